Source: an optimization exercise on an open RTL-to-GDS flow (aim: small area). Production flows keep margins and buffers that such runs may drop. Only simulation tests tie the RTL to the original design; equivalence was not proved. Runs are listed by start time; runs that overlapped did not see each other's results, and the first one shown may already differ from the original design. Some runs may be left out. An edit can pass the tests and still lose a function that they never use. The clock port is modelled as an ideal driver; clocking choices that lean on that would not hold on a real chip. Power and IR drop assume default switching activity.

==> design.v <==
module jd_beacon #(
    parameter integer F_CLK         = 4000000,
    parameter integer TICK_PRESCALE = 26,
    parameter integer FAST_COUNTS   = 20,
    parameter integer SLOW_DIV      = 40,
    parameter integer BIT_CYCLES    = 200
) (
    input  wire        clk,
    input  wire        rst,
    input  wire        cmd_valid,
    input  wire [15:0] cmd,
    input  wire        rx_line,
    input  wire [7:0]  prov_byte,
    output wire        carrier,
    output wire        tx_line,
    output wire [2:0]  led,
    output wire        fast_tick,
    output wire        slow_tick,
    output wire        irq_fast,
    output wire        irq_slow,
    output wire        irq_rx,
    output wire [7:0]  rx_byte,
    output wire        prov_take,
    output wire        tx_done,
    output wire        tx_ready,
    output wire [$clog2(FAST_COUNTS)-1:0] tick_count,
    output wire        cmd_fault
);
    localparam integer CARRIER_HALF = (F_CLK / 38000) / 2;
    localparam integer MID          = BIT_CYCLES / 2;
    localparam integer PRE_W  = (TICK_PRESCALE > 1) ? $clog2(TICK_PRESCALE) : 1;
    localparam integer BASE_W = (FAST_COUNTS   > 1) ? $clog2(FAST_COUNTS)   : 1;
    localparam integer SLOW_W = (SLOW_DIV      > 1) ? $clog2(SLOW_DIV)      : 1;
    localparam integer CAR_W  = (CARRIER_HALF  > 1) ? $clog2(CARRIER_HALF)  : 1;
    localparam integer BIT_W  = $clog2(BIT_CYCLES);
    localparam [1:0] H_NONE = 2'd0;
    localparam [1:0] H_PWM  = 2'd1;
    localparam [1:0] H_IRTX = 2'd2;
    localparam [1:0] H_EXT  = 2'd3;
    localparam [7:0] OP_NOP        = 8'h00;
    localparam [7:0] OP_TICK_INIT  = 8'h10;
    localparam [7:0] OP_REG_FAST   = 8'h11;
    localparam [7:0] OP_REG_SLOW   = 8'h12;
    localparam [7:0] OP_LIGHT_INIT = 8'h20;
    localparam [7:0] OP_SET_CHAN   = 8'h21;
    localparam [7:0] OP_ALL_OFF    = 8'h22;
    localparam [7:0] OP_SET_BRIGHT = 8'h23;
    localparam [7:0] OP_IR_INIT    = 8'h30;
    localparam [7:0] OP_RX_ENABLE  = 8'h31;
    localparam [7:0] OP_RX_DISABLE = 8'h32;
    localparam [7:0] OP_RX_SUSPEND = 8'h33;
    localparam [7:0] OP_REG_RXH    = 8'h34;
    localparam [7:0] OP_REG_TXP    = 8'h35;
    localparam [7:0] OP_TX_START   = 8'h36;
    localparam [7:0] OP_TX_STOP    = 8'h37;
    localparam [7:0] OP_TRANSMIT   = 8'h38;
    reg              tick_en;
    reg [PRE_W-1:0]  pre_cnt;
    reg [BASE_W-1:0] base_cnt;
    reg [SLOW_W-1:0] slow_cnt;
    reg [1:0]        fast_slot;
    reg [1:0]        slow_slot;
    reg              light_en;
    reg [2:0]        mask;
    reg [6:0]        brightness;
    reg [6:0]        pwm_cnt;
    reg              gate;
    reg              ir_en;
    reg [CAR_W-1:0]  car_cnt;
    reg              carrier_q;
    reg              tx_busy;
    reg [7:0]        tx_data;
    reg [3:0]        tx_idx;
    reg [BIT_W-1:0]  tx_cnt;
    reg              rx_intent;
    reg              rx_hw_en;
    reg              rx_prev;
    reg              rx_busy;
    reg [3:0]        rx_idx;
    reg [BIT_W-1:0]  rx_cnt;
    reg [7:0]        rx_shift;
    reg [7:0]        rx_data;
    reg              rxh_reg;
    reg              txp_reg;
    reg              ev_fast, ev_slow, irq_fast_q, irq_slow_q, irq_rx_q;
    reg              prov_take_q, tx_done_q;
    reg              cmd_fault_q;
    reg              n_tick_en;
    reg [PRE_W-1:0]  n_pre_cnt;
    reg [BASE_W-1:0] n_base_cnt;
    reg [SLOW_W-1:0] n_slow_cnt;
    reg [1:0]        n_fast_slot;
    reg [1:0]        n_slow_slot;
    reg              n_light_en;
    reg [2:0]        n_mask;
    reg [6:0]        n_brightness;
    reg [6:0]        n_pwm_cnt;
    reg              n_gate;
    reg              n_ir_en;
    reg [CAR_W-1:0]  n_car_cnt;
    reg              n_carrier;
    reg              n_tx_busy;
    reg [7:0]        n_tx_data;
    reg [3:0]        n_tx_idx;
    reg [BIT_W-1:0]  n_tx_cnt;
    reg              n_rx_intent;
    reg              n_rx_hw_en;
    reg              n_rx_prev;
    reg              n_rx_busy;
    reg [3:0]        n_rx_idx;
    reg [BIT_W-1:0]  n_rx_cnt;
    reg [7:0]        n_rx_shift;
    reg [7:0]        n_rx_data;
    reg              n_rxh_reg;
    reg              n_txp_reg;
    reg              n_ev_fast, n_ev_slow, n_irq_fast, n_irq_slow, n_irq_rx;
    reg              n_prov_take, n_tx_done;
    reg              n_cmd_fault;
    reg              fast_event;
    reg              slow_event;
    reg [1:0]        handler;
    reg [6:0]        pwm_next;
    reg              do_push;
    reg [7:0]        push_byte;
    reg [7:0]        op;
    reg [7:0]        k;
    integer          inv;
    always @* begin
        n_tick_en    = tick_en;
        n_pre_cnt    = pre_cnt;
        n_base_cnt   = base_cnt;
        n_slow_cnt   = slow_cnt;
        n_fast_slot  = fast_slot;
        n_slow_slot  = slow_slot;
        n_light_en   = light_en;
        n_mask       = mask;
        n_brightness = brightness;
        n_pwm_cnt    = pwm_cnt;
        n_gate       = gate;
        n_ir_en      = ir_en;
        n_car_cnt    = car_cnt;
        n_carrier    = carrier_q;
        n_tx_busy    = tx_busy;
        n_tx_data    = tx_data;
        n_tx_idx     = tx_idx;
        n_tx_cnt     = tx_cnt;
        n_rx_intent  = rx_intent;
        n_rx_hw_en   = rx_hw_en;
        n_rx_prev    = rx_prev;
        n_rx_busy    = rx_busy;
        n_rx_idx     = rx_idx;
        n_rx_cnt     = rx_cnt;
        n_rx_shift   = rx_shift;
        n_rx_data    = rx_data;
        n_rxh_reg    = rxh_reg;
        n_txp_reg    = txp_reg;
        n_cmd_fault  = cmd_fault_q;
        n_ev_fast   = 1'b0;
        n_ev_slow   = 1'b0;
        n_irq_fast  = 1'b0;
        n_irq_slow  = 1'b0;
        n_irq_rx    = 1'b0;
        n_prov_take = 1'b0;
        n_tx_done   = 1'b0;
        fast_event = 1'b0;
        slow_event = 1'b0;
        handler    = H_NONE;
        pwm_next   = 7'd0;
        do_push    = 1'b0;
        push_byte  = 8'h00;
        op         = cmd[15:8];
        k          = cmd[7:0];
        if (n_tx_busy) begin
            if (n_tx_cnt == BIT_CYCLES - 1) begin
                n_tx_cnt = {BIT_W{1'b0}};
                if (n_tx_idx == 4'd9) begin
                    n_tx_busy = 1'b0;
                    n_tx_idx  = 4'd0;
                    n_tx_done = 1'b1;
                    if (n_rx_intent)
                        n_rx_hw_en = 1'b1;
                end else begin
                    n_tx_idx = n_tx_idx + 4'd1;
                end
            end else begin
                n_tx_cnt = n_tx_cnt + 1'b1;
            end
        end
        if (n_ir_en && n_rx_hw_en) begin
            if (!n_rx_busy) begin
                if (n_rx_prev && !rx_line) begin
                    n_rx_busy = 1'b1;
                    n_rx_idx  = 4'd0;
                    n_rx_cnt  = {BIT_W{1'b0}};
                end
            end else begin
                if (n_rx_cnt == BIT_CYCLES - 1) begin
                    n_rx_idx = n_rx_idx + 4'd1;
                    n_rx_cnt = {BIT_W{1'b0}};
                end else begin
                    n_rx_cnt = n_rx_cnt + 1'b1;
                end
                if (n_rx_cnt == MID) begin
                    if (n_rx_idx >= 4'd1 && n_rx_idx <= 4'd8)
                        n_rx_shift[n_rx_idx - 4'd1] = rx_line;
                    if (n_rx_idx == 4'd9) begin
                        n_rx_data = n_rx_shift;
                        n_rx_busy = 1'b0;
                        n_rx_idx  = 4'd0;
                        n_rx_cnt  = {BIT_W{1'b0}};
                        if (n_rxh_reg)
                            n_irq_rx = 1'b1;
                    end
                end
            end
        end
        n_rx_prev = rx_line;
        if (n_ir_en) begin
            if (n_car_cnt == CARRIER_HALF - 1) begin
                n_car_cnt = {CAR_W{1'b0}};
                n_carrier = ~n_carrier;
            end else begin
                n_car_cnt = n_car_cnt + 1'b1;
            end
        end
        if (n_tick_en) begin
            if (n_pre_cnt == TICK_PRESCALE - 1) begin
                n_pre_cnt = {PRE_W{1'b0}};
                if (n_base_cnt == FAST_COUNTS - 1) begin
                    n_base_cnt = {BASE_W{1'b0}};
                    fast_event = 1'b1;
                end else begin
                    n_base_cnt = n_base_cnt + 1'b1;
                end
            end else begin
                n_pre_cnt = n_pre_cnt + 1'b1;
            end
        end
        if (fast_event) begin
            n_ev_fast = 1'b1;
            if (n_slow_cnt == SLOW_DIV - 1)
                n_slow_cnt = {SLOW_W{1'b0}};
            else
                n_slow_cnt = n_slow_cnt + 1'b1;
            if (n_slow_cnt == 0) begin
                slow_event = 1'b1;
                n_ev_slow  = 1'b1;
            end
        end
        for (inv = 0; inv < 2; inv = inv + 1) begin
            if ((inv == 0 && fast_event) || (inv == 1 && slow_event)) begin
                handler = (inv == 0) ? fast_slot : slow_slot;
                case (handler)
                    H_PWM: begin
                        pwm_next  = (n_pwm_cnt == 7'd99) ? 7'd0 : n_pwm_cnt + 7'd1;
                        n_pwm_cnt = pwm_next;
                        if (pwm_next == 7'd0)
                            n_gate = 1'b1;
                        if (pwm_next == n_brightness)
                            n_gate = 1'b0;
                    end
                    H_IRTX: begin
                        if (n_ir_en && n_txp_reg) begin
                            n_rx_hw_en  = 1'b0;
                            n_rx_busy   = 1'b0;
                            n_prov_take = 1'b1;
                            if (!n_tx_busy) begin
                                n_tx_busy = 1'b1;
                                n_tx_data = prov_byte;
                                n_tx_idx  = 4'd0;
                                n_tx_cnt  = {BIT_W{1'b0}};
                            end
                        end
                    end
                    H_EXT: begin
                        if (inv == 0)
                            n_irq_fast = 1'b1;
                        else
                            n_irq_slow = 1'b1;
                    end
                    default: ;
                endcase
            end
        end
        if (cmd_valid) begin
            case (op)
                OP_NOP:
                    if (k != 8'h00) n_cmd_fault = 1'b1;
                OP_TICK_INIT:
                    if (k != 8'h00) n_cmd_fault = 1'b1;
                    else n_tick_en = 1'b1;
                OP_REG_FAST:
                    if (k > 8'd3) n_cmd_fault = 1'b1;
                    else n_fast_slot = k[1:0];
                OP_REG_SLOW:
                    if (k > 8'd3) n_cmd_fault = 1'b1;
                    else n_slow_slot = k[1:0];
                OP_LIGHT_INIT:
                    if (k != 8'h00) n_cmd_fault = 1'b1;
                    else begin
                        n_tick_en   = 1'b1;
                        n_light_en  = 1'b1;
                        n_fast_slot = H_PWM;
                    end
                OP_SET_CHAN:
                    if (k[6:2] != 5'd0 || k[1:0] == 2'd3) n_cmd_fault = 1'b1;
                    else n_mask[k[1:0]] = k[7];
                OP_ALL_OFF:
                    if (k != 8'h00) n_cmd_fault = 1'b1;
                    else n_mask = 3'b000;
                OP_SET_BRIGHT:
                    n_brightness = (k > 8'd100) ? 7'd100 : k[6:0];
                OP_IR_INIT:
                    if (k != 8'h00) n_cmd_fault = 1'b1;
                    else begin
                        n_tick_en = 1'b1;
                        n_ir_en   = 1'b1;
                    end
                OP_RX_ENABLE:
                    if (k != 8'h00) n_cmd_fault = 1'b1;
                    else begin
                        n_rx_intent = 1'b1;
                        n_rx_hw_en  = 1'b1;
                    end
                OP_RX_DISABLE:
                    if (k != 8'h00) n_cmd_fault = 1'b1;
                    else begin
                        n_rx_intent = 1'b0;
                        n_rx_hw_en  = 1'b0;
                        n_rx_busy   = 1'b0;
                    end
                OP_RX_SUSPEND:
                    if (k != 8'h00) n_cmd_fault = 1'b1;
                    else begin
                        n_rx_hw_en = 1'b0;
                        n_rx_busy  = 1'b0;
                    end
                OP_REG_RXH:
                    if (k > 8'd1) n_cmd_fault = 1'b1;
                    else n_rxh_reg = k[0];
                OP_REG_TXP:
                    if (k > 8'd1) n_cmd_fault = 1'b1;
                    else n_txp_reg = k[0];
                OP_TX_START:
                    if (k != 8'h00) n_cmd_fault = 1'b1;
                    else n_slow_slot = H_IRTX;
                OP_TX_STOP:
                    if (k != 8'h00) n_cmd_fault = 1'b1;
                    else n_slow_slot = H_NONE;
                OP_TRANSMIT:
                    if (n_ir_en && !n_tx_busy) begin
                        n_tx_busy = 1'b1;
                        n_tx_data = k;
                        n_tx_idx  = 4'd0;
                        n_tx_cnt  = {BIT_W{1'b0}};
                    end
                default:
                    n_cmd_fault = 1'b1;
            endcase
        end
    end
    always @(posedge clk) begin
        if (rst) begin
            tick_en     <= 1'b0;
            pre_cnt     <= {PRE_W{1'b0}};
            base_cnt    <= {BASE_W{1'b0}};
            slow_cnt    <= {SLOW_W{1'b0}};
            fast_slot   <= H_NONE;
            slow_slot   <= H_NONE;
            light_en    <= 1'b0;
            mask        <= 3'b000;
            brightness  <= 7'd0;
            pwm_cnt     <= 7'd0;
            gate        <= 1'b0;
            ir_en       <= 1'b0;
            car_cnt     <= {CAR_W{1'b0}};
            carrier_q   <= 1'b0;
            tx_busy     <= 1'b0;
            tx_data     <= 8'h00;
            tx_idx      <= 4'd0;
            tx_cnt      <= {BIT_W{1'b0}};
            rx_intent   <= 1'b0;
            rx_hw_en    <= 1'b0;
            rx_prev     <= 1'b1;
            rx_busy     <= 1'b0;
            rx_idx      <= 4'd0;
            rx_cnt      <= {BIT_W{1'b0}};
            rx_shift    <= 8'h00;
            rx_data     <= 8'h00;
            rxh_reg     <= 1'b0;
            txp_reg     <= 1'b0;
            ev_fast     <= 1'b0;
            ev_slow     <= 1'b0;
            irq_fast_q  <= 1'b0;
            irq_slow_q  <= 1'b0;
            irq_rx_q    <= 1'b0;
            prov_take_q <= 1'b0;
            tx_done_q   <= 1'b0;
            cmd_fault_q <= 1'b0;
        end else begin
            tick_en     <= n_tick_en;
            pre_cnt     <= n_pre_cnt;
            base_cnt    <= n_base_cnt;
            slow_cnt    <= n_slow_cnt;
            fast_slot   <= n_fast_slot;
            slow_slot   <= n_slow_slot;
            light_en    <= n_light_en;
            mask        <= n_mask;
            brightness  <= n_brightness;
            pwm_cnt     <= n_pwm_cnt;
            gate        <= n_gate;
            ir_en       <= n_ir_en;
            car_cnt     <= n_car_cnt;
            carrier_q   <= n_carrier;
            tx_busy     <= n_tx_busy;
            tx_data     <= n_tx_data;
            tx_idx      <= n_tx_idx;
            tx_cnt      <= n_tx_cnt;
            rx_intent   <= n_rx_intent;
            rx_hw_en    <= n_rx_hw_en;
            rx_prev     <= n_rx_prev;
            rx_busy     <= n_rx_busy;
            rx_idx      <= n_rx_idx;
            rx_cnt      <= n_rx_cnt;
            rx_shift    <= n_rx_shift;
            rx_data     <= n_rx_data;
            rxh_reg     <= n_rxh_reg;
            txp_reg     <= n_txp_reg;
            ev_fast     <= n_ev_fast;
            ev_slow     <= n_ev_slow;
            irq_fast_q  <= n_irq_fast;
            irq_slow_q  <= n_irq_slow;
            irq_rx_q    <= n_irq_rx;
            prov_take_q <= n_prov_take;
            tx_done_q   <= n_tx_done;
            cmd_fault_q <= n_cmd_fault;
        end
    end
    reg tx_level;
    always @* begin
        if (!tx_busy)
            tx_level = 1'b1;             
        else if (tx_idx == 4'd0)
            tx_level = 1'b0;             
        else if (tx_idx == 4'd9)
            tx_level = 1'b1;             
        else
            tx_level = tx_data[tx_idx - 4'd1];
    end
    assign carrier    = carrier_q;
    assign tx_line    = tx_level;
    assign led        = (light_en && gate) ? mask : 3'b000;
    assign fast_tick  = ev_fast;
    assign slow_tick  = ev_slow;
    assign irq_fast   = irq_fast_q;
    assign irq_slow   = irq_slow_q;
    assign irq_rx     = irq_rx_q;
    assign rx_byte    = rx_data;
    assign prov_take  = prov_take_q;
    assign tx_done    = tx_done_q;
    assign tx_ready   = ir_en && !tx_busy;
    assign tick_count = base_cnt;
    assign cmd_fault  = cmd_fault_q;
endmodule
==> run.sh <==
#!/bin/bash
# synth_recipe.tcl (not shown) runs the flow's synth.tcl, then flattens the netlist and writes it again
# the make line also repeats each setting of config.mk as NAME=value (left out here)
make -C /OpenROAD-flow-scripts/flow DESIGN_CONFIG=/design/flow/config.mk WORK_HOME=/design/flow/orfs CLKGATE_MAP_FILE= SYNTH_SCRIPT=/design/flow/synth_recipe.tcl finish
==> config.mk <==
export PLATFORM = sky130hd
export DESIGN_NAME = jd_beacon
export DESIGN_NICKNAME = jd_beacon
export VERILOG_FILES = /design/flow/design.v
export SDC_FILE = /design/flow/constraint.sdc
export NUM_CORES = 4
export LEC_CHECK = 0
export CAP_MARGIN = 20
export CORE_MARGIN = 2
export CORE_UTILIZATION = 40
export SLEW_MARGIN = 20
==> constraint.sdc <==
create_clock -name core_clock -period 10.0 [get_ports {clk}]
set_input_delay 2.0000 -clock core_clock [delete_from_list [all_inputs] [get_ports {clk}]]
set_output_delay 2.0000 -clock core_clock [all_outputs]
set_load 0.01 [all_outputs]
==> results of run 1 <==
## metal layers
layer	GRT usage (%)	routed length (um)
met5	0	0
met4	3.92	195
met3	4.88	962
met2	29.6	7340
met1	27.2	8590
## final timing paths
check                           startpoint              endpoint  slack, ps  depth (start not counted)
setup / recovery      tx_idx[0]$_SDFF_PP0_               tx_line       5180                          8
hold / removal        mask[2]$_SDFFE_PP0P_  mask[2]$_SDFFE_PP0P_        480                          2
setup reg to reg  base_cnt[0]$_SDFFE_PP0P_       gate$_SDFF_PP0_       5840                         10
hold reg to reg       mask[2]$_SDFFE_PP0P_  mask[2]$_SDFFE_PP0P_        480                          2
## logic make-up after synthesis
| family | synth area share (%) |
|---|---|
| mux | 3.97 |
| compound gates | 18.5 |
| fa+ha+maj | 4.41 |
| flops | 32.6 |
| simple gates | 30.8 |
| buf+inv | 3.36 |
| xor+xnor | 6.36 |
## per-stage QoR
step                hold slack [ps]  std cells  setup slack [ps]  utilization (%)
finish                          480       1100              5180             46.7
global route                    525       1100              5000             46.7
CTS                             482       1100              5140             46.7
detailed placement              470       1084              5250             45.0
global placement                468       1084              5320             45.0
floorplan                       445        844              6030                -
## layout by cell type (no fill, tap or decap), types with 18 or more instances in the layout
cell / n
ha_1: 24
o21ai_0: 39
clkdlybuf4s50_1: 53
xor2_1: 18
nor2_1: 122
dfxtp_1: 111
xnor2_1: 21
mux2i_1: 18
a21oi_1: 46
inv_1: 22
nand2_1: 77
nor3_1: 34
nand3_1: 29
## layout make-up
| type | count | area [sq um] | share of cell area [%] |
|---|---|---|---|
| timing repair buffer | 56 | 553 | 7.11 |
| clock buffer | 9 | 225 | 2.90 |
| tap | 220 | 275 | 3.54 |
| inverter | 22 | 82.6 | 1.06 |
| multi-input combinational | 675 | 4360 | 56.1 |
| clock inverter | 7 | 55.1 | 0.708 |
| sequential | 111 | 2220 | 28.6 |
## where the power goes
group	switching [uW]	internal, uW	total (uW)
Clock	176	172	347
Combinational	20.5	14.5	35.0
Sequential	0.293	442	442
Total	196	628	824
## critical path: cells and delay by family (launching register included)
| family | cells | cell delay, ps |
|---|---|---|
| multiplexers | 1 | 550 |
| adder cells (fa/ha/maj) | 1 | 360 |
| flip-flops | 1 | 510 |
| AND/OR/NAND/NOR | 1 | 70 |
| AO/OA/AOI/OAI | 3 | 400 |
| buffers and inverters | 2 | 570 |
==> impl_metrics.yaml, run 1 <==
logic_synthesis:
  synth.distinct_cells: 82
  ys_top_cells_by_area: "dfxtp_1 33%, nor2_1 6.7%, ha_1 4.4%, nand2_1 4.2%, a21oi_1 3.4%"
  synth_fp_nets: 896
  synthArstFlopShare_pct: 0
  yosys.area.top_type: "dfxtp_1"
  synth_flop_cell: "dfxtp_1"
  yosysMostFrequentCell: "nor2_1"
  netlist_area_sq_um: 6810
  synth_top_area_share_pct: 32.6
  synth_edf_count: 0
  yosys_warnings: 1
  syn-instance-count: 844
  synth_area_per_cell_sq_um: 8.07
  synth_common_cells: "122 x nor2_1, 111 x dfxtp_1, 77 x nand2_1"
  synth-seq-area-share_pct: 32.6
  synth_seq_cells: 111
clocking:
  htree_levels: 3
  cts_buffers: 9
  clockRootBuffer: "clkbuf_16"
  clock-sinks: 111
  ctsResizeCount: 0
  cts_hold_buf: 0
  cts.path.max_buffers: 2
  clk_latency_ps: 360
  cts_tree: "done"
  cts.reportedPaths.clkPinSlew_ps: 80
  cts_setup_buffers: 0
sta:
  fin_tns_setup_ps: 0
  finalMaxSlewViolations: 0
  hold_viol: 0
  tightest_slew_ps: 1080
  fmax_mhz: 208
  finalSetupViolCount: 0
  min_period_ps: 4820
  period_share_pct: 48.2
  rsz0062_at_grt: "no"
  clock_skew_ps: 9.63
  slew_headroom_pct: 27.0
setup_path:
  path_class: "register to output pin"
  crit_path_max_fanout: 8
  end_kind: "output pin"
  arrival_ps: 2820
  crit_required_ps: 8000
  start_kind: "register"
  path_cells: "inv_1 -> ha_1 -> mux4_2 -> a21oi_1 -> o22ai_1 -> o21ai_0 -> nand2_1 -> clkdlybuf4s50_1"
  slowest_stage: "mux4_2"
  cpPeakStageDelay_ps: 550
global_route:
  grtUsageTotal_pct: 19.2
  grt_overflow: 0
  grt_pass1_vias: 5581
  antenna_found_initial: 0
  grt_max_degree: 79
  grt_pass1_wl_mm: 28.5
finish:
  area_growth_pct: 14.1
  fillerInstances: 1671
  diodes: 0
  drive_gt1_share_pct: 6.14
  post-route-cell-area_sq_um: 7770
  nets: 927
placement:
  placed_area_sq_um: 7490
  dp_hpwl_mm: 12.3
  port-buffer-count: 54
  routabilityCongestion: 0.871
drt:
  firstDrtPassIters: 4
  via_per_inst: 5.53
  wl_per_cell_um: 15.5
  dr.first_iter.drc_count: 447
  drc_errors: 0
  vias: 6083
  wl_mm: 17.1
  drtAntennaViolNets: 0
die:
  coreArea_sq_um: 16600
  fp.dieH_um: 134
  start_util_pct: 40.9
  die_area_sq_um: 18100
  num_io_pins: 55
  die_w_um: 134
  rows: 47
flow_run:
  max-cap-violations: 0
run_status:
  status: "no timing/DRC/antenna violations"
min_path:
  hold_path.class: "register to register"
pwr:
  vdd_drop_max_mv: 0.112
  leakage_uw: 0.00270
  p_total_uw: 824
  power.density_nw_per_um2: 106
==> inputs of run 2 (changes only) <==
==> design.v (replaced) <==
module jd_beacon #(
    parameter integer F_CLK         = 4000000,
    parameter integer TICK_PRESCALE = 26,
    parameter integer FAST_COUNTS   = 20,
    parameter integer SLOW_DIV      = 40,
    parameter integer BIT_CYCLES    = 200
) (
    input  wire        clk,
    input  wire        rst,
    input  wire        cmd_valid,
    input  wire [15:0] cmd,
    input  wire        rx_line,
    input  wire [7:0]  prov_byte,
    output wire        carrier,
    output wire        tx_line,
    output wire [2:0]  led,
    output wire        fast_tick,
    output wire        slow_tick,
    output wire        irq_fast,
    output wire        irq_slow,
    output wire        irq_rx,
    output wire [7:0]  rx_byte,
    output wire        prov_take,
    output wire        tx_done,
    output wire        tx_ready,
    output wire [$clog2(FAST_COUNTS)-1:0] tick_count,
    output wire        cmd_fault
);
    localparam integer CARRIER_HALF = (F_CLK / 38000) / 2;
    localparam integer MID          = BIT_CYCLES / 2;
    reg        tick_en;
    reg [4:0]  pre_cnt;
    reg [4:0]  base_cnt;
    reg [5:0]  slow_cnt;
    reg [1:0]  fast_slot, slow_slot;
    reg        light_en;
    reg [2:0]  mask;
    reg [6:0]  brightness;
    reg [6:0]  pwm_cnt;
    reg        gate;
    reg        ir_en;
    reg [5:0]  car_cnt;
    reg        carrier_q;
    reg [9:0]  tx_sr;         
    reg [7:0]  tx_cnt;        
    reg        rx_intent, rx_hw_en, rx_prev, rx_busy;
    reg [9:0]  rx_sr;         
    reg [7:0]  rx_cnt;        
    reg [7:0]  rx_data;
    reg        rxh_reg, txp_reg;
    reg        ev_fast, irq_fast_q, irq_slow_q, irq_rx_q;
    reg        prov_take_q, tx_done_q, cmd_fault_q;
    wire [7:0] op = cmd[15:8];
    wire [7:0] k  = cmd[7:0];
    wire       tx_wrap  = (tx_cnt == 8'd76);             
    wire       tx_nz    = |tx_sr[9:1];
    wire       tx_busy  = tx_nz | tx_sr[0];
    wire       tx_fin   = tx_wrap & ~tx_nz & tx_sr[0];
    wire       tx_busy1 = tx_nz | (tx_sr[0] & ~tx_wrap);
    wire [9:0] tx_sh    = tx_wrap ? {1'b0, tx_sr[9:1]} : tx_sr;
    wire pre_term   = tick_en & (pre_cnt == 5'd13);      
    wire base_term  = (base_cnt == FAST_COUNTS - 1);
    wire fast_ev    = pre_term & base_term;
    wire slow_ev    = fast_ev & (slow_cnt == 6'd51);
    wire f_pwm  = fast_ev & (fast_slot == 2'd1);
    wire s_pwm  = slow_ev & (slow_slot == 2'd1);
    wire irtx   = ir_en & txp_reg & ((fast_ev & (fast_slot == 2'd2)) |
                                     (slow_ev & (slow_slot == 2'd2)));
    wire kz_hi = (k[7:2] == 6'd0);
    wire k0    = kz_hi & (k[1:0] == 2'd0);
    wire c_nop   = (op == 8'h00) & k0;
    wire c_tinit = (op == 8'h10) & k0;
    wire c_rfast = (op == 8'h11) & kz_hi;
    wire c_rslow = (op == 8'h12) & kz_hi;
    wire c_linit = (op == 8'h20) & k0;
    wire c_chan  = (op == 8'h21) & (k[6:2] == 5'd0) & ~(k[1] & k[0]);
    wire c_alloff= (op == 8'h22) & k0;
    wire c_bright= (op == 8'h23);
    wire c_irinit= (op == 8'h30) & k0;
    wire c_rxen  = (op == 8'h31) & k0;
    wire c_rxdis = (op == 8'h32) & k0;
    wire c_rxsus = (op == 8'h33) & k0;
    wire c_rxh   = (op == 8'h34) & kz_hi & ~k[1];
    wire c_txp   = (op == 8'h35) & kz_hi & ~k[1];
    wire c_txst  = (op == 8'h36) & k0;
    wire c_txsp  = (op == 8'h37) & k0;
    wire c_xmit  = (op == 8'h38);
    wire legal = c_nop | c_tinit | c_rfast | c_rslow | c_linit | c_chan | c_alloff |
                 c_bright | c_irinit | c_rxen | c_rxdis | c_rxsus | c_rxh | c_txp |
                 c_txst | c_txsp | c_xmit;
    wire v = cmd_valid;
    wire push_p = irtx & ~tx_busy1;
    wire push_c = v & c_xmit & ir_en & ~tx_busy1 & ~irtx;
    wire push   = push_p | push_c;
    wire [7:0] push_byte = irtx ? prov_byte : k;
    wire hw1      = rx_hw_en | (tx_fin & rx_intent);
    wire rx_start = ~rx_busy & ir_en & hw1 & rx_prev & ~rx_line;
    wire rx_ev    = rx_busy & (rx_cnt == 8'd39);       
    wire rx_fin   = rx_ev & rx_sr[0];
    wire rx_kill  = irtx | (v & (c_rxdis | c_rxsus));
    wire       pstep = f_pwm | s_pwm;
    wire       dbl   = f_pwm & s_pwm;
    wire       q0    = (pwm_cnt == 7'd0);
    wire       q99   = (pwm_cnt == 7'd99);
    wire [6:0] q1    = q99 ? 7'd0 : pwm_cnt + 7'd1;
    wire [6:0] q2    = (q1 == 7'd99) ? 7'd0 : q1 + 7'd1;
    wire       eqA   = (pwm_cnt == brightness);
    wire       eqB   = (q1 == brightness);
    wire       gA    = ~eqA & (q0 | gate);
    wire       g2    = ~pstep ? gate : ~dbl  ? gA : (~eqB & (q99 | gA));
    always @(posedge clk) begin
        tx_cnt <= push ? 8'd153 : {tx_cnt[6:0], ~(tx_cnt[7] ^ tx_cnt[2]) ^ tx_wrap};
        rx_cnt <= rx_start ? 8'd153 : {rx_cnt[6:0], ~(rx_cnt[7] ^ rx_cnt[2]) ^ (rx_cnt == 8'd76)};
        if (rx_start)
            rx_sr <= 10'b10_0000_0000;
        else if (rx_ev)
            rx_sr <= {rx_line, rx_sr[9:1]};
        if (rst) begin
            tick_en     <= 1'b0;
            pre_cnt     <= 5'd26;
            base_cnt    <= 5'd0;
            slow_cnt    <= 6'd38;
            fast_slot   <= 2'd0;
            slow_slot   <= 2'd0;
            light_en    <= 1'b0;
            mask        <= 3'b000;
            brightness  <= 7'd0;
            pwm_cnt     <= 7'd1;
            gate        <= 1'b0;
            ir_en       <= 1'b0;
            car_cnt     <= 6'd18;
            carrier_q   <= 1'b0;
            tx_sr       <= 10'd0;
            rx_intent   <= 1'b0;
            rx_hw_en    <= 1'b0;
            rx_prev     <= 1'b1;
            rx_busy     <= 1'b0;
            rx_data     <= 8'h00;
            rxh_reg     <= 1'b0;
            txp_reg     <= 1'b0;
            ev_fast     <= 1'b0;
            irq_fast_q  <= 1'b0;
            irq_slow_q  <= 1'b0;
            irq_rx_q    <= 1'b0;
            prov_take_q <= 1'b0;
            tx_done_q   <= 1'b0;
            cmd_fault_q <= 1'b0;
        end else begin
            tick_en  <= tick_en | (v & (c_tinit | c_linit | c_irinit));
            pre_cnt  <= tick_en ? {pre_cnt[3:0], ~(pre_cnt[4] ^ pre_cnt[1]) ^ pre_term} : 5'd26;
            if (pre_term)
                base_cnt <= base_term ? 5'd0 : base_cnt + 5'd1;
            if (fast_ev)
                slow_cnt <= {slow_cnt[4:0], ~(slow_cnt[5] ^ slow_cnt[0]) ^ (slow_cnt == 6'd51)};
            if (v & (c_rfast | c_linit))
                fast_slot <= c_linit ? 2'd1 : k[1:0];
            if (v & (c_rslow | c_txst | c_txsp))
                slow_slot <= c_txst ? 2'd2 : (c_txsp ? 2'd0 : k[1:0]);
            light_en <= light_en | (v & c_linit);
            if (v & c_alloff)
                mask <= 3'b000;
            else if (v & c_chan)
                mask[k[1:0]] <= k[7];
            if (v & c_bright)
                brightness <= k[6:0] | {7{k[7]}};    
            if (f_pwm | s_pwm)
                pwm_cnt <= dbl ? q2 : q1;
            gate <= g2;
            ir_en <= ir_en | (v & c_irinit);
            car_cnt   <= ir_en ? {car_cnt[4:0], ~(car_cnt[5] ^ car_cnt[0]) ^ (car_cnt == 6'd41)} : 6'd18;
            carrier_q <= ir_en & (carrier_q ^ (car_cnt == 6'd41));
            tx_sr <= push ? {1'b1, push_byte, 1'b0} : tx_sh;
            rx_intent <= (rx_intent | (v & c_rxen)) & ~(v & c_rxdis);
            rx_hw_en  <= ((hw1 & ~rx_kill) | (v & c_rxen));
            rx_prev   <= rx_line;
            rx_busy   <= (rx_start | (rx_busy & ~rx_fin)) & ~rx_kill;
            if (rx_fin)
                rx_data <= rx_sr[9:2];
            rxh_reg <= (v & c_rxh) ? k[0] : rxh_reg;
            txp_reg <= (v & c_txp) ? k[0] : txp_reg;
            ev_fast     <= fast_ev;
            irq_fast_q  <= fast_ev & (fast_slot == 2'd3);
            irq_slow_q  <= slow_ev & (slow_slot == 2'd3);
            irq_rx_q    <= rx_fin & rxh_reg;
            prov_take_q <= irtx;
            tx_done_q   <= tx_fin;
            cmd_fault_q <= cmd_fault_q | (v & ~legal);
        end
    end
    assign carrier    = carrier_q;
    assign tx_line    = tx_sr[0] | ~tx_nz;
    assign led        = (light_en & gate) ? mask : 3'b000;
    assign fast_tick  = ev_fast;
    assign slow_tick  = ev_fast & (slow_cnt == 6'd38);
    assign irq_fast   = irq_fast_q;
    assign irq_slow   = irq_slow_q;
    assign irq_rx     = irq_rx_q;
    assign rx_byte    = rx_data;
    assign prov_take  = prov_take_q;
    assign tx_done    = tx_done_q;
    assign tx_ready   = ir_en & ~tx_busy;
    assign tick_count = base_cnt;
    assign cmd_fault  = cmd_fault_q;
endmodule
==> impl_metrics.yaml, run 2 <==
finish:
  final_common_cell: "dfxtp_1"
  diodes: 0
  post-route-util_pct: 48.1
  mostFrequentLayoutCells: "105 x dfxtp_1, 53 x nor2_1, 53 x clkdlybuf4s50_1"
  nets: 646
  drive_gt1_share_pct: 7.32
  stdcell_count: 787
  reg.largest.list: "rx_sr: 10 flops, tx_sr: 10 flops"
  area_growth_pct: 18.6
logic_synthesis:
  synth_seq_cells: 105
  yosys_warnings: 1
  synth.distinct_cells: 72
  netlist_area_sq_um: 5080
  synthArstFlopShare_pct: 0
  synth_edf_count: 0
  syn-instance-count: 572
  ys_top_cells_by_area: "dfxtp_1 41%, mux2i_1 6.7%, nor2_1 3.9%, a21oi_1 3.7%, nand2_1 3.3%"
  synth_common_cells: "105 x dfxtp_1, 53 x nor2_1, 45 x nand2_1"
  synth_flop_cell: "dfxtp_1"
  synth-seq-area-share_pct: 41.4
  synth_top_area_share_pct: 41.4
  synth_area_per_cell_sq_um: 8.88
  yosys.area.top_type: "dfxtp_1"
  yosysMostFrequentCell: "dfxtp_1"
  synth_fp_nets: 608
sta:
  finalMaxSlewViolations: 0
  fin_tns_setup_ps: 0
  clock_skew_ps: 6.03
  min_period_ps: 4110
  fmax_mhz: 243
  finalSetupViolCount: 0
  tightest_slew_ps: 851
  period_share_pct: 41.1
  rsz0062_at_grt: "no"
  slew_headroom_pct: 43.1
  hold_viol: 0
  fin_ws_ps: 5890
min_path:
  hold-path-cell-count: 1
  hold_path.class: "register to register"
  min_from: "car_cnt[3]$_SDFF_PP0_"
  holdPathEnd: "car_cnt[4]$_SDFF_PP1_"
clocking:
  cts.path.max_buffers: 2
  cts_hold_buf: 0
  htree_levels: 3
  clk_latency_ps: 360
  clockRootBuffer: "clkbuf_16"
  cts.reportedPaths.clkPinSlew_ps: 70
  ctsResizeCount: 0
  cts_setup_buffers: 0
  clock-sinks: 105
  cts_buffers: 9
  cts_tree: "done"
setup_path:
  r2r-start: "tx_cnt[5]$_SDFF_PP0_"
  reg2regPathDepth: 6
  arrival_ps: 2110
  end_kind: "output pin"
  path_cells: "nor4_1 -> nand3_1 -> nor3b_1 -> clkdlybuf4s50_1"
  crit_start: "tx_sr[4]$_SDFFE_PP0P_"
  crit_path_max_fanout: 5
  crit_required_ps: 8000
  slowest_stage: "clkdlybuf4s50_1"
  start_kind: "register"
  reg2reg_slack_ps: 7080
  critPathTopFamily: "simple AND/OR/NAND/NOR gates"
  path_class: "register to output pin"
  critPathBufInv: 1
  cpPeakStageDelay_ps: 570
  r2r_end: "tx_sr[4]$_SDFFE_PP0P_"
die:
  die_w_um: 117
  start_util_pct: 40.6
  rows: 41
  die_area_sq_um: 13600
  fp.dieH_um: 117
  num_io_pins: 55
  coreArea_sq_um: 12500
pwr:
  power.density_nw_per_um2: 137
  power.internal_uw: 633
  power_frac_seq_pct: 50.9
  p_comb_share_pct: 4.1
  leakage_uw: 0.00228
  p_switching_uw: 190
  clkPwrFrac_pct: 45.0
  vdd_drop_max_mv: 0.118
  p_total_uw: 823
  p_sw_share_pct: 23.1
drt:
  wl_per_cell_um: 15.5
  dr.first_iter.drc_count: 437
  via_per_inst: 5.39
  firstDrtPassIters: 5
  drc_errors: 0
  wl_mm: 12.2
  vias: 4244
  drtAntennaViolNets: 0
global_route:
  grtUsageTotal_pct: 18.5
  grt_overflow: 0
  antenna_found_initial: 0
  grt_util_met1_pct: 23.8
  grt_pass1_wl_mm: 19.8
  grt_max_degree: 52
  met3_usage_pct: 6.33
  grt_pass1_vias: 4021
  met2_usage_pct: 29.6
  grt.busiest_layer: "met2"
flow_run:
  max-cap-violations: 0
placement:
  dp_cells: 771
  dp_hpwl_mm: 8.79
  routabilityCongestion: 0.906
  port-buffer-count: 54
  pre_cts_ws_ps: 5660
run_status:
  status: "no timing/DRC/antenna violations"
==> run 2: changes by cell type after synthesis, sizes merged, moves of 8 or more <==
cell / delta
nor3: -16
a22oi: -10
ha: -16
nand3: -9
a311oi: -15
clkbuf: -14
nand2: -31
a21oi: -8
nor2: -68
o21ai: -16
mux2i: +16
a211oi: -12
o221ai: +8
xnor2: -10
==> run 2: worst max-delay path by stage <==
stage | end | slack [ps] | cells past startpoint
final | tx_ready | 5890 | 4
after global routing | tx_ready | 5720 | 4
after CTS | tx_ready | 5840 | 4
after detailed placement | tx_sr[4]$_SDFFE_PP0P_ | 5660 | 7
after global placement | tx_sr[4]$_SDFFE_PP0P_ | 5750 | 7
after floorplan | mask[1]$_SDFFE_PP0P_ | 6520 | 7
==> run 2: cells by family (layout without fill, tap and decap cells) <==
family | count (synthesis) | after routing | synth area share (%)
and+or+nand+nor | 255 | 255 | 28.9
AOI/OAI and AO/OA | 97 | 97 | 12.5
xor gates and xnor gates | 22 | 22 | 3.79
DFF | 105 | 105 | 41.4
muxes | 37 | 37 | 7.37
buffers and inverters | 48 | 91 | 4.07
adders and majority gates | 8 | 8 | 1.97
==> run 2: area by class of cell <==
cell class	count	area, sq um
sequential	105	2100
fill	1246	6500
clock buffer	9	225
inverter	20	75.1
clock inverter	7	90.1
tap	172	215
timing repair buffer	55	543
multi-input combinational	419	2770
==> run 2: metrics by stage <==
stage          hold WS (ps)  cell area (sq um)
4_1_cts                 435               6020
6_report                431               6020
3_5_place_dp            415               5700
5_1_grt                 459               6020
3_3_place_gp            413               5700
2_1_floorplan           402               5080
==> run 2: power by group through the flow <==
stage / Combinational, uW / Clock, uW / Sequential (uW)
2_1_floorplan: 13.8 / 0 / 429
3_3_place_gp: 32.7 / 0 / 429
3_5_place_dp: 33.2 / 0 / 429
4_1_cts: 33.3 / 381 / 419
5_1_grt: 35.9 / 396 / 419
6_report: 33.4 / 370 / 419
==> run 2: layer usage <==
layer  share of wire (%)  up-vias
met2                  46      115
met4                 1.7        0
met1                  46     1988
li1                    -     2123
met5                   0        -
met3                 6.3       18
==> inputs of run 3 (changes only) <==
--- a/design.v
+++ b/design.v
@@ -99,12 +99,27 @@
     wire rx_fin   = rx_ev & rx_sr[0];
     wire rx_kill  = irtx | (v & (c_rxdis | c_rxsus));
+    genvar     gi;
     wire       pstep = f_pwm | s_pwm;
     wire       dbl   = f_pwm & s_pwm;
     wire       q0    = (pwm_cnt == 7'd0);
     wire       q99   = (pwm_cnt == 7'd99);
-    wire [6:0] q1    = q99 ? 7'd0 : pwm_cnt + 7'd1;
-    wire [6:0] q2    = (q1 == 7'd99) ? 7'd0 : q1 + 7'd1;
-    wire       eqA   = (pwm_cnt == brightness);
-    wire       eqB   = (q1 == brightness);
+    wire [6:0] qs;
+    wire [6:0] qk;                                        
+    assign qk[0] = pstep & ~dbl;
+    assign qk[1] = dbl | (pwm_cnt[0] & qk[0]);
+    generate for (gi = 2; gi < 7; gi = gi + 1) begin : g_qk
+        assign qk[gi] = qk[gi-1] & pwm_cnt[gi-1];
+    end endgenerate
+    assign qs = pwm_cnt ^ qk;
+    wire       qwrap = (qs[6:2] == 5'b11001);             
+    wire [6:0] qn    = qwrap ? {6'd0, qs[0]} : qs;
+    wire [6:0] qd    = pwm_cnt ^ brightness;
+    wire [6:0] qc;                                        
+    assign qc[0] = 1'b1;
+    generate for (gi = 1; gi < 7; gi = gi + 1) begin : g_qc
+        assign qc[gi] = qc[gi-1] & pwm_cnt[gi-1];
+    end endgenerate
+    wire       eqA   = (qd == 7'd0);
+    wire       eqB   = q99 ? (brightness == 7'd0) : (qd == qc);
     wire       gA    = ~eqA & (q0 | gate);
     wire       g2    = ~pstep ? gate : ~dbl  ? gA : (~eqB & (q99 | gA));
@@ -164,6 +179,5 @@
             if (v & c_bright)
                 brightness <= k[6:0] | {7{k[7]}};    
-            if (f_pwm | s_pwm)
-                pwm_cnt <= dbl ? q2 : q1;
+            pwm_cnt <= qn;
             gate <= g2;
             ir_en <= ir_en | (v & c_irinit);
==> flow/run.sh (new file) <==
#!/bin/bash
# Layout: the standard flow (standard.sh) with
#  - synthesis: the standard script, abc run with flow/area.abc;
#  - port buffers: sky130_fd_sc_hd__buf_1 on every input and output;
#  - CTS: small clock buffers, no dummy loads.
# Each tool's full output is in ORFS's logs (orfs/logs); make's output in flow.log.
set -euo pipefail
HERE=$(pwd)
export FLOW_ABC_SCRIPT=$HERE/flow/area.abc
sed -e "s|SYNTH_SCRIPT=[^ ]*|SYNTH_SCRIPT=$HERE/flow/my_synth.tcl|" standard.sh > my_standard.sh
bash my_standard.sh \
  BUFFER_PORTS_ARGS="-buffer_cell sky130_fd_sc_hd__buf_1" \
  CTS_ARGS="-sink_clustering_enable -repair_clock_nets -buf_list {sky130_fd_sc_hd__clkbuf_2 sky130_fd_sc_hd__clkbuf_4 sky130_fd_sc_hd__clkbuf_8} -dont_use_dummy_load" \
  finish > flow.log 2>&1
==> flow/area.abc (new file) <==
strash
dc2
dch -f
amap
topo
stime -c
==> flow/my_synth.tcl (new file) <==
# The standard synthesis script, with abc pointed at an area-oriented
# script (FLOW_ABC_SCRIPT). Registers are mapped before abc runs, so the
# registers, their names and cell types are those of the standard synthesis.
proc synth {args} { yosys synth -nofsm -noshare {*}$args }
proc abc {args} {
  set i [lsearch -exact $args -script]
  if { $i >= 0 && [info exists ::env(FLOW_ABC_SCRIPT)] } {
    lset args [expr {$i + 1}] $::env(FLOW_ABC_SCRIPT)
  }
  yosys abc {*}$args
}
source $::env(SCRIPTS_DIR)/synth.tcl
# left out here: clear keep_hierarchy, flatten, clean up, hide names made inside functions, write 1_2_yosys.v
==> standard.sh (new file) <==
#!/bin/bash
# synth_recipe.tcl (not shown) runs the flow's synth.tcl, then flattens the netlist and writes it again
# the make line also repeats each setting of config.mk as NAME=value (left out here)
make -C /OpenROAD-flow-scripts/flow DESIGN_CONFIG=/design/flow/config.mk WORK_HOME=/design/flow/orfs CLKGATE_MAP_FILE= SYNTH_SCRIPT=/design/flow/synth_recipe.tcl "${@:-finish}"
--- a/config.mk
+++ b/config.mk
@@ -7,5 +7,5 @@
 export LEC_CHECK = 0
 export CAP_MARGIN = 20
-export CORE_MARGIN = 2
+export CORE_MARGIN = 4
 export CORE_UTILIZATION = 40
 export SLEW_MARGIN = 20
removed: run.sh
==> impl_metrics.yaml, run 3 <==
placement:
  routabilityCongestion: 0.922
  port-buffer-count: 54
  dp_cells: 724
  dp_hpwl_mm: 7.74
global_route:
  grt_pass1_vias: 3798
  antenna_found_initial: 0
  grt_pass1_wl_mm: 17.3
  grtUsageTotal_pct: 16.3
  grt_max_degree: 41
  grt_overflow: 0
sta:
  min_period_ps: 4980
  period_share_pct: 49.8
  clock_skew_ps: 28.0
  fmax_mhz: 201
  slew_headroom_pct: 39.3
  whs_ps: 406
  tightest_slew_ps: 902
  hold_viol: 0
  rsz0062_at_grt: "no"
  finalMaxSlewViolations: 0
  fin_tns_setup_ps: 0
  finalSetupViolCount: 0
logic_synthesis:
  synth_seq_cells: 105
  synth.distinct_cells: 35
  yosys_warnings: 1
  yosysMostFrequentCell: "dfxtp_1"
  synth-seq-area-share_pct: 47.9
  synthArstFlopShare_pct: 0
  synth_top_area_share_pct: 47.9
  synth_flop_cell: "dfxtp_1"
  ys_top_cells_by_area: "dfxtp_1 48%, nor2_1 7.1%, clkinv_1 5.6%, nor3_1 3.9%, ha_1 3.4%"
  synth_area_per_cell_sq_um: 8.27
  yosys.area.top_type: "dfxtp_1"
  synth_fp_nets: 571
  netlist_area_sq_um: 4390
  syn-instance-count: 530
  synth_common_cells: "105 x dfxtp_1, 83 x nor2_1, 65 x clkinv_1"
  synth_edf_count: 0
die:
  rows: 37
  coreArea_sq_um: 10500
  num_io_pins: 55
  die_area_sq_um: 12700
  start_util_pct: 41.7
  die_w_um: 113
  fp.dieH_um: 113
min_path:
  hold-path-cell-count: 1
  min_from: "pre_cnt[0]$_SDFF_PP0_"
  hold_path.class: "register to register"
  holdPathEnd: "pre_cnt[1]$_SDFF_PP1_"
clocking:
  clk_latency_ps: 360
  cts_buffers: 9
  cts.path.max_buffers: 2
  ctsResizeCount: 0
  clock-sinks: 105
  cts_tree: "done"
  cts_hold_buf: 0
  cts_setup_buffers: 0
  clockRootBuffer: "clkbuf_8"
  htree_levels: 3
  cts.reportedPaths.clkPinSlew_ps: 100
pwr:
  leakage_uw: 0.00177
  vdd_drop_max_mv: 0.0806
  p_sw_share_pct: 22.1
  p_comb_share_pct: 5.3
  power_frac_seq_pct: 64.6
  p_switching_uw: 149
  power.internal_uw: 524
  clkPwrFrac_pct: 30.1
  power.density_nw_per_um2: 137
finish:
  fillerInstances: 1045
  nets: 640
  reg.largest.list: "rx_sr: 10 flops, tx_sr: 10 flops"
  area_growth_pct: 12.0
  mostFrequentLayoutCells: "105 x dfxtp_1, 83 x nor2_1, 65 x clkinv_1"
  diodes: 0
  multiInputGateArea_sq_um: 2040
  stdcell_count: 733
  ff_latch_area_sq_um: 2100
  drive_gt1_share_pct: 2.35
  final_common_cell: "dfxtp_1"
setup_path:
  r2r-start: "tick_en$_SDFF_PP0_"
  crit_required_ps: 10210
  start_kind: "register"
  crit_path_max_fanout: 7
  arrival_ps: 5190
  end_kind: "register"
  path_class: "register to register"
  r2r_end: "pwm_cnt[1]$_SDFF_PP0_"
  reg2reg_slack_ps: 5020
  reg2regPathDepth: 18
drt:
  drc_errors: 0
  drtAntennaViolNets: 0
  wl_mm: 10.1
  wl_per_cell_um: 13.7
  firstDrtPassIters: 5
  via_per_inst: 5.36
  vias: 3928
  dr.first_iter.drc_count: 208
run_status:
  status: "no timing/DRC/antenna violations"
flow_run:
  max-cap-violations: 0
run 3: cell count changes after synthesis, sizes merged, moves of 16 or more:
cell / before / now
a22oi: 0 / 18
clkbuf: 16 / 0
clkinv: 0 / 65
inv: 20 / 0
mux2i: 34 / 0
nor2: 54 / 83
run 3: cell families after synthesis:
logic type	synth area share, %
buf+inv	5.56
compound gates	17.3
fa+ha+maj	3.88
flops	47.9
simple gates	25.3
run 3: worst max-delay path by stage:
stage / from / endpoint / cells after the start
3_3_place_gp: tick_en$_SDFF_PP0_ / pwm_cnt[4]$_SDFF_PP0_ / 18
5_1_grt: tick_en$_SDFF_PP0_ / pwm_cnt[1]$_SDFF_PP0_ / 18
2_1_floorplan: cmd[15] / tx_sr[1]$_SDFFE_PP0P_ / 9
6_report: tick_en$_SDFF_PP0_ / pwm_cnt[1]$_SDFF_PP0_ / 18
4_1_cts: tick_en$_SDFF_PP0_ / pwm_cnt[1]$_SDFF_PP0_ / 18
3_5_place_dp: tick_en$_SDFF_PP0_ / pwm_cnt[1]$_SDFF_PP0_ / 18
run 3: layer usage:
metal  share of wire (%)  wire [um]  vias up  GRT usage [%]
met4                 1.1        106        0           4.81
met2                  47       4690       74           26.5
li1                    -          -     2022              -
met3                 4.6        461        9           3.26
met5                   0          0        -              0
met1                  48       4810     1823           21.9
run 3: final cells by class:
class | instances | area share (%)
clock buffers | 9 | 2.52
inverters | 65 | 4.97
repair buffers | 58 | 4.76
multi-input cells | 360 | 41.5
well taps | 136 | 3.46
flip-flops and latches | 105 | 42.8
run 3: critical path, stage by stage (launching register included):
cell      delay, ps
dfxtp_1         370
nand4_1         100
nor3_1          520
clkinv_1        260
nor4_1          730
nand4_1         210
nor2_1          220
clkinv_1        140
fa_1            380
clkinv_1         70
ha_1            140
ha_1            150
ha_1            150
ha_1            150
ha_1            120
clkinv_1         70
or4_1           500
o21ai_0         490
nor2b_1         100
run 3: power groups by stage:
stage / clock (uW) / combinational [uW] / sequential (uW)
finish: 202 / 35.6 / 435
global placement: 0 / 34.9 / 444
floorplan: 0 / 20.5 / 443
detailed placement: 0 / 35.7 / 444
CTS: 213 / 36.0 / 435
global route: 226 / 41.3 / 436
run 3: per-stage QoR:
step	util, %	instance area, sq um	setup slack (ps)	power [uW]
floorplan	-	4390	5180	464
global placement	45.6	4790	5120	479
detailed placement	45.6	4790	5020	480
CTS	46.8	4910	5020	684
global route	46.8	4910	4340	703
finish	46.8	4910	5020	672
==> inputs of run 4 (changes only) <==
--- a/design.v
+++ b/design.v
@@ -125,4 +125,7 @@
     wire       g2    = ~pstep ? gate : ~dbl  ? gA : (~eqB & (q99 | gA));
     always @(posedge clk) begin
+        pre_cnt <= tick_en ? {pre_cnt[3:0], ~(pre_cnt[4] ^ pre_cnt[1]) ^ pre_term} : 5'd26;
+        car_cnt <= ir_en ? {car_cnt[4:0], ~(car_cnt[5] ^ car_cnt[0]) ^ (car_cnt == 6'd41)} : 6'd18;
+        rx_prev <= rx_line;
         tx_cnt <= push ? 8'd153 : {tx_cnt[6:0], ~(tx_cnt[7] ^ tx_cnt[2]) ^ tx_wrap};
         rx_cnt <= rx_start ? 8'd153 : {rx_cnt[6:0], ~(rx_cnt[7] ^ rx_cnt[2]) ^ (rx_cnt == 8'd76)};
@@ -133,5 +136,4 @@
         if (rst) begin
             tick_en     <= 1'b0;
-            pre_cnt     <= 5'd26;
             base_cnt    <= 5'd0;
             slow_cnt    <= 6'd38;
@@ -144,10 +146,8 @@
             gate        <= 1'b0;
             ir_en       <= 1'b0;
-            car_cnt     <= 6'd18;
             carrier_q   <= 1'b0;
             tx_sr       <= 10'd0;
             rx_intent   <= 1'b0;
             rx_hw_en    <= 1'b0;
-            rx_prev     <= 1'b1;
             rx_busy     <= 1'b0;
             rx_data     <= 8'h00;
@@ -163,5 +163,4 @@
         end else begin
             tick_en  <= tick_en | (v & (c_tinit | c_linit | c_irinit));
-            pre_cnt  <= tick_en ? {pre_cnt[3:0], ~(pre_cnt[4] ^ pre_cnt[1]) ^ pre_term} : 5'd26;
             if (pre_term)
                 base_cnt <= base_term ? 5'd0 : base_cnt + 5'd1;
@@ -169,7 +168,7 @@
                 slow_cnt <= {slow_cnt[4:0], ~(slow_cnt[5] ^ slow_cnt[0]) ^ (slow_cnt == 6'd51)};
             if (v & (c_rfast | c_linit))
-                fast_slot <= c_linit ? 2'd1 : k[1:0];
+                fast_slot <= {k[1], k[0] | c_linit};
             if (v & (c_rslow | c_txst | c_txsp))
-                slow_slot <= c_txst ? 2'd2 : (c_txsp ? 2'd0 : k[1:0]);
+                slow_slot <= {k[1] | c_txst, k[0]};
             light_en <= light_en | (v & c_linit);
             if (v & c_alloff)
@@ -182,10 +181,8 @@
             gate <= g2;
             ir_en <= ir_en | (v & c_irinit);
-            car_cnt   <= ir_en ? {car_cnt[4:0], ~(car_cnt[5] ^ car_cnt[0]) ^ (car_cnt == 6'd41)} : 6'd18;
             carrier_q <= ir_en & (carrier_q ^ (car_cnt == 6'd41));
             tx_sr <= push ? {1'b1, push_byte, 1'b0} : tx_sh;
             rx_intent <= (rx_intent | (v & c_rxen)) & ~(v & c_rxdis);
             rx_hw_en  <= ((hw1 & ~rx_kill) | (v & c_rxen));
-            rx_prev   <= rx_line;
             rx_busy   <= (rx_start | (rx_busy & ~rx_fin)) & ~rx_kill;
             if (rx_fin)
--- a/flow/run.sh
+++ b/flow/run.sh
@@ -1,5 +1,6 @@
 #!/bin/bash
 # Layout: the standard flow (standard.sh) with
-#  - synthesis: the standard script, abc run with flow/area.abc;
+#  - synthesis: the standard script, abc run with flow/area.abc (area-oriented:
+#    deepsyn AIG optimisation, then amap);
 #  - port buffers: sky130_fd_sc_hd__buf_1 on every input and output;
 #  - CTS: small clock buffers, no dummy loads.
==> flow/area.abc (replaced) <==
strash
&get -n
&deepsyn -T 60
&put
dc2
dch -f
amap
topo
stime -c
==> impl_metrics.yaml, run 4 <==
run_status:
  status: "no timing/DRC/antenna violations"
clocking:
  clockRootBuffer: "clkbuf_8"
  clk_latency_ps: 360
  cts.reportedPaths.clkPinSlew_ps: 100
  clock-sinks: 105
  cts_buffers: 9
  cts.path.max_buffers: 2
  cts_tree: "done"
  htree_levels: 3
  cts_hold_buf: 0
  ctsResizeCount: 0
  cts_setup_buffers: 0
drt:
  drtAntennaViolNets: 0
  dr.first_iter.drc_count: 204
  wl_mm: 9.88
  via_per_inst: 5.23
  wl_per_cell_um: 13.9
  firstDrtPassIters: 5
  drc_errors: 0
  vias: 3713
finish:
  post-route-util_pct: 46.3
  final_common_cell: "dfxtp_1"
  diodes: 0
  nets: 617
  area_growth_pct: 12.1
  reg.largest.list: "rx_sr: 10 flops, tx_sr: 10 flops"
  drive_gt1_share_pct: 2.09
  mostFrequentLayoutCells: "105 x dfxtp_1, 90 x clkinv_1, 54 x buf_1"
setup_path:
  critPathBufInv: 4
  arrival_ps: 4440
  crit_path_max_fanout: 6
  critPathTopFamily: "simple AND/OR/NAND/NOR gates"
  path_cells: "clkinv_1 -> nor4_1 -> nand2_1 -> nor3_1 -> o21ai_0 -> clkinv_1 -> nand3_1 -> nor2_1 -> clkinv_1 -> fa_1 -> clkinv_1 -> ha_1 -> ha_1 -> ha_1 -> ha_1 -> ha_1 -> nor2_1 -> a21oi_1 -> nand4_1 -> and3_1"
  crit_required_ps: 10240
  cpPeakStageDelay_ps: 600
  path_common_cell: "ha_1"
  start_kind: "register"
  end_kind: "register"
  slowest_stage: "nor4_1"
  path_class: "register to register"
pwr:
  p_total_uw: 701
  power.density_nw_per_um2: 146
  p_comb_share_pct: 6.8
  power.internal_uw: 534
  clkPwrFrac_pct: 29.2
  leakage_uw: 0.00170
  p_sw_share_pct: 23.8
  p_switching_uw: 167
  power_frac_seq_pct: 64.0
  vdd_drop_max_mv: 0.0848
logic_synthesis:
  synth-seq-area-share_pct: 49.1
  synth_fp_nets: 549
  syn-instance-count: 508
  yosys.area.top_type: "dfxtp_1"
  yosys_warnings: 1
  synth.distinct_cells: 33
  synth_flop_cell: "dfxtp_1"
  synthArstFlopShare_pct: 0
  ys_top_cells_by_area: "dfxtp_1 49%, clkinv_1 7.9%, nor2_1 4.6%, ha_1 3.5%, o21ai_0 3.4%"
  yosysMostFrequentCell: "dfxtp_1"
  synth_area_per_cell_sq_um: 8.43
  synth_top_area_share_pct: 49.1
  synth_seq_cells: 105
  netlist_area_sq_um: 4280
  synth_edf_count: 0
  synth_common_cells: "105 x dfxtp_1, 90 x clkinv_1, 52 x nor2_1"
min_path:
  hold_path.class: "register to register"
placement:
  routabilityCongestion: 0.868
  dp_hpwl_mm: 7.44
  port-buffer-count: 54
sta:
  fmax_mhz: 238
  hold_viol: 0
  rsz0062_at_grt: "no"
  period_share_pct: 41.9
  whs_ps: 433
  min_period_ps: 4190
  fin_tns_setup_ps: 0
  tightest_slew_ps: 881
  clock_skew_ps: 30.4
  slew_headroom_pct: 40.7
  finalSetupViolCount: 0
  finalMaxSlewViolations: 0
die:
  coreArea_sq_um: 10400
  die_area_sq_um: 12400
  num_io_pins: 55
  fp.dieH_um: 111
  die_w_um: 111
  rows: 37
  start_util_pct: 41.3
global_route:
  grtUsageTotal_pct: 16.2
  grt_pass1_vias: 3489
  grt_pass1_wl_mm: 16.6
  grt_max_degree: 30
  grt_overflow: 0
  antenna_found_initial: 0
flow_run:
  max-cap-violations: 0
[run 4: routing by layer]
metal,up-vias,wire [um],global-route usage (%)
li1,1924,-,-
met2,123,4120,23.1
met1,1654,5010,24.1
met3,12,640,3.48
met4,0,120,5.52
met5,-,0,0
[run 4: logic make-up (layout without fill, tap and decap cells)]
group	after synthesis	in the layout	share of synthesized area (%)
AND/OR/NAND/NOR	191	191	21.6
AO/OA/AOI/OAI	109	109	17.4
flip-flops	105	105	49.1
buffers and inverters	90	156	7.89
adder cells (fa/ha/maj)	13	13	3.98
[run 4: layout make-up]
type	instances	area, sq um
fillers	1057	5570
flip-flops and latches	105	2100
multi-input cells	313	1840
inverters	90	338
repair buffers	57	223
well taps	136	170
clock buffers	9	124
[run 4: tightest hold or removal path: stages, from the launching register on]
cell      delay [ps]
dfxtp_1          320
clkinv_1          50
nor2_1            40
[run 4: metrics by stage]
step / setup slack (ps) / instances / instance area (sq um)
final: 5810 / 710 / 4800
after global routing: 5260 / 710 / 4800
after CTS: 5780 / 709 / 4790
after detailed placement: 5750 / 700 / 4670
after global placement: 5800 / 700 / 4670
after floorplan: 6000 / 508 / 4280
[run 4: final timing paths]
kind / start / endpoint / depth (start not counted) / slack (ps)
setup / recovery: tick_en$_SDFF_PP0_ / pwm_cnt[2]$_SDFF_PP0_ / 20 / 5810
hold / removal: tx_cnt[5]$_SDFF_PP0_ / tx_cnt[6]$_SDFF_PP0_ / 2 / 430
setup reg to reg: tick_en$_SDFF_PP0_ / pwm_cnt[2]$_SDFF_PP0_ / 20 / 5810
hold reg to reg: tx_cnt[5]$_SDFF_PP0_ / tx_cnt[6]$_SDFF_PP0_ / 2 / 430
[run 4: power groups by stage]
stage / combinational [uW] / clock [uW] / sequential [uW]
global route: 53.4 / 231 / 450
global placement: 47.0 / 0 / 457
CTS: 47.3 / 215 / 448
floorplan: 30.0 / 0 / 454
detailed placement: 47.5 / 0 / 457
finish: 47.4 / 205 / 449
==> inputs of run 5 (changes only) <==
==> design.v (replaced) <==
module jd_beacon #(
    parameter integer F_CLK         = 4000000,
    parameter integer TICK_PRESCALE = 26,
    parameter integer FAST_COUNTS   = 20,
    parameter integer SLOW_DIV      = 40,
    parameter integer BIT_CYCLES    = 200
) (
    input  wire        clk,
    input  wire        rst,
    input  wire        cmd_valid,
    input  wire [15:0] cmd,
    input  wire        rx_line,
    input  wire [7:0]  prov_byte,
    output wire        carrier,
    output wire        tx_line,
    output wire [2:0]  led,
    output wire        fast_tick,
    output wire        slow_tick,
    output wire        irq_fast,
    output wire        irq_slow,
    output wire        irq_rx,
    output wire [7:0]  rx_byte,
    output wire        prov_take,
    output wire        tx_done,
    output wire        tx_ready,
    output wire [$clog2(FAST_COUNTS)-1:0] tick_count,
    output wire        cmd_fault
);
    localparam [4:0] PRE_START  = 5'd26;    
    localparam [4:0] PRE_LAST   = 5'd13;    
    localparam [5:0] CAR_START  = 6'd18;    
    localparam [5:0] CAR_LAST   = 6'd41;    
    localparam [5:0] SLOW_START = 6'd38;    
    localparam [5:0] SLOW_LAST  = 6'd51;    
    localparam [7:0] BIT_START  = 8'd153;   
    localparam [7:0] BIT_MID    = 8'd39;    
    localparam [7:0] BIT_LAST   = 8'd76;    
    reg        tick_en;
    reg [4:0]  pre_cnt;
    reg [4:0]  base_cnt;
    reg [5:0]  slow_cnt;
    reg [1:0]  fast_slot, slow_slot;
    reg        light_en;
    reg [2:0]  mask;
    reg [6:0]  brightness;    
    reg [6:0]  pwm_cnt;       
    reg        gate;
    reg        ir_en;
    reg [5:0]  car_cnt;
    reg        carrier_q;
    reg [9:0]  tx_sr;         
    reg [7:0]  tx_cnt;        
    reg        rx_intent, rx_hw_en, rx_prev, rx_busy;
    reg [9:0]  rx_sr;         
    reg [7:0]  rx_cnt;        
    reg [7:0]  rx_data;
    reg        rxh_reg, txp_reg;
    reg        ev_fast, irq_fast_q, irq_slow_q, irq_rx_q;
    reg        prov_take_q, tx_done_q, cmd_fault_q;
    wire [7:0] op = cmd[15:8];
    wire [7:0] k  = cmd[7:0];
    wire       v  = cmd_valid;
    wire       nr = ~rst;
    wire       tx_wrap  = (tx_cnt == BIT_LAST);
    wire       tx_nz    = |tx_sr[9:1];
    wire       tx_busy  = tx_nz | tx_sr[0];
    wire       tx_fin   = tx_wrap & ~tx_nz & tx_sr[0];
    wire       tx_busy1 = tx_nz | (tx_sr[0] & ~tx_wrap);     
    wire pre_term  = tick_en & (pre_cnt == PRE_LAST);
    wire base_term = (base_cnt == FAST_COUNTS - 1);
    wire fast_ev   = pre_term & base_term;
    wire slow_ev   = fast_ev & (slow_cnt == SLOW_LAST);
    wire f_pwm = fast_ev & (fast_slot == 2'd1);
    wire s_pwm = slow_ev & (slow_slot == 2'd1);
    wire irtx  = ir_en & txp_reg & ((fast_ev & (fast_slot == 2'd2)) |
                                    (slow_ev & (slow_slot == 2'd2)));
    wire kz_hi    = (k[7:2] == 6'd0);
    wire k0       = kz_hi & (k[1:0] == 2'd0);
    wire c_nop    = (op == 8'h00) & k0;
    wire c_tinit  = (op == 8'h10) & k0;
    wire c_rfast  = (op == 8'h11) & kz_hi;
    wire c_rslow  = (op == 8'h12) & kz_hi;
    wire c_linit  = (op == 8'h20) & k0;
    wire c_chan   = (op == 8'h21) & (k[6:2] == 5'd0) & ~(k[1] & k[0]);
    wire c_alloff = (op == 8'h22) & k0;
    wire c_bright = (op == 8'h23);
    wire c_irinit = (op == 8'h30) & k0;
    wire c_rxen   = (op == 8'h31) & k0;
    wire c_rxdis  = (op == 8'h32) & k0;
    wire c_rxsus  = (op == 8'h33) & k0;
    wire c_rxh    = (op == 8'h34) & kz_hi & ~k[1];
    wire c_txp    = (op == 8'h35) & kz_hi & ~k[1];
    wire c_txst   = (op == 8'h36) & k0;
    wire c_txsp   = (op == 8'h37) & k0;
    wire c_xmit   = (op == 8'h38);
    wire legal = c_nop | c_tinit | c_rfast | c_rslow | c_linit | c_chan | c_alloff |
                 c_bright | c_irinit | c_rxen | c_rxdis | c_rxsus | c_rxh | c_txp |
                 c_txst | c_txsp | c_xmit;
    wire push_p = irtx & ~tx_busy1;
    wire push_c = v & c_xmit & ir_en & ~tx_busy1 & ~irtx;
    wire push   = push_p | push_c;
    wire hw1      = rx_hw_en | (tx_fin & rx_intent);       
    wire rx_start = ~rx_busy & ir_en & hw1 & rx_prev & ~rx_line;
    wire rx_ev    = rx_busy & (rx_cnt == BIT_MID);         
    wire rx_fin   = rx_ev & rx_sr[0];
    wire rx_kill  = irtx | (v & (c_rxdis | c_rxsus));
    genvar     gi;
    wire       pstep = f_pwm | s_pwm;
    wire       dbl   = f_pwm & s_pwm;
    wire       q0    = (pwm_cnt == 7'd0);
    wire       q99   = (pwm_cnt == 7'd99);
    wire [6:0] qs;
    wire [6:0] qk;                                        
    assign qk[0] = pstep & ~dbl;
    assign qk[1] = dbl | (pwm_cnt[0] & qk[0]);
    generate for (gi = 2; gi < 7; gi = gi + 1) begin : g_qk
        assign qk[gi] = qk[gi-1] & pwm_cnt[gi-1];
    end endgenerate
    assign qs = pwm_cnt ^ qk;
    wire       qwrap = (qs[6:2] == 5'b11001);             
    wire [6:0] qn    = qwrap ? {6'd0, qs[0]} : qs;
    wire [6:0] qd    = pwm_cnt ^ brightness;
    wire [6:0] qc;                                        
    assign qc[0] = 1'b1;
    generate for (gi = 1; gi < 7; gi = gi + 1) begin : g_qc
        assign qc[gi] = qc[gi-1] & pwm_cnt[gi-1];
    end endgenerate
    wire       eqA   = (qd == 7'd0);
    wire       eqB   = q99 ? (brightness == 7'd0) : (qd == qc);
    wire       gA    = ~eqA & (q0 | gate);
    wire       g2    = ~pstep ? gate : ~dbl ? gA : (~eqB & (q99 | gA));
    wire       t_keep  = nr & ~push;
    wire       t_hold  = t_keep & ~tx_wrap;
    wire       t_shift = t_keep & tx_wrap;
    wire       t_prov  = nr & push_p;
    wire       t_k     = nr & push_c;
    wire       r_hold  = ~rx_start & ~rx_ev;
    wire       r_shift = ~rx_start & rx_ev;
    wire       d_load  = nr & rx_fin;
    wire       d_keep  = nr & ~rx_fin;
    wire [2:0] m_set   = {3{nr & v & c_chan}} &
                         {k[1:0] == 2'd2, k[1:0] == 2'd1, k[1:0] == 2'd0};
    wire [2:0] m_keep  = ~({3{rst | (v & c_alloff)}} | m_set);
    wire       b_load  = nr & v & c_bright;
    wire       b_keep  = nr & ~(v & c_bright);
    wire       be_keep = nr & ~pre_term;
    wire       be_inc  = nr & pre_term & ~base_term;
    wire       sl_keep = nr & ~fast_ev;
    wire       sl_step = nr & fast_ev;
    wire       fs_load = nr & v & (c_rfast | c_linit);
    wire       fs_keep = nr & ~(v & (c_rfast | c_linit));
    wire       ss_load = nr & v & (c_rslow | c_txst | c_txsp);
    wire       ss_keep = nr & ~(v & (c_rslow | c_txst | c_txsp));
    wire       h_load  = nr & v & c_rxh;
    wire       h_keep  = nr & ~(v & c_rxh);
    wire       p_load  = nr & v & c_txp;
    wire       p_keep  = nr & ~(v & c_txp);
    always @(posedge clk) begin
        pre_cnt <= tick_en ? {pre_cnt[3:0], ~(pre_cnt[4] ^ pre_cnt[1]) ^ pre_term} : PRE_START;
        car_cnt <= ir_en ? {car_cnt[4:0], ~(car_cnt[5] ^ car_cnt[0]) ^ (car_cnt == CAR_LAST)}
                         : CAR_START;
        tx_cnt  <= push ? BIT_START : {tx_cnt[6:0], ~(tx_cnt[7] ^ tx_cnt[2]) ^ tx_wrap};
        rx_cnt  <= rx_start ? BIT_START
                            : {rx_cnt[6:0], ~(rx_cnt[7] ^ rx_cnt[2]) ^ (rx_cnt == BIT_LAST)};
        rx_prev <= rx_line;
        rx_sr   <= ({10{r_hold}} & rx_sr) | ({10{r_shift}} & {rx_line, rx_sr[9:1]}) |
                   {rx_start, 9'd0};
        tick_en    <= nr & (tick_en | (v & (c_tinit | c_linit | c_irinit)));
        base_cnt   <= ({5{be_keep}} & base_cnt) | ({5{be_inc}} & (base_cnt + 5'd1));
        slow_cnt   <= ({6{sl_keep}} & slow_cnt) |
                      ({6{sl_step}} & {slow_cnt[4:0],
                                       ~(slow_cnt[5] ^ slow_cnt[0]) ^ (slow_cnt == SLOW_LAST)}) |
                      ({6{rst}} & SLOW_START);
        fast_slot  <= ({2{fs_keep}} & fast_slot) | ({2{fs_load}} & {k[1], k[0] | c_linit});
        slow_slot  <= ({2{ss_keep}} & slow_slot) | ({2{ss_load}} & {k[1] | c_txst, k[0]});
        light_en   <= nr & (light_en | (v & c_linit));
        mask       <= (m_keep & mask) | ({3{k[7]}} & m_set);
        brightness <= ({7{b_keep}} & brightness) | ({7{b_load}} & (k[6:0] | {7{k[7]}}));
        pwm_cnt    <= ({7{nr}} & qn) | {6'd0, rst};
        gate       <= nr & g2;
        ir_en      <= nr & (ir_en | (v & c_irinit));
        carrier_q  <= nr & ir_en & (carrier_q ^ (car_cnt == CAR_LAST));
        tx_sr      <= ({10{t_hold}}  & tx_sr) |
                      ({10{t_shift}} & {1'b0, tx_sr[9:1]}) |
                      {t_prov | t_k, {8{t_prov}} & prov_byte, 1'b0} |
                      {1'b0, {8{t_k}} & k, 1'b0};
        rx_intent  <= nr & (rx_intent | (v & c_rxen)) & ~(v & c_rxdis);
        rx_hw_en   <= nr & ((hw1 & ~rx_kill) | (v & c_rxen));
        rx_busy    <= nr & (rx_start | (rx_busy & ~rx_fin)) & ~rx_kill;
        rx_data    <= ({8{d_keep}} & rx_data) | ({8{d_load}} & rx_sr[9:2]);
        rxh_reg    <= (h_keep & rxh_reg) | (h_load & k[0]);
        txp_reg    <= (p_keep & txp_reg) | (p_load & k[0]);
        ev_fast     <= nr & fast_ev;
        irq_fast_q  <= nr & fast_ev & (fast_slot == 2'd3);
        irq_slow_q  <= nr & slow_ev & (slow_slot == 2'd3);
        irq_rx_q    <= nr & rx_fin & rxh_reg;
        prov_take_q <= nr & irtx;
        tx_done_q   <= nr & tx_fin;
        cmd_fault_q <= nr & (cmd_fault_q | (v & ~legal));
    end
    assign carrier    = carrier_q;
    assign tx_line    = tx_sr[0] | ~tx_nz;
    assign led        = (light_en & gate) ? mask : 3'b000;
    assign fast_tick  = ev_fast;
    assign slow_tick  = ev_fast & (slow_cnt == SLOW_START);    
    assign irq_fast   = irq_fast_q;
    assign irq_slow   = irq_slow_q;
    assign irq_rx     = irq_rx_q;
    assign rx_byte    = rx_data;
    assign prov_take  = prov_take_q;
    assign tx_done    = tx_done_q;
    assign tx_ready   = ir_en & ~tx_busy;
    assign tick_count = base_cnt;
    assign cmd_fault  = cmd_fault_q;
endmodule
==> flow/run.sh (replaced) <==
#!/bin/bash
# Layout: the standard flow (standard.sh) with
#  - synthesis: the standard script, abc run with flow/area.abc (area-oriented:
#    deepsyn AIG optimisation, then &nf mapping);
#  - port buffers: sky130_fd_sc_hd__buf_1 on every input and output;
#  - CTS: clkbuf_8 buffers, no dummy loads; then lightly loaded ones
#    resized to clkbuf_4 (flow/cts_post.tcl).
# Each tool's full output is in ORFS's logs (orfs/logs); make's output in flow.log.
set -euo pipefail
HERE=$(pwd)
export FLOW_ABC_SCRIPT=$HERE/flow/area.abc
sed -e "s|SYNTH_SCRIPT=[^ ]*|SYNTH_SCRIPT=$HERE/flow/my_synth.tcl|" standard.sh > my_standard.sh
bash my_standard.sh \
  BUFFER_PORTS_ARGS="-buffer_cell sky130_fd_sc_hd__buf_1" \
  POST_CTS_TCL=$HERE/flow/cts_post.tcl \
  CTS_ARGS="-sink_clustering_enable -repair_clock_nets -buf_list {sky130_fd_sc_hd__clkbuf_2 sky130_fd_sc_hd__clkbuf_4 sky130_fd_sc_hd__clkbuf_8} -dont_use_dummy_load" \
  finish > flow.log 2>&1
==> flow/area.abc (replaced) <==
strash
&get -n
&deepsyn -I 1 -J 50
&dch -f
&nf -R 1000
&put
topo
stime -c
==> flow/cts_post.tcl (new file) <==
# After CTS: clock buffers that drive few loads (the root, which drives only
# the leaf buffers, and small leaf clusters) are resized to clkbuf_4; the
# others stay clkbuf_8 so every flip-flop clock pin keeps a sharp edge.
set n_resized 0
foreach inst [[ord::get_db_block] getInsts] {
  set name [$inst getName]
  if { ![string match "clkbuf*" $name] } { continue }
  if { [[$inst getMaster] getName] ne "sky130_fd_sc_hd__clkbuf_8" } { continue }
  set fanout [expr { [llength [[[$inst findITerm X] getNet] getITerms]] - 1 }]
  if { $fanout <= 9 } {
    replace_cell [get_cells $name] [get_lib_cells */sky130_fd_sc_hd__clkbuf_4]
    incr n_resized
  }
}
puts "cts_post: resized $n_resized clock buffers to clkbuf_4"
check_placement -verbose
==> impl_metrics.yaml, run 5 <==
run_status:
  status: "no timing/DRC/antenna violations"
finish:
  area_growth_pct: 12.0
  diodes: 0
  fillerInstances: 1003
  nets: 558
  stdcell_count: 652
  mostFrequentLayoutCells: "105 x dfxtp_1, 56 x nand2_1, 54 x buf_1"
  drive_gt1_share_pct: 2.12
  final_common_cell: "dfxtp_1"
  reg.largest.list: "rx_sr: 10 flops, tx_sr: 10 flops"
logic_synthesis:
  yosys_warnings: 1
  netlist_area_sq_um: 4130
  yosys.area.top_type: "dfxtp_1"
  syn-instance-count: 454
  yosysMostFrequentCell: "dfxtp_1"
  synth_top_area_share_pct: 50.9
  synth_edf_count: 0
  ys_top_cells_by_area: "dfxtp_1 51%, nand2_1 5.1%, a22o_1 4.0%, nor2_1 3.6%, nand3_1 2.8%"
  synth-seq-area-share_pct: 50.9
  synth.distinct_cells: 45
  synth_seq_cells: 105
  synthArstFlopShare_pct: 0
  synth_common_cells: "105 x dfxtp_1, 56 x nand2_1, 40 x nor2_1"
  synth_fp_nets: 491
  synth_flop_cell: "dfxtp_1"
  synth_area_per_cell_sq_um: 9.09
die:
  coreArea_sq_um: 9910
  die_area_sq_um: 12000
  rows: 36
  fp.dieH_um: 110
  num_io_pins: 55
  start_util_pct: 41.6
  die_w_um: 110
placement:
  dp_cells: 643
  routabilityCongestion: 0.846
  pre_cts_ws_ps: 5730
  dp_hpwl_mm: 6.74
  port-buffer-count: 54
min_path:
  hold_path.class: "register to register"
  hold-path-cell-count: 1
setup_path:
  crit_required_ps: 8000
  start_kind: "register"
  reg2regPathDepth: 15
  end_kind: "output pin"
  path_class: "register to output pin"
  arrival_ps: 1940
  crit_path_max_fanout: 5
sta:
  clock_skew_ps: 29.9
  slew_headroom_pct: 40.1
  period_share_pct: 39.4
  finalSetupViolCount: 0
  finalMaxSlewViolations: 0
  rsz0062_at_grt: "no"
  min_period_ps: 3940
  fin_tns_setup_ps: 0
  fmax_mhz: 254
  tightest_slew_ps: 892
  fin_ws_ps: 6060
  hold_viol: 0
global_route:
  grt_util_met1_pct: 22.1
  grt_pass1_wl_mm: 15.4
  grt_overflow: 0
  met3_usage_pct: 4.99
  met2_usage_pct: 24.5
  grt.busiest_layer: "met2"
  grtUsageTotal_pct: 16.0
  grt_pass1_vias: 3300
  grt_max_degree: 22
  antenna_found_initial: 0
drt:
  vias: 3397
  wl_mm: 9.08
  wl_per_cell_um: 13.9
  via_per_inst: 5.21
  dr.first_iter.drc_count: 160
  drtAntennaViolNets: 0
  drc_errors: 0
  firstDrtPassIters: 4
pwr:
  leakage_uw: 0.00169
  vdd_drop_max_mv: 0.0718
  power.density_nw_per_um2: 137
  p_total_uw: 631
clocking:
  clk_latency_ps: 420
  cts.reportedPaths.clkPinSlew_ps: 90
  cts_tree: "done"
  clock-sinks: 105
flow_run:
  max-cap-violations: 0
-- run 5: changes by cell type after synthesis, moves of 12 or more --
| cell | before | now |
|---|---|---|
| nor2_1 | 52 | 40 |
| a22o_1 | 0 | 19 |
| clkinv_1 | 90 | 16 |
| and2_0 | 0 | 14 |
| o22ai_1 | 13 | 1 |
| nand2_1 | 32 | 56 |
-- run 5: kinds of logic (layout without fill, tap and decap cells) --
group	Yosys count	in the layout	synth area share (%)
simple gates	224	224	27.6
flops	105	105	50.9
compound gates	90	90	15.0
buf+inv	16	81	1.46
fa+ha+maj	9	9	2.91
xor+xnor	9	9	1.91
mux	1	1	0.243
-- run 5: metal layers --
layer  vias to the layer above  wire [um]
met5                         -          0
met3                         6        594
met4                         0         80
met1                      1551       4480
li1                       1765          -
met2                        75       3920
-- run 5: metrics by stage --
| step | utilization (%) | hold WS, ps | instance area, sq um |
|---|---|---|---|
| after global placement | 45.5 | 418 | 4510 |
| after detailed placement | 45.5 | 429 | 4510 |
| final | 46.6 | 427 | 4620 |
| after floorplan | - | 402 | 4130 |
| after global routing | 46.6 | 443 | 4620 |
-- run 5: power breakdown --
group | leakage [uW] | switching [uW] | internal, uW
Combinational | 0.000782 | 14.4 | 5.87
Sequential | 0.000852 | 0.333 | 418
Clock | 0.0000595 | 120 | 71.8
-- run 5: cell type report --
type                       instances  area (sq um)  share of cell area [%]
inverter                          16          60.1                    1.30
multi-input combinational        333          1960                    42.5
tap                              133           166                    3.60
sequential                       105          2100                    45.5
clock buffer                       9           111                    2.41
timing repair buffer              56           218                    4.71
-- run 5: worst paths after layout --
check,to,start,slack [ps]
hold / removal,pre_cnt[3]$_SDFF_PN1_,pre_cnt[2]$_SDFF_PN0_,430
hold reg to reg,pre_cnt[3]$_SDFF_PN1_,pre_cnt[2]$_SDFF_PN0_,430
setup / recovery,tx_ready,tx_sr[1]$_DFF_P_,6060
setup reg to reg,pwm_cnt[1]$_DFF_P_,tick_en$_DFF_P_,6420
-- run 5: worst max-delay path: stages (launching register included) --
cell and delay [ps]:
dfxtp_1 340, nor4_1 280, nand2_1 80, nor3_1 470
nand2_1 100, nor2_1 100, buf_1 160
==> inputs of run 6 (changes only) <==
--- a/flow/run.sh
+++ b/flow/run.sh
@@ -2,5 +2,6 @@
 # Layout: the standard flow (standard.sh) with
 #  - synthesis: the standard script, abc run with flow/area.abc (area-oriented:
-#    deepsyn AIG optimisation, then &nf mapping);
+#    deepsyn AIG optimisation, then &nf mapping), and adders left to abc
+#    instead of being mapped to half/full adder cells first (ADDER_MAP_FILE=);
 #  - port buffers: sky130_fd_sc_hd__buf_1 on every input and output;
 #  - CTS: clkbuf_8 buffers, no dummy loads; then lightly loaded ones
@@ -12,4 +13,5 @@
 sed -e "s|SYNTH_SCRIPT=[^ ]*|SYNTH_SCRIPT=$HERE/flow/my_synth.tcl|" standard.sh > my_standard.sh
 bash my_standard.sh \
+  ADDER_MAP_FILE= \
   BUFFER_PORTS_ARGS="-buffer_cell sky130_fd_sc_hd__buf_1" \
   POST_CTS_TCL=$HERE/flow/cts_post.tcl \
==> impl_metrics.yaml, run 6 <==
pwr:
  leakage_uw: 0.00160
  power.density_nw_per_um2: 140
  vdd_drop_max_mv: 0.0681
drt:
  via_per_inst: 5.23
  drc_errors: 0
  drtAntennaViolNets: 0
  firstDrtPassIters: 5
  wl_mm: 8.83
  dr.first_iter.drc_count: 248
  vias: 3323
  wl_per_cell_um: 13.9
global_route:
  grt_util_met1_pct: 21.9
  grt_pass1_vias: 3069
  grt.busiest_layer: "met2"
  met3_usage_pct: 4.84
  grt_max_degree: 28
  grt_overflow: 0
  grtUsageTotal_pct: 15.6
  grt_pass1_wl_mm: 14.7
  met2_usage_pct: 22.9
  antenna_found_initial: 0
placement:
  dp_hpwl_mm: 6.55
  routabilityCongestion: 0.791
  port-buffer-count: 54
  pre_cts_ws_ps: 5780
  dp_cells: 626
min_path:
  hold_path.class: "register to register"
setup_path:
  start_kind: "register"
  crit_path_max_fanout: 10
  end_kind: "register"
  path_cells: "nand4_1 -> nor3_1 -> and3_1 -> nand2_1 -> nor3_1 -> and2_0 -> nand2_1 -> nor3_1 -> a31o_1 -> nand2_1 -> nand2_1 -> nand3_1 -> nor3_1 -> nand2_1 -> nand3_1"
  path_class: "register to register"
  slowest_stage: "nor3_1"
  critPathBufInv: 0
  critPathTopFamily: "simple AND/OR/NAND/NOR gates"
  path_common_cell: "nand2_1"
  cpPeakStageDelay_ps: 750
  arrival_ps: 4280
  crit_required_ps: 10360
die:
  die_w_um: 108
  die_area_sq_um: 11800
  rows: 36
  start_util_pct: 41.1
  num_io_pins: 55
  coreArea_sq_um: 9820
  fp.dieH_um: 108
logic_synthesis:
  synth_edf_count: 0
  yosysMostFrequentCell: "dfxtp_1"
  ys_top_cells_by_area: "dfxtp_1 52%, nand2_1 5.2%, a22o_1 4.3%, nor2_1 3.8%, nor3_1 3.0%"
  synth_fp_nets: 465
  synth-seq-area-share_pct: 52.1
  netlist_area_sq_um: 4030
  synthArstFlopShare_pct: 0
  synth_area_per_cell_sq_um: 9.23
  synth.distinct_cells: 46
  synth_common_cells: "105 x dfxtp_1, 56 x nand2_1, 41 x nor2_1"
  synth_flop_cell: "dfxtp_1"
  yosys_warnings: 1
  synth_top_area_share_pct: 52.1
  yosys.area.top_type: "dfxtp_1"
  synth_seq_cells: 105
  syn-instance-count: 437
clocking:
  clock-sinks: 105
  clk_latency_ps: 440
  cts.reportedPaths.clkPinSlew_ps: 110
  cts_tree: "done"
sta:
  finalMaxSlewViolations: 0
  clock_skew_ps: 30.9
  min_period_ps: 3920
  tightest_slew_ps: 968
  finalSetupViolCount: 0
  rsz0062_at_grt: "no"
  whs_ps: 416
  fin_tns_setup_ps: 0
  fin_ws_ps: 6080
  period_share_pct: 39.2
  slew_headroom_pct: 35.3
  fmax_mhz: 255
  hold_viol: 0
run_status:
  status: "no timing/DRC/antenna violations"
finish:
  final_common_cell: "dfxtp_1"
  diodes: 0
  mostFrequentLayoutCells: "105 x dfxtp_1, 56 x nand2_1, 54 x buf_1"
  drive_gt1_share_pct: 2.19
  stdcell_count: 635
  reg.largest.list: "rx_sr: 10 flops, tx_sr: 10 flops"
  nets: 532
  area_growth_pct: 12.5
  fillerInstances: 995
flow_run:
  max-cap-violations: 0
## run 6: metal layers
layer	share of wire [%]	up-vias
li1	-	1707
met1	50	1528
met2	43	76
met3	6.0	12
met4	1.3	0
met5	0	-
## run 6: path summary, 6_finish.rpt
path	start	to	slack [ps]	depth (start not counted)
worst max-delay path	tick_en$_DFF_P_	tx_sr[4]$_DFF_P_	6080	15
worst min-delay path	tx_cnt[3]$_SDFF_PP1_	tx_cnt[4]$_SDFF_PP1_	420	1
worst max register to register	tick_en$_DFF_P_	tx_sr[4]$_DFF_P_	6080	15
worst min register to register	tx_cnt[3]$_SDFF_PP1_	tx_cnt[4]$_SDFF_PP1_	420	1
## run 6: final cells by class
class	instances	area, sq um	share of cell area [%]
well taps	133	166	3.67
multi-input cells	316	1870	41.3
inverters	16	60.1	1.32
repair buffers	56	218	4.80
flip-flops and latches	105	2100	46.3
clock buffers	9	118	2.59
## run 6: where the power goes
group / switching, uW / internal (uW) / total (uW)
registers: 0.397 / 418 / 419
logic: 14.0 / 5.20 / 19.2
clock network: 122 / 75.9 / 198
total: 137 / 499 / 636
## run 6: kinds of logic (layout without fill, tap and decap cells)
family | Yosys count | count (layout) | synth area share [%]
simple gates | 212 | 212 | 26.4
flops | 105 | 105 | 52.1
compound gates | 88 | 88 | 16.4
buf+inv | 16 | 81 | 1.49
xor+xnor | 14 | 14 | 3.04
mux | 2 | 2 | 0.496
## run 6: through the flow
stage	cell area, sq um	utilization [%]	total power, uW
2_1_floorplan	4030	-	435
5_1_grt	4540	46.2	662
3_5_place_dp	4420	45.0	448
3_3_place_gp	4420	45.0	448
6_report	4540	46.2	636
==> inputs of run 7 (changes only) <==
--- a/flow/run.sh
+++ b/flow/run.sh
@@ -2,5 +2,6 @@
 # Layout: the standard flow (standard.sh) with
 #  - synthesis: the standard script, abc run with flow/area.abc (area-oriented:
-#    deepsyn AIG optimisation, then &nf mapping), and adders left to abc
+#    deepsyn AIG optimisation, &nf mapping, then mfs3 don't-care
+#    resubstitution), and adders left to abc
 #    instead of being mapped to half/full adder cells first (ADDER_MAP_FILE=);
 #  - port buffers: sky130_fd_sc_hd__buf_1 on every input and output;
==> flow/area.abc (replaced) <==
strash
&get -n
&deepsyn -I 1 -J 50
&dch -f
&nf -R 1000
&put
mfs3 -a -K 8 -H 5 -R 2
mfs3 -a
topo
stime -c
==> impl_metrics.yaml, run 7 <==
global_route:
  grt_max_degree: 28
  grt_pass1_vias: 3217
  antenna_found_initial: 0
  grtUsageTotal_pct: 17.1
  grt_overflow: 0
  grt_pass1_wl_mm: 15.9
placement:
  dp_hpwl_mm: 7.01
  port-buffer-count: 54
  pre_cts_ws_ps: 5760
  routabilityCongestion: 0.868
  dp_cells: 623
logic_synthesis:
  netlist_area_sq_um: 4000
  synth_seq_cells: 105
  synth_edf_count: 0
  synth_common_cells: "105 x dfxtp_1, 56 x nand2_1, 42 x nor2_1"
  synth_flop_cell: "dfxtp_1"
  ys_top_cells_by_area: "dfxtp_1 53%, nand2_1 5.3%, a22o_1 4.4%, nor2_1 3.9%, nor3_1 3.1%"
  syn-instance-count: 433
  synth_area_per_cell_sq_um: 9.24
  synthArstFlopShare_pct: 0
  yosys_warnings: 1
  yosys.area.top_type: "dfxtp_1"
  synth_fp_nets: 461
  yosysMostFrequentCell: "dfxtp_1"
  synth.distinct_cells: 45
  synth-seq-area-share_pct: 52.5
  synth_top_area_share_pct: 52.5
pwr:
  p_sw_share_pct: 21.8
  leakage_uw: 0.00159
  vdd_drop_max_mv: 0.0886
  power.density_nw_per_um2: 140
  p_comb_share_pct: 3.2
  clkPwrFrac_pct: 30.7
  p_switching_uw: 138
  power.internal_uw: 495
  power_frac_seq_pct: 66.1
finish:
  nets: 529
  fillerInstances: 1000
  stdcell_count: 632
  area_growth_pct: 12.7
  post-route-util_pct: 46.1
  final_common_cell: "dfxtp_1"
  drive_gt1_share_pct: 2.61
  reg.largest.list: "rx_sr: 10 flops, tx_sr: 10 flops"
  mostFrequentLayoutCells: "105 x dfxtp_1, 56 x nand2_1, 54 x buf_1"
  diodes: 0
clocking:
  cts_tree: "done"
  cts.reportedPaths.clkPinSlew_ps: 90
  clock-sinks: 105
  clk_latency_ps: 450
setup_path:
  crit_required_ps: 10360
  crit_path_max_fanout: 10
  end_kind: "register"
  arrival_ps: 4230
  r2r-start: "tick_en$_DFF_P_"
  path_common_cell: "nand2_1"
  cpPeakStageDelay_ps: 760
  start_kind: "register"
  slowest_stage: "nor3_1"
  path_class: "register to register"
  crit_start: "tick_en$_DFF_P_"
  path_cells: "nand4_1 -> nor3_1 -> and3_1 -> nand2_1 -> nor3_1 -> and2_0 -> nand2_1 -> nor3_1 -> a31o_1 -> nand2_1 -> nand2_1 -> nand3_1 -> nor3_1 -> nand2_1 -> nand3_1"
die:
  die_w_um: 108
  fp.dieH_um: 108
  rows: 36
  start_util_pct: 40.9
  die_area_sq_um: 11700
  num_io_pins: 55
  coreArea_sq_um: 9770
drt:
  dr.first_iter.drc_count: 235
  firstDrtPassIters: 5
  wl_mm: 9.55
  wl_per_cell_um: 15.1
  drtAntennaViolNets: 0
  vias: 3432
  via_per_inst: 5.43
  drc_errors: 0
sta:
  whs_ps: 447
  hold_viol: 0
  tightest_slew_ps: 872
  fmax_mhz: 259
  finalSetupViolCount: 0
  period_share_pct: 38.7
  rsz0062_at_grt: "no"
  fin_tns_setup_ps: 0
  min_period_ps: 3870
  finalMaxSlewViolations: 0
  slew_headroom_pct: 41.4
  fin_ws_ps: 6130
  clock_skew_ps: 33.1
flow_run:
  max-cap-violations: 0
min_path:
  min_from: "tx_cnt[6]$_SDFF_PP0_"
  hold_path.class: "register to register"
run_status:
  status: "no timing/DRC/antenna violations"
## run 7: changes by cell type after synthesis, sizes merged, moves of 2 or more
cell and delta:
nand2b -2, a21oi -2, o21ai +2, nand3 +3, nand4bb -2, clkinv -4
## run 7: routing by layer
| layer | vias to the layer above | track usage [%] | share of wire [%] |
|---|---|---|---|
| li1 | 1706 | - | - |
| met1 | 1622 | 22.7 | 46 |
| met2 | 97 | 27.5 | 46 |
| met3 | 7 | 4.90 | 6.5 |
| met4 | 0 | 4.33 | 1.1 |
| met5 | - | 0 | 0 |
## run 7: kinds of logic after synthesis
family	count (synthesis)	synth area share, %
AND/OR/NAND/NOR	210	25.8
flip-flops	105	52.5
AO/OA/AOI/OAI	89	16.7
XOR/XNOR	14	3.06
buffers and inverters	12	1.13
multiplexers	3	0.750
## run 7: area by class of cell
class | instances | area (sq um) | area share, %
clock buffers | 9 | 111 | 2.47
inverters | 12 | 45.0 | 0.999
multi-input cells | 316 | 1860 | 41.2
flip-flops and latches | 105 | 2100 | 46.6
well taps | 133 | 166 | 3.69
repair buffers | 57 | 225 | 4.99
## run 7: path summary, 6_finish.rpt
check / cells past startpoint / slack, ps / end
max: 15 / 6130 / tx_sr[4]$_DFF_P_
min reg2reg: 1 / 450 / tx_cnt[7]$_SDFF_PP1_
max reg2reg: 15 / 6130 / tx_sr[4]$_DFF_P_
min: 1 / 450 / tx_cnt[7]$_SDFF_PP1_
## run 7: through the flow
| stage | power (uW) | area [sq um] |
|---|---|---|
| floorplan | 435 | 4000 |
| detailed placement | 448 | 4400 |
| finish | 633 | 4510 |
| global placement | 448 | 4400 |
| global route | 661 | 4510 |
## run 7: worst max-delay path, delay by kind of cell, from the launching register on
family / cells / cell delay [ps]
compound gates: 1 / 130
flops: 1 / 430
simple gates: 14 / 3220
## run 7: power by group through the flow
stage | logic (uW) | registers, uW | clock network (uW)
global route | 21.9 | 419 | 220
floorplan | 6.39 | 429 | 0
finish | 20.0 | 419 | 195
global placement | 19.6 | 429 | 0
detailed placement | 19.7 | 429 | 0
==> inputs of run 8 (changes only) <==
--- a/config.mk
+++ b/config.mk
@@ -8,4 +8,4 @@
 export CAP_MARGIN = 20
 export CORE_MARGIN = 4
-export CORE_UTILIZATION = 40
+export CORE_UTILIZATION = 60
 export SLEW_MARGIN = 20
==> impl_metrics.yaml, run 8 <==
pwr:
  power.internal_uw: 499
  clkPwrFrac_pct: 30.8
  power_frac_seq_pct: 66.2
  p_sw_share_pct: 21.0
  power.density_nw_per_um2: 142
  p_total_uw: 632
  p_comb_share_pct: 3.0
  leakage_uw: 0.00159
  vdd_drop_max_mv: 0.0942
  p_switching_uw: 133
setup_path:
  crit_start: "tick_en$_DFF_P_"
  critPathTopFamily: "simple AND/OR/NAND/NOR gates"
  path_common_cell: "nand2_1"
  cpPeakStageDelay_ps: 770
  r2r-start: "tick_en$_DFF_P_"
  end_kind: "register"
  crit_path_max_fanout: 10
  start_kind: "register"
  critPathBufInv: 0
  arrival_ps: 4300
  path_cells: "nand4_1 -> nor3_1 -> and3_1 -> nand2_1 -> nor3_1 -> and2_0 -> nand2_1 -> nor3_1 -> a31o_1 -> nand2_1 -> nand2_1 -> nand3_1 -> nor3_1 -> nand2_1 -> nand3_1"
  slowest_stage: "nor3_1"
  reg2regPathDepth: 15
  crit_required_ps: 10360
  crit_cells: 15
  path_class: "register to register"
global_route:
  grtUsageTotal_pct: 22.6
  grt_overflow: 0
  antenna_found_initial: 0
  grt_max_degree: 28
  grt_pass1_wl_mm: 14.3
  grt_pass1_vias: 3154
sta:
  slew_headroom_pct: 41.9
  fmax_mhz: 254
  fin_tns_setup_ps: 0
  rsz0062_at_grt: "no"
  clock_skew_ps: 30.2
  finalMaxSlewViolations: 0
  finalSetupViolCount: 0
  period_share_pct: 39.3
  tightest_slew_ps: 865
  min_period_ps: 3930
  hold_viol: 0
drt:
  firstDrtPassIters: 5
  drc_errors: 0
  dr.first_iter.drc_count: 209
  vias: 3409
  wl_per_cell_um: 14.9
  drtAntennaViolNets: 0
  via_per_inst: 5.93
  wl_mm: 8.56
logic_synthesis:
  synth_top_area_share_pct: 52.5
  synthArstFlopShare_pct: 0
  synth_area_per_cell_sq_um: 9.24
  synth_seq_cells: 105
  synth_fp_nets: 461
  yosysMostFrequentCell: "dfxtp_1"
  yosys.area.top_type: "dfxtp_1"
  ys_top_cells_by_area: "dfxtp_1 53%, nand2_1 5.3%, a22o_1 4.4%, nor2_1 3.9%, nor3_1 3.1%"
  synth.distinct_cells: 45
  synth_flop_cell: "dfxtp_1"
  netlist_area_sq_um: 4000
  synth_common_cells: "105 x dfxtp_1, 56 x nand2_1, 42 x nor2_1"
  synth-seq-area-share_pct: 52.5
  synth_edf_count: 0
  syn-instance-count: 433
  yosys_warnings: 1
finish:
  mostFrequentLayoutCells: "105 x dfxtp_1, 56 x nand2_1, 54 x buf_1"
  area_growth_pct: 11.2
  reg.largest.list: "rx_sr: 10 flops, tx_sr: 10 flops"
  drive_gt1_share_pct: 2.41
  diodes: 0
  final_common_cell: "dfxtp_1"
  nets: 528
  stdcell_count: 575
min_path:
  hold_path.class: "register to register"
  hold-path-cell-count: 1
  min_from: "pre_cnt[3]$_SDFF_PN1_"
placement:
  dp_cells: 566
  dp_hpwl_mm: 6.34
  routabilityCongestion: 0.857
  port-buffer-count: 54
die:
  fp.dieH_um: 89.7
  start_util_pct: 62.3
  die_area_sq_um: 8040
  num_io_pins: 55
  die_w_um: 89.7
  rows: 29
  coreArea_sq_um: 6420
clocking:
  cts.reportedPaths.clkPinSlew_ps: 70
  clock-sinks: 105
  cts_tree: "done"
  clk_latency_ps: 440
flow_run:
  max-cap-violations: 0
run_status:
  status: "no timing/DRC/antenna violations"
-- run 8: through the flow --
step                      hold WS, ps  cell area, sq um  utilization, %  setup slack (ps)
after floorplan                   402              4000               -              6260
after global placement            421              4320            67.3              5920
after detailed placement          420              4320            67.3              5850
after global routing              466              4450            69.3              5560
final                             448              4450            69.3              6070
-- run 8: layout make-up --
type	instances	area (sq um)
fill	525	1970
clock buffer	9	118
inverter	12	45.0
multi-input combinational	316	1870
sequential	105	2100
tap	77	96.3
timing repair buffer	56	218
-- run 8: cells by family (layout without fill, tap and decap cells) --
group	after synthesis	in the layout	synth area share, %
AO/OA/AOI/OAI	89	89	16.7
XOR/XNOR	14	14	3.06
buffers and inverters	12	77	1.13
flip-flops	105	105	52.5
multiplexers	3	3	0.750
AND/OR/NAND/NOR	210	210	25.8
-- run 8: final timing paths --
path,end,slack [ps]
min,pre_cnt[4]$_SDFF_PN1_,450
max reg2reg,tx_sr[4]$_DFF_P_,6070
min reg2reg,pre_cnt[4]$_SDFF_PN1_,450
max,tx_sr[4]$_DFF_P_,6070
-- run 8: power by group through the flow --
stage / clock network [uW] / registers [uW] / logic [uW]
floorplan: 0 / 429 / 6.39
global placement: 0 / 428 / 18.5
detailed placement: 0 / 428 / 18.5
global route: 217 / 419 / 21.1
finish: 195 / 419 / 18.8
-- run 8: layer usage --
metal  share of wire [%]  GRT usage, %  up-vias
met3                 6.5          5.02       12
met5                   0             0        -
li1                    -             -     1705
met2                  46          36.0      111
met4                 1.4          8.25        0
met1                  47          30.2     1581
-- run 8: worst reg2reg max path: cells and delay by family (launching register included) --
kind / cells / cell delay [ps]
compound gates: 1 / 130
flops: 1 / 420
simple gates: 14 / 3340
==> inputs of run 9 (changes only) <==
--- a/config.mk
+++ b/config.mk
@@ -6,6 +6,6 @@
 export NUM_CORES = 4
 export LEC_CHECK = 0
-export CAP_MARGIN = 20
+export CAP_MARGIN = 0
 export CORE_MARGIN = 4
-export CORE_UTILIZATION = 60
-export SLEW_MARGIN = 20
+export CORE_UTILIZATION = 40
+export SLEW_MARGIN = 0
==> impl_metrics.yaml, run 9 <==
finish:
  final_common_cell: "dfxtp_1"
  area_growth_pct: 12.7
  diodes: 0
  mostFrequentLayoutCells: "105 x dfxtp_1, 56 x nand2_1, 54 x buf_1"
  post-route-cell-area_sq_um: 4510
  post-route-util_pct: 46.1
  nets: 529
  reg.largest.list: "rx_sr: 10 flops, tx_sr: 10 flops"
  fillerInstances: 1000
  drive_gt1_share_pct: 2.61
setup_path:
  path_class: "register to register"
  slowest_stage: "nor3_1"
  arrival_ps: 4230
  critPathTopFamily: "simple AND/OR/NAND/NOR gates"
  start_kind: "register"
  cpPeakStageDelay_ps: 760
  path_cells: "nand4_1 -> nor3_1 -> and3_1 -> nand2_1 -> nor3_1 -> and2_0 -> nand2_1 -> nor3_1 -> a31o_1 -> nand2_1 -> nand2_1 -> nand3_1 -> nor3_1 -> nand2_1 -> nand3_1"
  crit_required_ps: 10360
  reg2reg_slack_ps: 6130
  critPathBufInv: 0
  end_kind: "register"
  crit_path_max_fanout: 10
  path_common_cell: "nand2_1"
global_route:
  grtUsageTotal_pct: 17.1
  grt_overflow: 0
  antenna_found_initial: 0
  grt_pass1_wl_mm: 15.9
  grt_pass1_vias: 3217
  grt_max_degree: 28
logic_synthesis:
  synth.distinct_cells: 45
  synth_common_cells: "105 x dfxtp_1, 56 x nand2_1, 42 x nor2_1"
  yosys_warnings: 1
  synthSimpleGateAreaFrac_pct: 25.8
  synth_flop_cell: "dfxtp_1"
  synth-seq-area-share_pct: 52.5
  synth_compound_area_share_pct: 16.7
  synth_seq_cells: 105
  synth_mux_area_share_pct: 0.750
  synth_xor_area_share_pct: 3.06
  synth_fp_nets: 461
  yosys.area.top_type: "dfxtp_1"
  yosysMostFrequentCell: "dfxtp_1"
  synthArstFlopShare_pct: 0
  synth_fa_ha_area_share_pct: 0
  synth_comb_area_leader: "simple AND/OR/NAND/NOR gates"
  synth_area_per_cell_sq_um: 9.24
  netlist_area_sq_um: 4000
  syn-instance-count: 433
  synth_edf_count: 0
  synth_top_area_share_pct: 52.5
  ys_top_cells_by_area: "dfxtp_1 53%, nand2_1 5.3%, a22o_1 4.4%, nor2_1 3.9%, nor3_1 3.1%"
drt:
  drc_errors: 0
  wl_per_cell_um: 15.1
  firstDrtPassIters: 5
  dr.first_iter.drc_count: 235
  wl_mm: 9.55
  vias: 3432
  drtAntennaViolNets: 0
  via_per_inst: 5.43
placement:
  port-buffer-count: 54
  placed_area_sq_um: 4400
  routabilityCongestion: 0.868
  dp_hpwl_mm: 7.01
flow_run:
  max-cap-violations: 0
sta:
  hold_viol: 0
  period_share_pct: 38.7
  rsz0062_at_grt: "no"
  finalSetupViolCount: 0
  fin_tns_setup_ps: 0
  min_period_ps: 3870
  slew_headroom_pct: 41.4
  finalMaxSlewViolations: 0
  fmax_mhz: 259
  tightest_slew_ps: 872
  clock_skew_ps: 33.1
die:
  rows: 36
  num_io_pins: 55
  coreArea_sq_um: 9770
  die_w_um: 108
  start_util_pct: 40.9
  fp.dieH_um: 108
  die_area_sq_um: 11700
pwr:
  p_total_uw: 633
  leakage_uw: 0.00159
  power.density_nw_per_um2: 140
  vdd_drop_max_mv: 0.0886
min_path:
  hold_path.class: "register to register"
clocking:
  clk_latency_ps: 450
  cts.reportedPaths.clkPinSlew_ps: 90
  clock-sinks: 105
  cts_tree: "done"
run_status:
  status: "no timing/DRC/antenna violations"
## run 9: cell types whose count changed in the layout (fill, tap and decap cells not counted), sizes merged
cell / before / now
buf: 56 / 57
## run 9: power by group
part / leakage [uW] / switching [uW] / internal, uW
sequential: 0.000853 / 0.388 / 418
clock: 0.0000595 / 123 / 71.6
combinational: 0.000676 / 14.8 / 5.16
total: 0.00159 / 138 / 495
## run 9: layout make-up
type,instances,area [sq um],area share [%]
inverters,12,45.0,0.999
flip-flops and latches,105,2100,46.6
clock buffers,9,111,2.47
multi-input cells,316,1860,41.2
well taps,133,166,3.69
repair buffers,57,225,4.99
## run 9: kinds of logic after synthesis
family          count (synthesis)
buf+inv                        12
compound gates                 89
xor+xnor                       14
simple gates                  210
flops                         105
mux                             3
## run 9: final timing paths
kind | startpoint | endpoint | cells after the start
hold / removal | tx_cnt[6]$_SDFF_PP0_ | tx_cnt[7]$_SDFF_PP1_ | 1
hold reg to reg | tx_cnt[6]$_SDFF_PP0_ | tx_cnt[7]$_SDFF_PP1_ | 1
setup reg to reg | tick_en$_DFF_P_ | tx_sr[4]$_DFF_P_ | 15
setup / recovery | tick_en$_DFF_P_ | tx_sr[4]$_DFF_P_ | 15
## run 9: metrics by stage
step | instances | hold slack (ps) | worst slack [ps]
2_1_floorplan | 433 | 402 | 6260
3_3_place_gp | 623 | 421 | 5840
3_5_place_dp | 623 | 425 | 5760
5_1_grt | 632 | 475 | 5490
6_report | 632 | 447 | 6130
## run 9: layer usage
| metal | track usage, % | part of all wire (%) | vias up |
|---|---|---|---|
| met3 | 4.90 | 6.5 | 7 |
| met4 | 4.33 | 1.1 | 0 |
| li1 | - | - | 1706 |
| met2 | 27.5 | 46 | 97 |
| met5 | 0 | 0 | - |
| met1 | 22.7 | 46 | 1622 |
==> inputs of run 10 (changes only) <==
--- a/config.mk
+++ b/config.mk
@@ -6,6 +6,7 @@
 export NUM_CORES = 4
 export LEC_CHECK = 0
-export CAP_MARGIN = 0
+export CAP_MARGIN = 20
 export CORE_MARGIN = 4
 export CORE_UTILIZATION = 40
-export SLEW_MARGIN = 0
+export GPL_TIMING_DRIVEN = 0
+export SLEW_MARGIN = 20
==> impl_metrics.yaml, run 10 <==
pwr:
  leakage_uw: 0.00158
  power.density_nw_per_um2: 141
  vdd_drop_max_mv: 0.0644
global_route:
  grt_max_degree: 28
  grt_pass1_vias: 3184
  grt_pass1_wl_mm: 15.5
  grtUsageTotal_pct: 16.8
  grt_overflow: 0
  antenna_found_initial: 0
drt:
  drtAntennaViolNets: 0
  drc_errors: 0
  dr.first_iter.drc_count: 234
  vias: 3349
  firstDrtPassIters: 4
  wl_mm: 9.16
  wl_per_cell_um: 14.5
  via_per_inst: 5.32
setup_path:
  start_kind: "input port"
  arrival_ps: 4460
  crit_path_max_fanout: 27
  end_kind: "register"
  path_class: "input port to register"
  crit_required_ps: 10360
finish:
  post-route-util_pct: 46.0
  nets: 527
  stdcell_count: 630
  reg.largest.list: "rx_sr: 10 flops, tx_sr: 10 flops"
  multiInputGateArea_sq_um: 1860
  post-route-cell-area_sq_um: 4500
  diodes: 0
  fillerInstances: 997
  mostFrequentLayoutCells: "105 x dfxtp_1, 56 x nand2_1, 53 x buf_1"
  ff_latch_area_sq_um: 2100
  final_common_cell: "dfxtp_1"
  area_growth_pct: 12.4
  drive_gt1_share_pct: 2.41
logic_synthesis:
  synth_common_cells: "105 x dfxtp_1, 56 x nand2_1, 42 x nor2_1"
  synth_area_per_cell_sq_um: 9.24
  synthSimpleGateAreaFrac_pct: 25.8
  synth_top_area_share_pct: 52.5
  yosysMostFrequentCell: "dfxtp_1"
  synth.distinct_cells: 45
  yosys.area.top_type: "dfxtp_1"
  synth_mux_area_share_pct: 0.750
  synth_fp_nets: 461
  synthArstFlopShare_pct: 0
  syn-instance-count: 433
  synth_flop_cell: "dfxtp_1"
  netlist_area_sq_um: 4000
  synth_seq_cells: 105
  yosys_warnings: 1
  synth_compound_area_share_pct: 16.7
  synth_edf_count: 0
  synth-seq-area-share_pct: 52.5
  synth_fa_ha_area_share_pct: 0
  ys_top_cells_by_area: "dfxtp_1 53%, nand2_1 5.3%, a22o_1 4.4%, nor2_1 3.9%, nor3_1 3.1%"
  synth_xor_area_share_pct: 3.06
  synth_comb_area_leader: "simple AND/OR/NAND/NOR gates"
die:
  rows: 36
  die_area_sq_um: 11700
  die_w_um: 108
  start_util_pct: 40.9
  num_io_pins: 55
  fp.dieH_um: 108
  coreArea_sq_um: 9770
clocking:
  cts.reportedPaths.clkPinSlew_ps: 80
  cts_tree: "done"
  clk_latency_ps: 460
  clock-sinks: 105
sta:
  min_period_ps: 4100
  finalMaxSlewViolations: 0
  tightest_slew_ps: 1120
  clock_skew_ps: 34.9
  finalSetupViolCount: 0
  rsz0062_at_grt: "no"
  hold_viol: 0
  fin_tns_setup_ps: 0
  period_share_pct: 41.0
  fmax_mhz: 244
  slew_headroom_pct: 24.9
placement:
  dp_hpwl_mm: 6.66
  routabilityCongestion: 0.902
  placed_area_sq_um: 4390
  dp_cells: 621
  port-buffer-count: 54
min_path:
  hold_path.class: "register to register"
flow_run:
  max-cap-violations: 0
run_status:
  status: "no timing/DRC/antenna violations"
==> run 10: per-stage QoR <==
| stage | hold WS (ps) | total power, uW | setup WS (ps) |
|---|---|---|---|
| after floorplan | 402 | 435 | 6260 |
| after global routing | 476 | 661 | 5440 |
| after global placement | 420 | 447 | 4710 |
| final | 447 | 633 | 5900 |
| after detailed placement | 427 | 448 | 5520 |
==> run 10: final timing paths <==
| kind | from | to | slack (ps) | cells after the start |
|---|---|---|---|---|
| setup reg to reg | tick_en$_DFF_P_ | tx_sr[6]$_DFF_P_ | 6060 | 15 |
| hold / removal | mask[0]$_DFF_P_ | mask[0]$_DFF_P_ | 450 | 2 |
| setup / recovery | rst | tx_sr[6]$_DFF_P_ | 5900 | 7 |
| hold reg to reg | mask[0]$_DFF_P_ | mask[0]$_DFF_P_ | 450 | 2 |
==> run 10: layout make-up <==
cell class	instances	share of cell area [%]
timing repair buffer	55	4.70
clock buffer	9	2.48
inverter	12	1.00
tap	133	3.70
multi-input combinational	316	41.4
sequential	105	46.7
==> run 10: per-layer routing <==
metal  track usage, %  vias up  wire (um)
met1             23.2     1549       4510
li1                 -     1706          -
met3             3.88        8        576
met5                0        -          0
met4             6.94        0        115
met2             25.3       86       3960
==> run 10: kinds of logic after synthesis <==
logic type,count (synthesis)
AO/OA/AOI/OAI,89
XOR/XNOR,14
buffers and inverters,12
flip-flops,105
multiplexers,3
AND/OR/NAND/NOR,210
==> run 10: where the power goes <==
| group | switching [uW] | total, uW | internal [uW] |
|---|---|---|---|
| Clock | 123 | 195 | 71.6 |
| Combinational | 14.3 | 19.3 | 4.95 |
| Sequential | 0.389 | 419 | 418 |
| Total | 138 | 633 | 495 |
==> run 10: critical path, cell delays in order <==
cell      delay [ps]
buf_2            450
clkinv_1         640
nand2_1          320
nor2_1           140
nor3_1           650
nand2_1          130
nand3_1          110

[re-timing with driven ports]
The flow's constraints put no driver on any port. The routed layouts listed below were extracted and timed again, unchanged, in two steps.
Step 1, drivers: a clkbuf_16 drives clk and a buf_2 each remaining input, both assumed.
Step 2 adds t to the input delays and takes it off the output delays; t is the mean of the earliest and latest rising clock arrival at the registers after step 1. Input paths then give back, and output paths get back, about the clock's delay inside the block.
a / b / c = ideal ports / drivers / drivers and shift; a / b = the first two.
run	t, ns	setup WS [ns]	worst setup path after step 2	clock arrival spread, ns	worst slew at a driven data input, ns
run 1	0.394	5.184 / 5.144 / 5.241	input to register	0.010 / 0.010	0.05
run 2	0.392	5.891 / 5.852 / 5.602	input to register	0.006 / 0.006	0.05
run 3	0.378	5.021 / 5.021 / 5.021	register to register	0.028 / 0.028	0.04
run 4	0.379	5.805 / 5.805 / 5.722	input to register	0.032 / 0.032	0.05
run 5	0.437	6.057 / 6.026 / 5.656	input to register	0.031 / 0.032	0.05
run 6	0.450	6.084 / 6.084 / 5.742	input to register	0.031 / 0.031	0.06
run 7	0.466	6.134 / 6.134 / 5.733	input to register	0.033 / 0.034	0.05
run 8	0.454	6.065 / 6.065 / 5.759	input to register	0.030 / 0.030	0.03
run 9	0.466	6.134 / 6.134 / 5.733	input to register	0.033 / 0.034	0.05
run 10	0.471	5.901 / 5.910 / 5.440	input to register	0.035 / 0.035	0.05
After both steps setup and hold are still met in every run listed. For run 10, which loses most, drivers alone change the setup slack by +0.009 ns; drivers and shift together by -0.461 ns.
